Context: an optimization exercise on an open-source flow, tuned for small area, a short achievable clock period and few clock cycles. The choices shown serve that exercise and are no tape-out recipe.
RTL that was checked went through simulation tests only; none was proved equivalent to the original.
Runs are listed by start time; runs that overlapped did not see each other's results, and the first one shown may already differ from the original design.
The series may have gaps, and a smaller design here may also do less where the tests do not look.
The RTL of runs 2 to 4 and 6 was laid out without a check of its function.

$ cat design.v
module tinyvm_core (
    input  wire        clk,
    input  wire        rst,             
    input  wire [63:0] budget_init,     
    input  wire [63:0] counter_init,    
    input  wire [15:0] rng_seed,        
    input  wire        resume,          
    output wire [15:0] imem_addr,
    input  wire [15:0] imem_rdata,
    output wire [15:0] dmem_addr,
    output wire        dmem_we,
    output wire [15:0] dmem_wdata,
    input  wire [15:0] dmem_rdata,
    output wire        suspended,
    output wire [15:0] yield_value,
    output wire        halted,
    output wire        timed_out,
    output wire [15:0] pc_out,
    output wire        debug_valid,
    output wire [15:0] debug_pc
);
    localparam [2:0] S_FETCH  = 3'd0,    
                     S_DECODE = 3'd1,    
                     S_EXEC   = 3'd2,    
                     S_LOAD   = 3'd3,    
                     S_DIV    = 3'd4;    
    localparam [1:0] ST_RUN  = 2'd0,
                     ST_SUSP = 2'd1,
                     ST_HALT = 2'd2;
    reg [2:0]  state;
    reg [1:0]  status;
    reg [15:0] pc;
    reg [63:0] counter;
    reg [63:0] budget;
    reg [15:0] yield_latch;
    reg [15:0] rng;
    reg [15:0] regs [0:15];
    reg [15:0] ir;
    reg [15:0] opa;    
    reg [15:0] opb;    
    reg [15:0] opr;    
    reg        dbg_v;
    reg [15:0] dbg_pc;
    wire [3:0] op  = ir[15:12];
    wire [3:0] fn  = ir[11:8];
    wire [3:0] rb  = ir[3:0];
    wire is_ret    = (ir == 16'h102A);
    wire is_cpuid  = (ir == 16'h102B);
    wire is_debug  = (ir == 16'h102C);
    wire is_time   = (ir == 16'h102D);
    wire is_sw     = (op == 4'h2) && (fn == 4'h0);
    wire is_lw     = (op == 4'h2) && (fn == 4'h1);
    wire is_lwi    = (op == 4'h2) && (fn == 4'h2);
    wire is_lb     = (op == 4'h3);
    wire is_lhi    = (op == 4'h4);
    wire is_unary  = (op == 4'h5) && (fn >= 4'hA);
    wire is_binary = (op == 4'h6) && (fn <= 4'hD);
    wire is_cmp    = (op == 4'h8);
    wire is_br     = (op == 4'h9);
    wire is_jmp    = (op == 4'hA);
    wire is_jr     = (op == 4'hB);
    wire is_div    = is_binary && (fn >= 4'h4) && (fn <= 4'h7);
    wire is_rnd    = is_unary && (fn == 4'hE);
    wire legal = is_ret | is_cpuid | is_debug | is_time | is_sw | is_lw | is_lwi |
                 is_lb | is_lhi | is_unary | is_binary | is_cmp | is_br | is_jmp | is_jr;
    wire [15:0] lhs = opb;
    wire [15:0] rhs = opa;
    wire [15:0] mul_a   = is_rnd ? rng : lhs;
    wire [15:0] mul_b   = is_rnd ? opa : rhs;
    wire [31:0] mul_p   = mul_a * mul_b;
    wire [31:0] mul_sum = mul_p + (is_rnd ? {16'd0, rng} : 32'd0);    
    wire        sh_big  = (rhs[15:4] != 12'd0);
    wire [15:0] shl_r   = sh_big ? 16'd0 : (lhs << rhs[3:0]);
    wire [15:0] shru_r  = sh_big ? 16'd0 : (lhs >> rhs[3:0]);
    wire [15:0] sra_r   = $signed(lhs) >>> rhs[3:0];
    wire [15:0] shrs_r  = sh_big ? {16{lhs[15]}} : sra_r;
    reg  [4:0]  popcnt_r;
    reg  [4:0]  clz_r;
    reg  [4:0]  ctz_r;
    integer i;
    always @(*) begin
        popcnt_r = 5'd0;
        for (i = 0; i < 16; i = i + 1)
            popcnt_r = popcnt_r + {4'd0, opa[i]};
        clz_r = 5'd16;
        for (i = 0; i < 16; i = i + 1)
            if (opa[i]) clz_r = 5'd15 - i[4:0];
        ctz_r = 5'd16;
        for (i = 15; i >= 0; i = i - 1)
            if (opa[i]) ctz_r = i[4:0];
    end
    wire cmp_lt = ir[8] ? ($signed(opa) < $signed(opb)) : (opa < opb);
    wire cmp_eq = (opa == opb);
    wire cmp_gt = ir[8] ? ($signed(opa) > $signed(opb)) : (opa > opb);
    wire cmp_res = (ir[11] & cmp_lt) | (ir[10] & cmp_eq) | (ir[9] & cmp_gt);
    reg [15:0] alu_r;
    always @(*) begin
        alu_r = 16'd0;
        if (is_unary) begin
            case (fn)
                4'hA: alu_r = ~opa;
                4'hB: alu_r = {11'd0, popcnt_r};
                4'hC: alu_r = {11'd0, clz_r};
                4'hD: alu_r = {11'd0, ctz_r};
                4'hE: alu_r = mul_sum[31:16];
                default: alu_r = opa;            
            endcase
        end else if (is_binary) begin
            case (fn)
                4'h0: alu_r = lhs + rhs;
                4'h1: alu_r = lhs - rhs;
                4'h2: alu_r = mul_p[15:0];
                4'h3: alu_r = mul_p[31:16];
                4'h8: alu_r = lhs & rhs;
                4'h9: alu_r = lhs | rhs;
                4'hA: alu_r = lhs ^ rhs;
                4'hB: alu_r = shl_r;
                4'hC: alu_r = shru_r;
                default: alu_r = shrs_r;
            endcase
        end else begin
            alu_r = {15'd0, cmp_res};
        end
    end
    wire [15:0] off8  = ir[7]  ? (16'hFFFF - {9'd0, ir[6:0]})  : (16'd2 + {9'd0, ir[6:0]});
    wire [15:0] off12 = ir[11] ? (16'hFFFF - {5'd0, ir[10:0]}) : (16'd2 + {5'd0, ir[10:0]});
    wire [15:0] simm8 = {{8{ir[7]}}, ir[7:0]};
    reg  [15:0] next_pc;
    always @(*) begin
        if (is_br && (opr != 16'd0)) next_pc = pc + off8;
        else if (is_jmp)             next_pc = pc + off12;
        else if (is_jr)              next_pc = opr + simm8;
        else                         next_pc = pc + 16'd1;
    end
    reg  [15:0] dv_q;       
    reg  [15:0] dv_r;       
    reg  [15:0] dv_d;       
    reg  [4:0]  dv_cnt;
    wire        div_signed = fn[0];                   
    wire        div_isrem  = fn[1];                   
    wire        a_neg      = div_signed & lhs[15];
    wire        b_neg      = div_signed & rhs[15];
    wire [15:0] a_mag      = a_neg ? (16'd0 - lhs) : lhs;
    wire [15:0] b_mag      = b_neg ? (16'd0 - rhs) : rhs;
    wire [16:0] dv_shift   = {dv_r, dv_q[15]};
    wire [16:0] dv_trial   = dv_shift - {1'b0, dv_d};
    wire        dv_ge      = ~dv_trial[16];
    wire [15:0] q_trunc    = (a_neg ^ b_neg) ? (16'd0 - dv_q) : dv_q;
    wire [15:0] r_trunc    = a_neg ? (16'd0 - dv_r) : dv_r;
    wire        fix        = div_signed && (dv_r != 16'd0) && (a_neg ^ b_neg);
    wire [15:0] q_floor    = fix ? (q_trunc - 16'd1) : q_trunc;
    wire [15:0] r_floor    = fix ? (r_trunc + rhs) : r_trunc;
    reg  [15:0] div_result;
    always @(*) begin
        if (rhs == 16'd0)
            div_result = div_isrem ? 16'd0 : (div_signed ? 16'h7FFF : 16'hFFFF);
        else
            div_result = div_isrem ? r_floor : q_floor;
    end
    assign imem_addr  = (state == S_EXEC && is_lwi) ? opa : pc;
    assign dmem_addr  = opa;
    assign dmem_we    = (state == S_EXEC) && is_sw;
    assign dmem_wdata = opb;
    wire [15:0] rng_next0 = rng ^ (rng << 7);
    wire [15:0] rng_next1 = rng_next0 ^ (rng_next0 >> 9);
    wire [15:0] rng_next  = rng_next1 ^ (rng_next1 << 8);
    integer k;
    always @(posedge clk) begin
        if (rst) begin
            state       <= S_FETCH;
            status      <= ST_RUN;
            pc          <= 16'd0;
            counter     <= counter_init;
            budget      <= budget_init;
            yield_latch <= 16'd0;
            rng         <= (rng_seed == 16'd0) ? 16'd1 : rng_seed;
            ir          <= 16'd0;
            opa         <= 16'd0;
            opb         <= 16'd0;
            opr         <= 16'd0;
            dv_q        <= 16'd0;
            dv_r        <= 16'd0;
            dv_d        <= 16'd0;
            dv_cnt      <= 5'd0;
            dbg_v       <= 1'b0;
            dbg_pc      <= 16'd0;
            for (k = 0; k < 16; k = k + 1)
                regs[k] <= 16'd0;
        end else begin
            dbg_v <= 1'b0;
            if (status == ST_SUSP && resume)
                status <= ST_RUN;
            case (state)
                S_FETCH: begin
                    if (status == ST_RUN && budget != 64'd0)
                        state <= S_DECODE;
                end
                S_DECODE: begin
                    ir    <= imem_rdata;
                    opa   <= regs[imem_rdata[7:4]];
                    opb   <= regs[imem_rdata[3:0]];
                    opr   <= regs[imem_rdata[11:8]];
                    state <= S_EXEC;
                end
                S_EXEC: begin
                    if (!legal) begin
                        status <= ST_HALT;
                        state  <= S_FETCH;
                    end else if (is_lw || is_lwi) begin
                        state <= S_LOAD;
                    end else if (is_div) begin
                        dv_q   <= a_mag;
                        dv_r   <= 16'd0;
                        dv_d   <= b_mag;
                        dv_cnt <= 5'd16;
                        state  <= S_DIV;
                    end else begin
                        pc      <= next_pc;
                        counter <= counter + 64'd1;
                        budget  <= budget - 64'd1;
                        state   <= S_FETCH;
                        if (is_ret) begin
                            yield_latch <= regs[0];
                            status      <= ST_SUSP;
                        end
                        if (is_debug) begin
                            dbg_v  <= 1'b1;
                            dbg_pc <= pc;
                        end
                        if (is_cpuid) begin
                            regs[0] <= (regs[0] == 16'd0) ? 16'h8000 : 16'h0000;
                            regs[1] <= 16'd0;
                            regs[2] <= 16'd0;
                            regs[3] <= 16'd0;
                        end
                        if (is_time) begin
                            regs[0] <= counter[63:48];
                            regs[1] <= counter[47:32];
                            regs[2] <= counter[31:16];
                            regs[3] <= counter[15:0];
                        end
                        if (is_lb)
                            regs[fn] <= simm8;
                        if (is_lhi)
                            regs[fn] <= {ir[7:0], opr[7:0]};
                        if (is_unary || is_binary || is_cmp)
                            regs[rb] <= alu_r;
                        if (is_rnd)
                            rng <= rng_next;
                    end
                end
                S_LOAD: begin
                    regs[rb] <= is_lwi ? imem_rdata : dmem_rdata;
                    pc       <= pc + 16'd1;
                    counter  <= counter + 64'd1;
                    budget   <= budget - 64'd1;
                    state    <= S_FETCH;
                end
                S_DIV: begin
                    if (dv_cnt != 5'd0) begin
                        dv_r   <= dv_ge ? dv_trial[15:0] : dv_shift[15:0];
                        dv_q   <= {dv_q[14:0], dv_ge};
                        dv_cnt <= dv_cnt - 5'd1;
                    end else begin
                        regs[rb] <= div_result;
                        pc       <= pc + 16'd1;
                        counter  <= counter + 64'd1;
                        budget   <= budget - 64'd1;
                        state    <= S_FETCH;
                    end
                end
                default: state <= S_FETCH;
            endcase
        end
    end
    assign suspended   = (status == ST_SUSP);
    assign yield_value = yield_latch;
    assign halted      = (status == ST_HALT);
    assign timed_out   = (status == ST_RUN) && (state == S_FETCH) && (budget == 64'd0);
    assign pc_out      = pc;
    assign debug_valid = dbg_v;
    assign debug_pc    = dbg_pc;
endmodule
$ cat run.sh
#!/bin/bash
# synth_recipe.tcl (not shown) runs the flow's synth.tcl, then flattens the netlist and writes it again
# the make line also repeats each setting of config.mk as NAME=value (left out here)
make -C /OpenROAD-flow-scripts/flow DESIGN_CONFIG=/design/flow/config.mk WORK_HOME=/design/flow/orfs CLKGATE_MAP_FILE= SYNTH_SCRIPT=/design/flow/synth_recipe.tcl finish
$ cat config.mk
export PLATFORM = sky130hd
export DESIGN_NAME = tinyvm_core
export DESIGN_NICKNAME = tinyvm_core
export VERILOG_FILES = /design/flow/design.v
export SDC_FILE = /design/flow/constraint.sdc
export NUM_CORES = 4
export LEC_CHECK = 0
export CAP_MARGIN = 20
export CORE_MARGIN = 2
export CORE_UTILIZATION = 40
export PLACE_DENSITY = 0.6
export SLEW_MARGIN = 20
$ cat constraint.sdc
create_clock -name core_clock -period 10.0 [get_ports {clk}]
set_input_delay 2.0000 -clock core_clock [delete_from_list [all_inputs] [get_ports {clk}]]
set_output_delay 2.0000 -clock core_clock [all_outputs]
set_load 0.01 [all_outputs]
==> reports/qor.yml, run 1 <==
sta:
  fmax_mhz: 107
  fin_ws_ns: 0.623
  finClkSkew_ns: 0.0430
  finalCritPeriodShare: 0.938
  finalHoldViolations: 0
  slew_headroom: 0.195
  finalSetupTns_ns: 0
  setup_viol: 0
  worstMarginPinSlew_ns: 1.20
  drv_slew: 0
  rsz0062_at_grt: "false"
  fin_crit_ns: 9.38
global_routing:
  grt_pass1_wl_mm: 327
  grt_pass1_vias: 48000
  grt_use_total: 0.325
  antenna_found_initial: 7
  grt.overflow.total: 0
  grt_max_degree: 122
route:
  first_pass_iters: 8
  drt_iter0_drc: 6042
  wirelength_mm: 225
  via_count: 49200
  drc: 0
  avgRoutedWirePerCell_um: 28.3
  drt.antenna.violating_nets: 0
  viasPerCell: 6.19
floorplanning:
  die_w_um: 368
  io-pin-count: 280
  die_area_um2: 136000
  row_count: 133
  die_height_um: 368
  start_util: 0.403
  core-area_um2: 132000
layout:
  multi_input_area_um2: 34800
  layout.area.seq_um2: 15400
  drive_gt1_frac: 0.104
  finalNonFillerCells: 7948
  num-fill-cells: 12700
  areaGrowthSynthToFinish_pct: 14.4
  final_nets: 6802
logic_synthesis:
  synth_flop_cell: "edfxtp_1"
  synth_nets: 6636
  synth_comb_area_leader: "simple AND/OR/NAND/NOR gates"
  synthAdderAreaFrac: 0.145
  ys_async_sr_fraction: 0
  synth_compound_area_frac: 0.161
  netlist_instances: 5968
  synth-simple-area-share: 0.180
  ys_seq_area_frac: 0.291
  synthXorXnorAreaFrac: 0.0556
  muxShareOfSynthArea: 0.112
  mappedNetlistArea_um2: 53100
  syn_avg_cell_area_um2: 8.89
  synth_warnings: 1
  yosys_register_bits: 571
  synth_edf_count: 400
  synthDistinctLibCells: 97
clock_network:
  clock_sinks: 571
  insertion_delay_ns: 0.69
  hold_buffers: 0
  postCtsSetupRepairBufs: 0
  numCtsBuffers: 67
  cts_tree: "built"
  clkSlewWorstSetupHoldPaths_ns: 0.06
  clock_tree.buffer_depth: 3
  root_buffer: "clkbuf_16"
  htreeDepth: 3
critical_path:
  end_kind: "flip-flop"
  slowest_stage: "fa_1"
  setup.worst_path.start_class: "flip-flop"
  critical_path.max_fanout: 16
  path_class: "flip-flop to flip-flop"
  critPathMostFrequentCell: "fa_1"
  crit_path_start: "ir[15]"
  ff2ff_path_depth: 35
  crit_arrival_ns: 9.78
  r2r_start: "ir[15]"
  critical_path_required_ns: 10.40
  max_stage_delay_ns: 0.56
outcome:
  status: "complete, no violations"
place:
  placedCellCount: 7819
  preCtsSetupSlack_ns: 0.610
  hpwl_mm: 167
  port_buffers: 279
  gp_congestion: 1.04
worst_hold_path:
  hold_depth: 2
  hp-start: "yield_latch[7]"
  hp-class: "flip-flop to flip-flop"
flow_run:
  drv_cap: 0
## worst max-delay path: cells and delay by family, from the launching register on
kind | cells | cell delay [ns]
xor+xnor | 2 | 0.32
fa+ha+maj | 8 | 3.70
simple gates | 7 | 1.68
flops | 1 | 0.32
compound gates | 9 | 1.74
buf+inv | 9 | 1.31
## stage by stage
stage / area (µm²) / hold WS, ns / util
finish: 60700 / 0.456 / 0.461
floorplan: 53100 / 0.432 / -
CTS: 60700 / 0.456 / 0.461
global placement: 58300 / 0.445 / 0.443
detailed placement: 58300 / 0.446 / 0.443
global route: 60700 / 0.471 / 0.461
## cells in the final DEF (no fill, tap or decap), types with 21 or more instances in the layout
cell type | synthesis | layout
nor2b_1 | 74 | 74
inv_1 | 354 | 354
clkdlybuf4s50_1 | 0 | 269
a22oi_1 | 26 | 26
nor2_1 | 612 | 608
o211ai_1 | 53 | 53
a2111oi_0 | 22 | 21
nor3_1 | 129 | 124
mux4_2 | 202 | 202
o31ai_1 | 24 | 23
nand4_1 | 28 | 28
and3_1 | 70 | 69
xnor2_1 | 211 | 210
edfxtp_1 | 400 | 400
fa_1 | 211 | 211
nor4_1 | 52 | 52
and2_1 | 68 | 68
dfxtp_1 | 171 | 164
a221oi_1 | 25 | 25
xor2_1 | 126 | 126
a21oi_1 | 315 | 314
or3_1 | 40 | 40
a211oi_1 | 149 | 146
clkbuf_16 | 0 | 72
nand2b_1 | 41 | 41
nand3_1 | 98 | 98
mux2i_1 | 126 | 126
o21ai_0 | 418 | 416
ha_1 | 278 | 278
nand2_1 | 792 | 790
buf_4 | 2 | 226
a31oi_1 | 49 | 49
a21o_1 | 64 | 64
o21bai_1 | 22 | 22
## path summary, 6_finish.rpt
check	end	slack (ns)
hold / removal	yield_latch[7]	0.46
setup reg to reg	regs[2][6]	0.62
hold reg to reg	yield_latch[7]	0.46
setup / recovery	regs[2][6]	0.62
## layer usage
metal  global-route usage  routed length (µm)
met5                    0                 190
met4                0.141               10800
met3               0.0745               24000
met1                0.433               88900
met2                0.505              101000
## registers in the layout, summed over array words and instances (netlist names)
register / count
dv_q: 16
dbg_pc: 16
opb: 16
budget: 64
counter: 64
status: 2
opr: 16
dv_d: 16
rng: 16
dv_cnt: 5
yield_latch: 16
dbg_v: 1
pc: 16
opa: 16
dv_r: 16
state: 3
regs: 256
ir: 16
## cells by family (layout without fill, tap and decap cells)
logic type	after synthesis	count (layout)
buf+inv	775	996
compound gates	1358	1358
fa+ha+maj	489	489
xor+xnor	337	337
simple gates	2100	2100
flops	571	571
mux	338	338
other cells	0	4
## cells in the mapped netlist, types with 52 or more instances
cell type | instances | share of area
a211oi_1 | 149 | 0.021
a21o_1 | 64 | 0.0091
a21oi_1 | 315 | 0.030
and2_1 | 68 | 0.0080
and3_1 | 70 | 0.0083
clkbuf_1 | 348 | 0.025
dfxtp_1 | 171 | 0.065
edfxtp_1 | 400 | 0.23
fa_1 | 211 | 0.080
ha_1 | 278 | 0.066
inv_1 | 354 | 0.025
mux2i_1 | 126 | 0.024
mux4_2 | 202 | 0.086
nand2_1 | 792 | 0.056
nand3_1 | 98 | 0.0092
nor2_1 | 612 | 0.043
nor2b_1 | 74 | 0.0087
nor3_1 | 129 | 0.012
nor4_1 | 52 | 0.0061
o211ai_1 | 53 | 0.0075
o21ai_0 | 418 | 0.039
xnor2_1 | 211 | 0.035
xor2_1 | 126 | 0.021
## final cells by class
class,instances,area share
diodes,4,0.000165
clock buffers,91,0.0318
clock inverters,33,0.00735
inverters,364,0.0225
multi-input cells,4622,0.573
flip-flops and latches,571,0.254
well taps,1755,0.0362
repair buffers,508,0.0747
## repair_timing
item,4_1_cts,5_1_grt
resized for setup,0,3
endpoints found under the setup margin,0,38
hold endpoints to repair,0,0
Testbench counts, summed over its fixed seeds: cycles 883,899.
Power of run 1 is not shown: the default activity estimate is doubtful for this run.
==> run 2: changes to the inputs <==
==> design.v (replaced) <==
module tinyvm_core (
    input  wire        clk,
    input  wire        rst,             
    input  wire [63:0] budget_init,     
    input  wire [63:0] counter_init,    
    input  wire [15:0] rng_seed,        
    input  wire        resume,          
    output wire [15:0] imem_addr,
    input  wire [15:0] imem_rdata,
    output wire [15:0] dmem_addr,
    output wire        dmem_we,
    output wire [15:0] dmem_wdata,
    input  wire [15:0] dmem_rdata,
    output wire        suspended,
    output wire [15:0] yield_value,
    output wire        halted,
    output wire        timed_out,
    output wire [15:0] pc_out,
    output wire        debug_valid,
    output wire [15:0] debug_pc
);
    localparam [2:0] PH_EXEC = 3'd0,    
                     PH_LOAD = 3'd1,    
                     PH_MUL1 = 3'd2,    
                     PH_MUL2 = 3'd3,    
                     PH_DIV  = 3'd4,    
                     PH_SEQ  = 3'd5,    
                     PH_LWI1 = 3'd6,    
                     PH_LWI2 = 3'd7;    
    localparam [1:0] ST_RUN  = 2'd0,
                     ST_SUSP = 2'd1,
                     ST_HALT = 2'd2;
    reg [15:0] fpc;         
    reg        aval;        
    reg        apred;       
    reg        btb_v;
    reg [15:0] btb_src, btb_tgt;
    reg [15:0] ir;
    reg        ival, ipred;
    reg [3:0]  ras;         
    reg [2:0]  ph;
    reg [1:0]  status;
    reg        bz;          
    reg [15:0] epc;         
    reg [63:0] nret;        
    reg [15:0] rng;
    reg [15:0] regs [0:15];
    reg [3:0]  rd;
    reg        tcarry, seq_time;
    reg [15:0] dq;          
    reg [15:0] dr;          
    reg [15:0] dd;          
    reg [3:0]  dcnt;
    reg        m_hi, m_rnd;
    reg        d_rem, d_sgn, d_aneg, d_neg, d_bz;
    wire [3:0]  op = ir[15:12];
    wire [3:0]  fn = ir[11:8];
    wire is_sys    = (ir[15:4] == 12'h102);
    wire is_ret    = is_sys && (ir[3:0] == 4'hA);
    wire is_cpuid  = is_sys && (ir[3:0] == 4'hB);
    wire is_debug  = is_sys && (ir[3:0] == 4'hC);
    wire is_time   = is_sys && (ir[3:0] == 4'hD);
    wire is_mem    = (op == 4'h2);
    wire is_sw     = is_mem && (fn == 4'h0);
    wire is_lw     = is_mem && (fn == 4'h1);
    wire is_lwi    = is_mem && (fn == 4'h2);
    wire is_lb     = (op == 4'h3);
    wire is_lhi    = (op == 4'h4);
    wire is_unary  = (op == 4'h5) && (fn >= 4'hA);
    wire is_binary = (op == 4'h6) && (fn <= 4'hD);
    wire is_cmp    = (op == 4'h8);
    wire is_br     = (op == 4'h9);
    wire is_jmp    = (op == 4'hA);
    wire is_jr     = (op == 4'hB);
    wire is_rnd    = is_unary && (fn == 4'hE);
    wire is_mul    = is_binary && (fn[3:1] == 3'b001);           
    wire is_div    = is_binary && (fn[3:2] == 2'b01);            
    wire is_seqop  = is_time | is_cpuid;
    wire legal = is_ret | is_cpuid | is_debug | is_time | is_sw | is_lw | is_lwi |
                 is_lb | is_lhi | is_unary | is_binary | is_cmp | is_br | is_jmp | is_jr;
    wire e_rdy  = (ph == PH_EXEC) && (status == ST_RUN) && !bz;
    wire e_take = e_rdy && ival;            
    wire e_ok   = e_take && legal;
    wire [15:0] rs = regs[ras];             
    wire [15:0] rt = regs[ir[3:0]];         
    wire        sub   = ir[15] | ir[8];              
    wire        sx    = ir[15] & ir[8];              
    wire [16:0] add_a = {sx & rt[15], rt};
    wire [16:0] add_b = {sx & rs[15], rs} ^ {17{sub}};
    wire [16:0] sum   = add_a + add_b + {16'd0, sub};
    wire        eq    = (rt == rs);
    wire        q_lt_p = sum[16];                    
    wire cmp_res = (ir[11] & ~q_lt_p & ~eq) | (ir[10] & eq) | (ir[9] & q_lt_p);
    wire        sh_big = (rs[15:4] != 12'd0);
    wire [15:0] shl_r  = sh_big ? 16'd0 : (rt << rs[3:0]);
    wire        sfill  = ir[8] & rt[15];             
    wire [16:0] shr_w  = $signed({sfill, rt}) >>> rs[3:0];
    wire [15:0] shr_r  = sh_big ? {16{sfill}} : shr_w[15:0];
    reg  [4:0]  popcnt_r, clz_r, ctz_r;
    integer i;
    always @(*) begin
        popcnt_r = 5'd0;
        for (i = 0; i < 16; i = i + 1)
            popcnt_r = popcnt_r + {4'd0, rs[i]};
        clz_r = 5'd16;
        for (i = 0; i < 16; i = i + 1)
            if (rs[i]) clz_r = 5'd15 - i[4:0];
        ctz_r = 5'd16;
        for (i = 15; i >= 0; i = i - 1)
            if (rs[i]) ctz_r = i[4:0];
    end
    reg [15:0] xres;
    always @(*) begin
        case (op)
            4'h3: xres = {{8{ir[7]}}, ir[7:0]};
            4'h4: xres = {ir[7:0], 8'h00};
            4'h5: begin
                case (fn[2:0])
                    3'h2:    xres = ~rs;
                    3'h3:    xres = {11'd0, popcnt_r};
                    3'h4:    xres = {11'd0, clz_r};
                    3'h5:    xres = {11'd0, ctz_r};
                    default: xres = rs;                  
                endcase
            end
            4'h6: begin
                case (fn)
                    4'h8:    xres = rt & rs;
                    4'h9:    xres = rt | rs;
                    4'hA:    xres = rt ^ rs;
                    4'hB:    xres = shl_r;
                    4'hC:    xres = shr_r;
                    4'hD:    xres = shr_r;
                    default: xres = sum[15:0];           
                endcase
            end
            default: xres = {15'd0, cmp_res};
        endcase
    end
    wire exec_wr = is_lb | is_lhi | (is_unary & ~is_rnd) | (is_binary & ~is_mul & ~is_div) | is_cmp;
    wire [15:0] epc_inc = epc + 16'd1;
    wire        rneg    = ir[13] ? ir[11] : ir[7];   
    wire [15:0] rmag    = ir[13] ? {5'd0, ir[10:0]} : {9'd0, ir[6:0]};
    wire [15:0] rel_tgt = (rneg ? epc : epc + 16'd2) + (rneg ? ~rmag : rmag);
    wire [15:0] jr_tgt  = rs + {{8{ir[7]}}, ir[7:0]};
    wire        take    = is_jmp | (is_br && (rs != 16'd0));
    wire [15:0] npc     = is_jr ? jr_tgt : (take ? rel_tgt : epc_inc);
    wire        mispred = ipred ? ~is_jmp : (take | is_jr);
    wire        redir   = e_take & (mispred | is_lwi);
    wire        mph2    = (ph == PH_MUL2);
    wire [7:0]  m_b     = mph2 ? dd[15:8] : dd[7:0];
    wire [15:0] m_c     = mph2 ? dr : (m_rnd ? dq : 16'd0);
    wire [23:0] mac     = dq * m_b + {8'd0, m_c};
    wire [15:0] mul_res = m_hi ? mac[23:8] : {mac[7:0], dd[7:0]};
    wire        a_neg = ir[8] & rt[15];
    wire        b_neg = ir[8] & rs[15];
    wire [15:0] a_mag = a_neg ? (16'd0 - rt) : rt;
    wire [15:0] b_mag = b_neg ? (16'd0 - rs) : rs;
    wire [16:0] s1    = {dr, dq[15]} - {1'b0, dd};
    wire [15:0] r1    = s1[16] ? {dr[14:0], dq[15]} : s1[15:0];
    wire [16:0] s2    = {r1, dq[14]} - {1'b0, dd};
    wire [15:0] r2    = s2[16] ? {r1[14:0], dq[14]} : s2[15:0];
    wire        fix     = d_neg && (dr != 16'd0);
    wire [15:0] rem_t   = fix ? (dr - dd) : dr;
    wire [15:0] rem_f   = d_aneg ? (16'd0 - rem_t) : rem_t;
    wire [15:0] quo_f   = d_neg ? (fix ? ~dq : (16'd0 - dq)) : dq;
    wire [15:0] div_res = d_bz ? (d_rem ? 16'd0 : {~d_sgn, 15'h7FFF})
                               : (d_rem ? rem_f : quo_f);
    wire        in_seq  = (ph == PH_SEQ);
    wire [3:0]  sdst    = in_seq ? rd : 4'd3;
    wire [1:0]  chunk   = ~sdst[1:0];
    wire [15:0] ci_ch   = counter_init[{chunk, 4'd0} +: 16];
    wire [15:0] nr_ch   = nret[{chunk, 4'd0} +: 16];
    wire [16:0] t_sum   = {1'b0, ci_ch} + {1'b0, nr_ch} + {16'd0, in_seq & tcarry};
    wire [15:0] cpu_v   = (sdst == 4'd0 && regs[0] == 16'd0) ? 16'h8000 : 16'h0000;
    wire        s_time  = in_seq ? seq_time : is_time;
    wire [15:0] seq_res = s_time ? t_sum[15:0] : cpu_v;
    reg        we_hi, we_lo;
    reg [3:0]  wa;
    reg [15:0] wd;
    always @(*) begin
        we_hi = 1'b0;
        we_lo = 1'b0;
        wa    = rd;
        wd    = xres;
        case (ph)
            PH_EXEC: begin
                wa    = is_seqop ? 4'd3 : ((is_lb | is_lhi) ? fn : ir[3:0]);
                wd    = is_seqop ? seq_res : xres;
                we_hi = e_ok & (exec_wr | is_seqop);
                we_lo = e_ok & (exec_wr | is_seqop) & ~is_lhi;
            end
            PH_LOAD: begin
                wd    = dmem_rdata;
                we_hi = 1'b1;
                we_lo = 1'b1;
            end
            PH_LWI2: begin
                wd    = imem_rdata;
                we_hi = 1'b1;
                we_lo = 1'b1;
            end
            PH_MUL2: begin
                wd    = mul_res;
                we_hi = 1'b1;
                we_lo = 1'b1;
            end
            PH_DIV: begin
                wd    = div_res;
                we_hi = (dcnt == 4'd0);
                we_lo = (dcnt == 4'd0);
            end
            PH_SEQ: begin
                wd    = seq_res;
                we_hi = 1'b1;
                we_lo = 1'b1;
            end
            default: ;
        endcase
    end
    wire inc_ret = (e_ok & ~is_seqop) | (in_seq && rd == 4'd0);
    reg  [2:0]  ph_n;
    reg  [1:0]  status_n;
    always @(*) begin
        ph_n     = ph;
        status_n = status;
        if (status == ST_SUSP && resume)
            status_n = ST_RUN;
        case (ph)
            PH_EXEC: if (e_take) begin
                if (!legal)
                    status_n = ST_HALT;
                else begin
                    if (is_ret)           status_n = ST_SUSP;
                    if (is_lw)            ph_n = PH_LOAD;
                    if (is_lwi)           ph_n = PH_LWI1;
                    if (is_mul | is_rnd)  ph_n = PH_MUL1;
                    if (is_div)           ph_n = PH_DIV;
                    if (is_seqop)         ph_n = PH_SEQ;
                end
            end
            PH_LOAD: ph_n = PH_EXEC;
            PH_MUL1: ph_n = PH_MUL2;
            PH_MUL2: ph_n = PH_EXEC;
            PH_DIV:  if (dcnt == 4'd0) ph_n = PH_EXEC;
            PH_SEQ:  if (rd == 4'd0) ph_n = PH_EXEC;
            PH_LWI1: ph_n = PH_LWI2;
            default: ph_n = PH_EXEC;
        endcase
        if (rst) begin
            ph_n     = PH_EXEC;
            status_n = ST_RUN;
        end
    end
    wire [63:0] nret_n = rst ? 64'd0 : (inc_ret ? nret + 64'd1 : nret);
    wire        bz_n   = (nret_n == budget_init);
    wire cap     = !ival | e_take;
    wire capture = aval & cap & ~redir;
    wire ival_n  = rst ? 1'b0 : (redir ? 1'b0 : (capture | (ival & ~e_take)));
    wire cap_n   = !ival_n | (ph_n == PH_EXEC && status_n == ST_RUN && !bz_n);
    wire        btb_hit = btb_v && (fpc == btb_src);
    wire [15:0] fpc_seq = btb_hit ? btb_tgt : fpc + 16'd1;
    reg  [15:0] fpc_n;
    always @(*) begin
        if (ph == PH_LWI1)
            fpc_n = epc;
        else if (redir)
            fpc_n = is_lwi ? rs : npc;
        else if (cap_n)
            fpc_n = fpc_seq;
        else
            fpc_n = fpc;
        if (rst)
            fpc_n = 16'd1;
    end
    wire aval_n = rst | (~redir & (ph != PH_LWI1));
    assign imem_addr  = rst ? 16'd0 : fpc;
    assign dmem_addr  = rs;
    assign dmem_we    = e_take & is_sw;
    assign dmem_wdata = rt;
    assign suspended   = (status == ST_SUSP);
    assign yield_value = regs[0];
    assign halted      = (status == ST_HALT) | (e_take & ~legal);
    assign timed_out   = (ph == PH_EXEC) && (status == ST_RUN) && bz;
    assign pc_out      = epc;
    assign debug_valid = e_take & is_debug;
    assign debug_pc    = epc;
    wire [15:0] rng_next0 = rng ^ (rng << 7);
    wire [15:0] rng_next1 = rng_next0 ^ (rng_next0 >> 9);
    wire [15:0] rng_next  = rng_next1 ^ (rng_next1 << 8);
    wire        sel_r = imem_rdata[15] & ~imem_rdata[14] & imem_rdata[12];    
    integer k;
    always @(posedge clk) begin
        if (rst) begin
            for (k = 0; k < 16; k = k + 1)
                regs[k] <= 16'd0;
        end else begin
            if (we_hi) regs[wa][15:8] <= wd[15:8];
            if (we_lo) regs[wa][7:0]  <= wd[7:0];
        end
    end
    always @(posedge clk) begin
        ph     <= ph_n;
        status <= status_n;
        nret   <= nret_n;
        bz     <= bz_n;
        fpc    <= fpc_n;
        aval   <= aval_n;
        apred  <= btb_hit;
        ival   <= ival_n;
        if (capture) begin
            ir    <= imem_rdata;
            ipred <= apred;
            ras   <= sel_r ? imem_rdata[11:8] : imem_rdata[7:4];
        end
        if (rst) begin
            epc      <= 16'd0;
            btb_v    <= 1'b0;
            btb_src  <= 16'd0;
            btb_tgt  <= 16'd0;
            rng      <= (rng_seed == 16'd0) ? 16'd1 : rng_seed;
            rd       <= 4'd0;
            seq_time <= 1'b0;
            tcarry   <= 1'b0;
            dq       <= 16'd0;
            dr       <= 16'd0;
            dd       <= 16'd0;
            dcnt     <= 4'd0;
            m_hi     <= 1'b0;
            m_rnd    <= 1'b0;
            d_rem    <= 1'b0;
            d_sgn    <= 1'b0;
            d_aneg   <= 1'b0;
            d_neg    <= 1'b0;
            d_bz     <= 1'b0;
        end else begin
            if (e_ok) begin
                epc <= npc;
                rd  <= ir[3:0];
                if (is_jmp && !ipred) begin
                    btb_v   <= 1'b1;
                    btb_src <= epc;
                    btb_tgt <= rel_tgt;
                end
                if (is_mul | is_rnd) begin
                    dq    <= is_rnd ? rng : rt;
                    dd    <= rs;
                    m_hi  <= is_rnd | ir[8];
                    m_rnd <= is_rnd;
                end
                if (is_rnd)
                    rng <= rng_next;
                if (is_div) begin
                    dq     <= a_mag;
                    dr     <= 16'd0;
                    dd     <= b_mag;
                    dcnt   <= 4'd8;
                    d_rem  <= ir[9];
                    d_sgn  <= ir[8];
                    d_aneg <= a_neg;
                    d_neg  <= a_neg ^ b_neg;
                    d_bz   <= (rs == 16'd0);
                end
                if (is_seqop) begin
                    rd       <= 4'd2;
                    seq_time <= is_time;
                    tcarry   <= t_sum[16];
                end
            end
            case (ph)
                PH_MUL1: begin
                    dr <= mac[23:8];
                    dd <= {dd[15:8], mac[7:0]};
                end
                PH_DIV: begin
                    if (dcnt != 4'd0) begin
                        dr   <= r2;
                        dq   <= {dq[13:0], ~s1[16], ~s2[16]};
                        dcnt <= dcnt - 4'd1;
                    end
                end
                PH_SEQ: begin
                    tcarry <= t_sum[16];
                    rd     <= rd - 4'd1;
                end
                default: ;
            endcase
        end
    end
endmodule
--- a/config.mk
+++ b/config.mk
@@ -7,2 +7,3 @@
 export LEC_CHECK = 0
+export ABC_CLOCK_PERIOD_IN_PS = 4000
 export CAP_MARGIN = 20
@@ -11,2 +12,3 @@
 export PLACE_DENSITY = 0.6
+export SETUP_SLACK_MARGIN = 5
 export SLEW_MARGIN = 20
==> reports/qor.yml, run 2 <==
floorplanning:
  die_w_um: 341  # was 368 µm
  io-pin-count: 280  # unchanged
  core-area_um2: 112000  # was 132000 µm²
  row_count: 123  # was 133
  start_util: 0.403  # about the same
  die_area_um2: 116000  # was 136000 µm²
  die_height_um: 341  # was 368 µm
global_routing:
  grt_use_total: 0.336  # was 0.325
  grt_pass1_wl_mm: 291  # was 327 mm
  grt_max_degree: 55  # was 122
  grt_pass1_vias: 42700  # was 48.0k
  grt.overflow.total: 0  # unchanged
  antenna_found_initial: 5  # was 7
critical_path:
  critical_path_required_ns: 10.43  # was 10.40 ns
  end_kind: "flip-flop"  # unchanged
  path_class: "flip-flop to flip-flop"  # unchanged
  critical_path.max_fanout: 16  # unchanged
  critPathMostFrequentCell: "fa_1"  # unchanged
  max_stage_delay_ns: 0.55  # was 0.56 ns
  slowest_stage: "fa_1"  # unchanged
  setup.worst_path.start_class: "flip-flop"  # unchanged
  crit_arrival_ns: 7.01  # was 9.78 ns
  worst-r2r-setup-slack_ns: 3.43  # was 0.62 ns
logic_synthesis:
  yosys_register_bits: 504  # was 571
  ys_async_sr_fraction: 0  # unchanged
  yosys-top-cells-count: "723 x nor2_1, 514 x nand2_1, 343 x a21oi_1"  # was 792 x nand2_1, 612 x nor2_1, 418 x o21ai_0
  synth_warnings: 1  # unchanged
  synth_edf_count: 293  # was 400
  ys_seq_area_frac: 0.287  # was 0.291
  synthDistinctLibCells: 99  # was 97
  synth_nets: 5749  # was 6636
  ys_top_cells_by_area: "edfxtp_1 19%, dfxtp_1 9.3%, mux4_2 7.8%"  # was edfxtp_1 23%, mux4_2 8.6%, fa_1 8.0%
  synth_largest_area_cell: "edfxtp_1"  # unchanged
  syn_avg_cell_area_um2: 8.63  # was 8.89 µm²
  synth_most_common_cell: "nor2_1"  # was nand2_1
  netlist_instances: 5254  # was 5968
  synth_flop_cell: "edfxtp_1"  # unchanged
  synth_top_area_frac: 0.194  # was 0.226
  mappedNetlistArea_um2: 45300  # was 53100 µm²
layout:
  top_register: "regs"  # unchanged
  final_common_cell: "nor2_1"  # was nand2_1
  areaGrowthSynthToFinish_pct: 28.6  # was 14.4%
  final_cell_mix: "644 x nor2_1, 497 x nand2_1, 307 x a21oi_1, 293 x edfxtp_1, 288 x buf_4"  # was 790 x nand2_1, 608 x nor2_1, 416 x o21ai_0, 400 x edfxtp_1, 354 x inv_1
  largest_reg_flops: 256  # unchanged
  final_nets: 6198  # was 6802
  drive_gt1_frac: 0.216  # was 0.104
  top_regs: "regs x256, nret x64"  # was regs x256, budget x64, counter x64
sta:
  drv_slew: 0  # unchanged
  fmax_mhz: 152  # was 107 MHz
  finalCritPeriodShare: 0.657  # was 0.938
  finalHoldViolations: 0  # unchanged
  setup_viol: 0  # unchanged
  finalSetupTns_ns: 0  # unchanged
  slew_headroom: 0.195  # about the same
  fin_crit_ns: 6.57  # was 9.38 ns
  worstMarginPinSlew_ns: 1.21  # was 1.20 ns
  finClkSkew_ns: 0.0898  # was 0.0430 ns
  rsz0062_at_grt: "true"  # was false
place:
  gp_congestion: 1.00  # was 1.04
  hpwl_mm: 141  # was 167 mm
  port_buffers: 279  # unchanged
clock_network:
  clock_tree.buffer_depth: 3  # unchanged
  numCtsBuffers: 61  # was 67
  root_buffer: "clkbuf_16"  # unchanged
  htreeDepth: 2  # was 3
  clkSlewWorstSetupHoldPaths_ns: 0.06  # about the same
  insertion_delay_ns: 0.73  # was 0.69 ns
  hold_buffers: 0  # unchanged
  clock_sinks: 504  # was 571
  cts_tree: "built"  # unchanged
route:
  drt_iter0_drc: 6025  # was 6042
  drc: 0  # unchanged
  via_count: 46200  # was 49.2k
  avgRoutedWirePerCell_um: 28.3  # about the same
  drt.antenna.violating_nets: 0  # unchanged
  viasPerCell: 6.36  # was 6.19
  wirelength_mm: 206  # was 225 mm
  first_pass_iters: 8  # unchanged
worst_hold_path:
  hp-class: "flip-flop to flip-flop"  # unchanged
flow_run:
  drv_cap: 0  # unchanged
outcome:
  status: "complete, no violations"  # unchanged
==> run 2: through the flow <==
step / hold WS (ns) / std cells / cell area [µm²] / util / setup slack [ns]
global route: 0.466 / 7256 / 58300 / 0.518 / 3.29
global placement: 0.441 / 6742 / 49900 / 0.444 / 2.23
detailed placement: 0.444 / 6742 / 49900 / 0.444 / 2.17
finish: 0.454 / 7262 / 58300 / 0.518 / 3.43
CTS: 0.452 / 7129 / 56300 / 0.500 / 3.59
floorplan: 0.386 / 5254 / 46600 / - / 3.53
==> run 2: layout make-up <==
class,instances,area (µm²)
clock buffer,75,1620
sequential,504,13100
multi-input combinational,4109,32100
clock inverter,40,375
timing repair buffer,753,8140
inverter,274,1070
antenna,7,17.5
fill,10300,54200
tap,1500,1880
==> run 2: worst paths after layout <==
path | start | to | cells after the start
worst min-delay path | btb_tgt[12] | btb_tgt[12] | 2
worst max-delay path | ph[0] | regs[3][4] | 26
worst max register to register | ph[0] | regs[3][4] | 26
worst min register to register | btb_tgt[12] | btb_tgt[12] | 2
==> run 2: logic make-up (layout without fill, tap and decap cells) <==
| family | after synthesis | count (layout) | synth area share |
|---|---|---|---|
| compound gates | 1200 | 1202 | 0.172 |
| xor+xnor | 326 | 326 | 0.0638 |
| fa+ha+maj | 316 | 316 | 0.107 |
| buf+inv | 646 | 1142 | 0.0566 |
| flops | 504 | 504 | 0.287 |
| mux | 316 | 316 | 0.116 |
| other cells | 0 | 7 | 0 |
| simple gates | 1946 | 1949 | 0.198 |
==> run 2: critical path: cells and delay by family, from the launching register on <==
kind,cells,cell delay (ns)
AOI/OAI and AO/OA,6,1.55
buffers and inverters,8,1.03
DFF,1,0.36
and+or+nand+nor,6,0.67
muxes,1,0.31
adders and majority gates,5,2.33
==> run 2: what timing repair did <==
item,4_1_cts,5_1_grt
gates resized for setup,428,279
setup endpoints to repair,630,335
setup buffers,245,117
gates cloned,27,8
pin swaps,82,78
==> run 2: routing by layer <==
metal,vias up,track usage,share of wire
met2,3146,0.497,0.43
met4,4,0.172,0.064
met1,22400,0.453,0.39
li1,19900,-,-
met3,685,0.0864,0.13
met5,-,0,0.00011
Power of run 2 is not shown: the default activity estimate is doubtful for this run.
==> run 3: changes to the inputs <==
--- a/design.v
+++ b/design.v
@@ -21,10 +21,11 @@
 );
-    localparam [2:0] PH_EXEC = 3'd0,    
-                     PH_LOAD = 3'd1,    
-                     PH_MUL1 = 3'd2,    
-                     PH_MUL2 = 3'd3,    
-                     PH_DIV  = 3'd4,    
-                     PH_SEQ  = 3'd5,    
-                     PH_LWI1 = 3'd6,    
-                     PH_LWI2 = 3'd7;    
+    localparam [3:0] PH_EXEC = 4'd0,    
+                     PH_LOAD = 4'd1,    
+                     PH_MUL1 = 4'd2,    
+                     PH_MUL2 = 4'd3,    
+                     PH_DIV  = 4'd4,    
+                     PH_SEQ  = 4'd5,    
+                     PH_LWI1 = 4'd6,    
+                     PH_LWI2 = 4'd7,    
+                     PH_UN   = 4'd8;    
     localparam [1:0] ST_RUN  = 2'd0,
@@ -40,3 +41,3 @@
     reg [3:0]  ras;         
-    reg [2:0]  ph;
+    reg [3:0]  ph;
     reg [1:0]  status;
@@ -54,2 +55,3 @@
     reg        m_hi, m_rnd;
+    reg [1:0]  u_fn;        
     reg        d_rem, d_sgn, d_aneg, d_neg, d_bz;
@@ -103,9 +105,9 @@
         for (i = 0; i < 16; i = i + 1)
-            popcnt_r = popcnt_r + {4'd0, rs[i]};
+            popcnt_r = popcnt_r + {4'd0, dq[i]};
         clz_r = 5'd16;
         for (i = 0; i < 16; i = i + 1)
-            if (rs[i]) clz_r = 5'd15 - i[4:0];
+            if (dq[i]) clz_r = 5'd15 - i[4:0];
         ctz_r = 5'd16;
         for (i = 15; i >= 0; i = i - 1)
-            if (rs[i]) ctz_r = i[4:0];
+            if (dq[i]) ctz_r = i[4:0];
     end
@@ -117,9 +119,4 @@
             4'h5: begin
-                case (fn[2:0])
-                    3'h2:    xres = ~rs;
-                    3'h3:    xres = {11'd0, popcnt_r};
-                    3'h4:    xres = {11'd0, clz_r};
-                    3'h5:    xres = {11'd0, ctz_r};
-                    default: xres = rs;                  
-                endcase
+                if (fn[2:0] == 3'h2) xres = ~rs;
+                else                 xres = rs;          
             end
@@ -139,3 +136,5 @@
     end
-    wire exec_wr = is_lb | is_lhi | (is_unary & ~is_rnd) | (is_binary & ~is_mul & ~is_div) | is_cmp;
+    wire is_cnt  = is_unary && (fn == 4'hB || fn == 4'hC || fn == 4'hD);    
+    wire exec_wr = is_lb | is_lhi | (is_unary & ~is_rnd & ~is_cnt) | (is_binary & ~is_mul & ~is_div) | is_cmp;
+    wire [15:0] un_res = (u_fn == 2'd3) ? {11'd0, popcnt_r} : (u_fn == 2'd0) ? {11'd0, clz_r} : {11'd0, ctz_r};
     wire [15:0] epc_inc = epc + 16'd1;
@@ -158,6 +157,10 @@
     wire [15:0] b_mag = b_neg ? (16'd0 - rs) : rs;
-    wire [16:0] s1    = {dr, dq[15]} - {1'b0, dd};
-    wire [15:0] r1    = s1[16] ? {dr[14:0], dq[15]} : s1[15:0];
-    wire [16:0] s2    = {r1, dq[14]} - {1'b0, dd};
-    wire [15:0] r2    = s2[16] ? {r1[14:0], dq[14]} : s2[15:0];
+    wire [18:0] dx    = {1'b0, dr, dq[15:14]};
+    wire [18:0] t1    = dx - {3'd0, dd};
+    wire [18:0] t2    = dx - {2'd0, dd, 1'b0};
+    wire [18:0] t3    = dx - {3'd0, dd} - {2'd0, dd, 1'b0};
+    wire        ge1   = ~t1[18];
+    wire        ge2   = ~t2[18];
+    wire        ge3   = ~t3[18];
+    wire [15:0] r2    = ge3 ? t3[15:0] : ge2 ? t2[15:0] : ge1 ? t1[15:0] : dx[15:0];
     wire        fix     = d_neg && (dr != 16'd0);
@@ -217,2 +220,7 @@
             end
+            PH_UN: begin
+                wd    = un_res;
+                we_hi = 1'b1;
+                we_lo = 1'b1;
+            end
             default: ;
@@ -221,3 +229,3 @@
     wire inc_ret = (e_ok & ~is_seqop) | (in_seq && rd == 4'd0);
-    reg  [2:0]  ph_n;
+    reg  [3:0]  ph_n;
     reg  [1:0]  status_n;
@@ -239,2 +247,3 @@
                     if (is_seqop)         ph_n = PH_SEQ;
+                    if (is_cnt)           ph_n = PH_UN;
                 end
@@ -247,2 +256,3 @@
             PH_LWI1: ph_n = PH_LWI2;
+            PH_UN:   ph_n = PH_EXEC;
             default: ph_n = PH_EXEC;
@@ -330,2 +340,3 @@
             m_rnd    <= 1'b0;
+            u_fn     <= 2'd0;
             d_rem    <= 1'b0;
@@ -352,2 +363,6 @@
                     rng <= rng_next;
+                if (is_cnt) begin
+                    dq   <= rs;
+                    u_fn <= fn[1:0];
+                end
                 if (is_div) begin
@@ -377,3 +392,3 @@
                         dr   <= r2;
-                        dq   <= {dq[13:0], ~s1[16], ~s2[16]};
+                        dq   <= {dq[13:0], ge2, ge3 | (ge1 & ~ge2)};
                         dcnt <= dcnt - 4'd1;
--- a/config.mk
+++ b/config.mk
@@ -12,3 +12,2 @@
 export PLACE_DENSITY = 0.6
-export SETUP_SLACK_MARGIN = 5
 export SLEW_MARGIN = 20
==> reports/qor.yml, run 3 <==
logic_synthesis:
  synth_flop_cell: "edfxtp_1"  # unchanged
  yosys-top-cells-count: "686 x nor2_1, 551 x nand2_1, 338 x a21oi_1"  # was 723 x nor2_1, 514 x nand2_1, 343 x a21oi_1
  netlist_instances: 5386  # was 5254
  synth_nets: 5897  # was 5749
  synth_largest_area_cell: "edfxtp_1"  # unchanged
  ys_top_cells_by_area: "edfxtp_1 19%, dfxtp_1 9.2%, mux4_2 7.3%"  # was edfxtp_1 19%, dfxtp_1 9.3%, mux4_2 7.8%
  yosys_register_bits: 507  # was 504
  ys_seq_area_frac: 0.280  # was 0.287
  syn_avg_cell_area_um2: 8.66  # was 8.63 µm²
  ys_async_sr_fraction: 0  # unchanged
  synth_most_common_cell: "nor2_1"  # unchanged
  synth_top_area_frac: 0.189  # was 0.194
  synthDistinctLibCells: 114  # was 99
  mappedNetlistArea_um2: 46600  # was 45300 µm²
  synth_warnings: 1  # unchanged
  synth_edf_count: 293  # unchanged
sta:
  slew_headroom: 0.209  # was 0.195
  fmax_mhz: 121  # was 152 MHz
  finClkSkew_ns: 0.0667  # was 0.0898 ns
  setup_viol: 0  # unchanged
  fin_crit_ns: 8.26  # was 6.57 ns
  finalHoldViolations: 0  # unchanged
  rsz0062_at_grt: "false"  # was true
  finalCritPeriodShare: 0.826  # was 0.657
  finalSetupTns_ns: 0  # unchanged
  drv_slew: 0  # unchanged
  fin_ws_ns: 1.74  # was 3.43 ns
  worstMarginPinSlew_ns: 1.18  # was 1.21 ns
floorplanning:
  die_area_um2: 119000  # was 116000 µm²
  core-area_um2: 116000  # was 112000 µm²
  die_height_um: 345  # was 341 µm
  die_w_um: 345  # was 341 µm
  start_util: 0.402  # was 0.403
  io-pin-count: 280  # unchanged
  row_count: 125  # was 123
critical_path:
  end_kind: "flip-flop"  # unchanged
  r2r_end: "regs[11][13]"  # was regs[3][4]
  ff2ff_path_depth: 24  # was 26
  r2r_start: "ph[1]"  # was ph[0]
  setup.worst_path.start_class: "flip-flop"  # unchanged
  crit_arrival_ns: 8.67  # was 7.01 ns
  worst-r2r-setup-slack_ns: 1.74  # was 3.43 ns
  critical_path_required_ns: 10.40  # was 10.43 ns
  path_class: "flip-flop to flip-flop"  # unchanged
  critical_path.max_fanout: 34  # was 16
outcome:
  status: "complete, no violations"  # unchanged
place:
  port_buffers: 279  # unchanged
  hpwl_mm: 148  # was 141 mm
  placed_area_um2: 50900  # was 49900 µm²
  gp_congestion: 1.02  # was 1.00
  preCtsSetupSlack_ns: 1.86  # was 2.17 ns
route:
  drt.antenna.violating_nets: 0  # unchanged
  viasPerCell: 6.27  # was 6.36
  avgRoutedWirePerCell_um: 27.4  # was 28.3 µm
  drt_iter0_drc: 5468  # was 6025
  drc: 0  # unchanged
  first_pass_iters: 6  # was 8
  via_count: 44300  # was 46.2k
  wirelength_mm: 194  # was 206 mm
worst_hold_path:
  hp-start: "apred"  # was btb_tgt[12]
  hold_depth: 0  # was 2
  hp-class: "flip-flop to flip-flop"  # unchanged
  hold_end: "ipred"  # was btb_tgt[12]
clock_network:
  hold_buffers: 0  # unchanged
  insertion_delay_ns: 0.71  # was 0.73 ns
  cts.repair.resized: 0  # was 428
  cts_tree: "built"  # unchanged
  postCtsSetupRepairBufs: 0  # was 245
  root_buffer: "clkbuf_16"  # unchanged
  numCtsBuffers: 60  # was 61
  clock_tree.buffer_depth: 3  # unchanged
  clock_sinks: 507  # was 504
  clkSlewWorstSetupHoldPaths_ns: 0.06  # about the same
  htreeDepth: 2  # unchanged
layout:
  final_nets: 5988  # was 6198
  design_area_um2: 52900  # was 58300 µm²
  num-fill-cells: 11300  # was 10.3k
  drive_gt1_frac: 0.0919  # was 0.216
  final_common_cell: "nor2_1"  # unchanged
  final_cell_mix: "682 x nor2_1, 550 x nand2_1, 329 x a21oi_1, 293 x edfxtp_1, 278 x clkdlybuf4s50_1"  # was 644 x nor2_1, 497 x nand2_1, 307 x a21oi_1, 293 x edfxtp_1, 288 x buf_4
  largest_reg_flops: 256  # unchanged
  top_register: "regs"  # unchanged
  top_regs: "regs x256, nret x64"  # unchanged
  areaGrowthSynthToFinish_pct: 13.5  # was 28.6%
global_routing:
  grt.busiest_layer: "met2"  # unchanged
  antenna_found_initial: 17  # was 5
  met2_usage: 0.488  # was 0.497
  grt_max_degree: 92  # was 55
  use_met3: 0.0565  # was 0.0864
  grt.overflow.total: 0  # unchanged
  grt_use_total: 0.314  # was 0.336
  grt_pass1_vias: 42100  # was 42.7k
  grtUsageMet1: 0.430  # was 0.453
  grt_pass1_wl_mm: 284  # was 291 mm
flow_run:
  drv_cap: 0  # unchanged
## run 3: cell types whose count changed after synthesis, moves of 20 or more
cell      previous run  this run
xor2_1             112       133
nor2b_1            126        86
mux2_2              67        41
nand2_1            514       551
o22ai_1             43        22
o211ai_1            34        82
and2_1              29        58
nor3_1             119        99
a211oi_1            78       112
nor2_1             723       686
## run 3: worst max-delay path, stage by stage, from the launching register on
cell and delay, ns:
dfxtp_1 0.60, nand2_1 0.15, nor3_2 0.12, buf_4 0.39, mux2i_1 0.69, nor2_1 0.13
fa_1 0.54, inv_1 0.06, fa_1 0.51, fa_1 0.53, fa_1 0.57, inv_1 0.05
ha_1 0.35, and2_1 0.17, o21ai_0 0.17, o31ai_1 0.15, o41ai_1 0.66, o221ai_1 0.32
nand2_1 0.23, nand2_1 0.07, nand2_1 0.09, xor2_1 0.19, a21oi_1 0.21, nor4_4 0.90
nor2_1 0.10
## run 3: kinds of logic (layout without fill, tap and decap cells)
logic type,count (synthesis),count (layout),synth area share
AOI/OAI and AO/OA,1297,1297,0.185
xor gates and xnor gates,366,366,0.0712
other,0,15,0
and+or+nand+nor,1945,1945,0.196
DFF,507,507,0.280
adders and majority gates,333,333,0.108
muxes,287,287,0.103
buffers and inverters,651,790,0.0556
## run 3: area by class of cell
class,count,area (µm²),share of cell area
multi-input cells,4228,31100,0.588
flip-flops and latches,507,13100,0.247
repair buffers,405,3740,0.0707
well taps,1524,1910,0.0360
clock buffers,78,1680,0.0317
inverters,275,1030,0.0195
clock inverters,32,315,0.00596
diodes,15,37.5,0.000709
## run 3: worst max path at each step
stage,start,to,slack (ns)
2_1_floorplan,ph[1],regs[0][13],2.50
3_3_place_gp,ph[1],regs[7][13],1.96
3_5_place_dp,ph[1],regs[11][13],1.86
4_1_cts,ph[1],regs[11][13],1.86
5_1_grt,ph[1],regs[8][13],1.13
6_report,ph[1],regs[11][13],1.74
## run 3: metal layers
layer | part of all wire | up-vias
li1 | - | 19800
met1 | 0.41 | 21700
met2 | 0.45 | 2342
met3 | 0.095 | 440
met4 | 0.046 | 2
met5 | 0.000057 | -
## run 3: through the flow
step / cells / utilization / hold slack (ns)
global route: 7061 / 0.457 / 0.433
finish: 7064 / 0.457 / 0.413
floorplan: 5386 / - / 0.386
CTS: 7048 / 0.456 / 0.416
detailed placement: 6938 / 0.439 / 0.391
global placement: 6938 / 0.439 / 0.401
Power of run 3 is not shown: the default activity estimate is doubtful for this run.
==> run 4: changes to the inputs <==
--- a/design.v
+++ b/design.v
@@ -54,3 +54,3 @@
     reg [3:0]  dcnt;
-    reg        m_hi, m_rnd;
+    reg        m_hi;
     reg [1:0]  u_fn;        
@@ -148,7 +148,4 @@
     wire        redir   = e_take & (mispred | is_lwi);
-    wire        mph2    = (ph == PH_MUL2);
-    wire [7:0]  m_b     = mph2 ? dd[15:8] : dd[7:0];
-    wire [15:0] m_c     = mph2 ? dr : (m_rnd ? dq : 16'd0);
-    wire [23:0] mac     = dq * m_b + {8'd0, m_c};
-    wire [15:0] mul_res = m_hi ? mac[23:8] : {mac[7:0], dd[7:0]};
+    wire [23:0] mac     = dq * dd[7:0] + {8'd0, dr};
+    wire [15:0] mul_res = m_hi ? mac[23:8] : {mac[7:0], dd[15:8]};
     wire        a_neg = ir[8] & rt[15];
@@ -264,4 +261,7 @@
     end
-    wire [63:0] nret_n = rst ? 64'd0 : (inc_ret ? nret + 64'd1 : nret);
-    wire        bz_n   = (nret_n == budget_init);
+    wire [63:0] nret_p = nret + 64'd1;
+    wire [63:0] nret_n = rst ? 64'd0 : (inc_ret ? nret_p : nret);
+    wire        bz_eq0 = (nret == budget_init);
+    wire        bz_eq1 = (nret_p == budget_init);
+    wire        bz_n   = rst ? (budget_init == 64'd0) : (inc_ret ? bz_eq1 : bz_eq0);
     wire cap     = !ival | e_take;
@@ -339,3 +339,2 @@
             m_hi     <= 1'b0;
-            m_rnd    <= 1'b0;
             u_fn     <= 2'd0;
@@ -358,4 +357,4 @@
                     dd    <= rs;
+                    dr    <= is_rnd ? rng : 16'd0;
                     m_hi  <= is_rnd | ir[8];
-                    m_rnd <= is_rnd;
                 end
@@ -387,3 +386,3 @@
                     dr <= mac[23:8];
-                    dd <= {dd[15:8], mac[7:0]};
+                    dd <= {mac[7:0], dd[15:8]};
                 end
--- a/config.mk
+++ b/config.mk
@@ -12,2 +12,3 @@
 export PLACE_DENSITY = 0.6
+export SETUP_SLACK_MARGIN = 5
 export SLEW_MARGIN = 20
==> reports/qor.yml, run 4 <==
layout:
  largest_reg_flops: 256  # unchanged
  layout.area.seq_um2: 13200  # was 13100 µm²
  top_regs: "regs x256, nret x64"  # unchanged
  top_register: "regs"  # unchanged
  final_nets: 6305  # was 5988
  multi_input_area_um2: 34600  # was 31100 µm²
  areaGrowthSynthToFinish_pct: 28.7  # was 13.5%
  final_common_cell: "nor2_1"  # unchanged
  final_cell_mix: "574 x nor2_1, 550 x nand2_1, 304 x a21oi_1, 293 x edfxtp_1, 273 x buf_4"  # was 682 x nor2_1, 550 x nand2_1, 329 x a21oi_1, 293 x edfxtp_1, 278 x clkdlybuf4s50_1
  final_util: 0.518  # was 0.457
  drive_gt1_frac: 0.222  # was 0.0919
  num-fill-cells: 10600  # was 11.3k
  design_area_um2: 60000  # was 52900 µm²
clock_network:
  root_buffer: "clkbuf_16"  # unchanged
  numCtsBuffers: 59  # was 60
  clkSlewWorstSetupHoldPaths_ns: 0.06  # about the same
  clock_sinks: 506  # was 507
  clock_tree.buffer_depth: 3  # unchanged
  htreeDepth: 2  # unchanged
  insertion_delay_ns: 0.70  # was 0.71 ns
  cts_tree: "built"  # unchanged
sta:
  finClkSkew_ns: 0.0205  # was 0.0667 ns
  fin_crit_ns: 5.74  # was 8.26 ns
  slew_headroom: 0.211  # was 0.209
  finalCritPeriodShare: 0.574  # was 0.826
  finalHoldViolations: 0  # unchanged
  fmax_mhz: 174  # was 121 MHz
  finalSetupTns_ns: 0  # unchanged
  worstMarginPinSlew_ns: 1.17  # was 1.18 ns
  finalHoldWorstSlack_ns: 0.453  # was 0.413 ns
  drv_slew: 0  # unchanged
  setup_viol: 0  # unchanged
  rsz0062_at_grt: "true"  # was false
critical_path:
  setup.worst_path.start_class: "input port"  # was flip-flop
  path_class: "input port to flip-flop"  # was flip-flop to flip-flop
  critical_path.max_fanout: 8  # was 34
  critical_path_required_ns: 10.42  # was 10.40 ns
  ff2ff_path_depth: 19  # was 24
  end_kind: "flip-flop"  # unchanged
  worst-r2r-setup-slack_ns: 4.29  # was 1.74 ns
  r2r_end: "regs[2][15]"  # was regs[11][13]
  r2r_start: "dr[0]"  # was ph[1]
  crit_arrival_ns: 6.16  # was 8.67 ns
global_routing:
  grtUsageMet1: 0.457  # was 0.430
  grt_pass1_vias: 44700  # was 42.1k
  grt.busiest_layer: "met2"  # unchanged
  grt_use_total: 0.348  # was 0.314
  use_met3: 0.0796  # was 0.0565
  grt.overflow.total: 0  # unchanged
  antenna_found_initial: 25  # was 17
  grt_max_degree: 79  # was 92
  grt_pass1_wl_mm: 311  # was 284 mm
  met2_usage: 0.524  # was 0.488
worst_hold_path:
  hold_end: "btb_tgt[14]"  # was ipred
  hp-start: "btb_tgt[14]"  # was apred
  hp-class: "flip-flop to flip-flop"  # unchanged
  hold_depth: 2  # was 0
logic_synthesis:
  ys_seq_area_frac: 0.280  # about the same
  yosys-top-cells-count: "721 x nor2_1, 571 x nand2_1, 340 x a21oi_1"  # was 686 x nor2_1, 551 x nand2_1, 338 x a21oi_1
  yosys_register_bits: 506  # was 507
  ys_async_sr_fraction: 0  # unchanged
  synth_nets: 5929  # was 5897
  ys_top_cells_by_area: "edfxtp_1 19%, dfxtp_1 9.1%, mux4_2 7.1%"  # was edfxtp_1 19%, dfxtp_1 9.2%, mux4_2 7.3%
  synth_largest_area_cell: "edfxtp_1"  # unchanged
  synth_flop_cell: "edfxtp_1"  # unchanged
  synth_edf_count: 293  # unchanged
  mappedNetlistArea_um2: 46600  # about the same
  synth_most_common_cell: "nor2_1"  # unchanged
  synth_top_area_frac: 0.189  # about the same
  netlist_instances: 5415  # was 5386
  synth_warnings: 1  # unchanged
  synthDistinctLibCells: 108  # was 114
  syn_avg_cell_area_um2: 8.61  # was 8.66 µm²
floorplanning:
  start_util: 0.402  # about the same
  die_height_um: 345  # about the same
  core-area_um2: 116000  # unchanged
  row_count: 125  # unchanged
  io-pin-count: 280  # unchanged
  die_w_um: 345  # about the same
  die_area_um2: 119000  # about the same
outcome:
  status: "complete, no violations"  # unchanged
place:
  gp_congestion: 1.03  # was 1.02
  placed_area_um2: 51000  # was 50900 µm²
  port_buffers: 279  # unchanged
  hpwl_mm: 152  # was 148 mm
route:
  avgRoutedWirePerCell_um: 29.8  # was 27.4 µm
  drt_iter0_drc: 6782  # was 5468
  drt.antenna.violating_nets: 0  # unchanged
  drc: 0  # unchanged
  first_pass_iters: 7  # was 6
  via_count: 47600  # was 44.3k
  wirelength_mm: 220  # was 194 mm
  viasPerCell: 6.45  # was 6.27
flow_run:
  drv_cap: 0  # unchanged
run 4: cell count changes in the layout (fill, tap and decap cells not counted), sizes merged, moves of 23 or more:
cell and delta:
o211ai -36, dlygate4sd2 +26, o22ai +23, nor2 +33, buf +277, nor3 +28
clkdlybuf4s50 -46, xnor2 +48, nor2b -24, inv -35
run 4: critical path, stage by stage:
cell and delay, ns:
clkdlybuf4s50_1 0.41, mux2_4 0.27, o21ai_4 0.21, fa_2 0.26, inv_2 0.04, fa_2 0.34, a21o_1 0.17, a21o_1 0.18
a21oi_2 0.19, o21ai_2 0.09, a211oi_2 0.22, o21ai_1 0.10, o211ai_1 0.15, o21a_1 0.25, xnor2_1 0.10, a21oi_1 0.24
o31ai_1 0.19, a311oi_4 0.28, buf_12 0.18, buf_16 0.19, nor2_1 0.08
run 4: how the worst max path moves through the flow:
stage,startpoint,end,slack [ns],depth (start not counted)
floorplan,flip-flop,regs[0][0],4.63,24
global placement,flip-flop,fpc[2],2.92,13
detailed placement,flip-flop,fpc[2],2.95,13
CTS,dd[4],regs[12][14],4.38,22
global route,counter_init[33],regs[5][15],4.12,20
finish,counter_init[32],regs[12][14],4.26,21
run 4: kinds of logic after synthesis:
group / share of synthesized area
AND/OR/NAND/NOR: 0.201
XOR/XNOR: 0.0786
flip-flops: 0.280
multiplexers: 0.0946
buffers and inverters: 0.0549
AO/OA/AOI/OAI: 0.182
adder cells (fa/ha/maj): 0.109
run 4: cell type report:
type	count	area share
multi-input cells	4282	0.577
flip-flops and latches	506	0.220
repair buffers	689	0.120
well taps	1524	0.0318
clock buffers	74	0.0260
inverters	252	0.0174
clock inverters	34	0.00657
diodes	18	0.000751
repair inverters	1	0.000146
run 4: metal layers:
metal | wire, µm | up-vias | part of all wire
met1 | 84000 | 23200 | 0.38
met5 | 48 | - | 0.00022
met4 | 16000 | 8 | 0.073
met2 | 94200 | 3124 | 0.43
li1 | - | 20500 | -
met3 | 25400 | 764 | 0.12
run 4: repair_timing:
item                                    4_1_cts  5_1_grt
pin swaps                                   117      134
gates cloned                                 24        9
resized for setup                           531      468
endpoints found under the setup margin      642      412
hold endpoints to repair                      0        0
setup buffers                               227       59
hold buffers                                  0        0
run 4: per-stage QoR:
step / worst slack, ns / instances
global placement: 2.92 / 6935
floorplan: 4.63 / 5415
CTS: 4.38 / 7294
finish: 4.26 / 7380
detailed placement: 2.95 / 6935
global route: 4.12 / 7376
Power of run 4 is not shown: the default activity estimate is doubtful for this run.
==> run 5: changes to the inputs <==
--- a/design.v
+++ b/design.v
@@ -91,3 +91,4 @@
     wire [16:0] add_b = {sx & rs[15], rs} ^ {17{sub}};
-    wire [16:0] sum   = add_a + add_b + {16'd0, sub};
+    wire [17:0] sum_c = {add_a, 1'b1} + {add_b, sub};     
+    wire [16:0] sum   = sum_c[17:1];
     wire        eq    = (rt == rs);
@@ -149,3 +150,6 @@
     wire [23:0] mac     = dq * dd[7:0] + {8'd0, dr};
-    wire [15:0] mul_res = m_hi ? mac[23:8] : {mac[7:0], dd[15:8]};
+    wire        m_one   = (ph == PH_MUL1);       
+    wire [15:0] mul_res = m_one ? (m_hi ? {8'd0, mac[23:16]} : mac[15:0])
+                                : (m_hi ? mac[23:8] : {mac[7:0], dd[15:8]});
+    wire        m_swap  = ~is_rnd & (rs[15:8] != 8'd0) & (rt[15:8] == 8'd0);
     wire        a_neg = ir[8] & rt[15];
@@ -162,3 +166,6 @@
     wire [15:0] r2    = ge3 ? t3[15:0] : ge2 ? t2[15:0] : ge1 ? t1[15:0] : dx[15:0];
-    wire        fix     = d_neg && (dr != 16'd0);
+    wire        dv_r0   = (dr == 16'd0);
+    wire        dv_z8   = dv_r0 && (dq[15:8] == 8'd0) && (dcnt[3] | dcnt[2]);
+    wire        dv_z4   = dv_r0 && (dq[15:12] == 4'd0) && (dcnt[3] | dcnt[2] | dcnt[1]);
+    wire        fix     = d_neg && !dv_r0;
     wire [15:0] rem_t   = fix ? (dr - dd) : dr;
@@ -202,2 +209,7 @@
             end
+            PH_MUL1: begin
+                wd    = mul_res;
+                we_hi = (dd[15:8] == 8'd0);
+                we_lo = (dd[15:8] == 8'd0);
+            end
             PH_MUL2: begin
@@ -248,3 +260,3 @@
             PH_LOAD: ph_n = PH_EXEC;
-            PH_MUL1: ph_n = PH_MUL2;
+            PH_MUL1: ph_n = (dd[15:8] == 8'd0) ? PH_EXEC : PH_MUL2;
             PH_MUL2: ph_n = PH_EXEC;
@@ -261,7 +273,4 @@
     end
-    wire [63:0] nret_p = nret + 64'd1;
-    wire [63:0] nret_n = rst ? 64'd0 : (inc_ret ? nret_p : nret);
-    wire        bz_eq0 = (nret == budget_init);
-    wire        bz_eq1 = (nret_p == budget_init);
-    wire        bz_n   = rst ? (budget_init == 64'd0) : (inc_ret ? bz_eq1 : bz_eq0);
+    wire [63:0] nret_n = rst ? 64'd0 : (inc_ret ? nret + 64'd1 : nret);
+    wire        bz_n   = (nret_n == budget_init);
     wire cap     = !ival | e_take;
@@ -269,3 +278,3 @@
     wire ival_n  = rst ? 1'b0 : (redir ? 1'b0 : (capture | (ival & ~e_take)));
-    wire cap_n   = !ival_n | (ph_n == PH_EXEC && status_n == ST_RUN && !bz_n);
+    wire cap_n   = !ival_n | (ph_n == PH_EXEC && status_n == ST_RUN);
     wire        btb_hit = btb_v && (fpc == btb_src);
@@ -355,4 +364,4 @@
                 if (is_mul | is_rnd) begin
-                    dq    <= is_rnd ? rng : rt;
-                    dd    <= rs;
+                    dq    <= is_rnd ? rng : (m_swap ? rs : rt);
+                    dd    <= m_swap ? rt : rs;
                     dr    <= is_rnd ? rng : 16'd0;
@@ -389,3 +398,9 @@
                 PH_DIV: begin
-                    if (dcnt != 4'd0) begin
+                    if (dv_z8) begin
+                        dq   <= {dq[7:0], 8'd0};
+                        dcnt <= dcnt - 4'd4;
+                    end else if (dv_z4) begin
+                        dq   <= {dq[11:0], 4'd0};
+                        dcnt <= dcnt - 4'd2;
+                    end else if (dcnt != 4'd0) begin
                         dr   <= r2;
==> reports/qor.yml, run 5 <==
outcome:
  status: "complete, no violations"  # unchanged
logic_synthesis:
  ys_async_sr_fraction: 0  # unchanged
  synth_nets: 6076  # was 5929
  synth_warnings: 1  # unchanged
  synth_flop_cell: "edfxtp_1"  # unchanged
  netlist_instances: 5559  # was 5415
  yosys_register_bits: 506  # unchanged
  mappedNetlistArea_um2: 46900  # was 46600 µm²
  synth_top_area_frac: 0.187  # was 0.189
  synth_edf_count: 293  # unchanged
  ys_seq_area_frac: 0.278  # was 0.280
  synth_largest_area_cell: "edfxtp_1"  # unchanged
  synthDistinctLibCells: 97  # was 108
  yosys-top-cells-count: "740 x nor2_1, 564 x nand2_1, 383 x a21oi_1"  # was 721 x nor2_1, 571 x nand2_1, 340 x a21oi_1
  syn_avg_cell_area_um2: 8.45  # was 8.61 µm²
  synth_most_common_cell: "nor2_1"  # unchanged
  ys_top_cells_by_area: "edfxtp_1 19%, dfxtp_1 9.1%, mux4_2 7.3%"  # was edfxtp_1 19%, dfxtp_1 9.1%, mux4_2 7.1%
sta:
  drv_slew: 0  # unchanged
  rsz0062_at_grt: "true"  # unchanged
  slew_headroom: 0.213  # was 0.211
  fin_crit_ns: 6.06  # was 5.74 ns
  finalCritPeriodShare: 0.606  # was 0.574
  finClkSkew_ns: 0.0956  # was 0.0205 ns
  setup_viol: 0  # unchanged
  finalSetupTns_ns: 0  # unchanged
  finalHoldViolations: 0  # unchanged
  worstMarginPinSlew_ns: 1.17  # about the same
  fmax_mhz: 165  # was 174 MHz
route:
  first_pass_iters: 7  # unchanged
  wirelength_mm: 226  # was 220 mm
  avgRoutedWirePerCell_um: 29.8  # about the same
  drc: 0  # unchanged
  drt.antenna.violating_nets: 0  # unchanged
  viasPerCell: 6.50  # was 6.45
  drt_iter0_drc: 7025  # was 6782
  via_count: 49300  # was 47.6k
clock_network:
  htreeDepth: 2  # unchanged
  clkSlewWorstSetupHoldPaths_ns: 0.06  # about the same
  insertion_delay_ns: 0.73  # was 0.70 ns
  clock_sinks: 506  # unchanged
  root_buffer: "clkbuf_16"  # unchanged
  clock_tree.buffer_depth: 3  # unchanged
  hold_buffers: 0  # unchanged
  numCtsBuffers: 61  # was 59
  cts_tree: "built"  # unchanged
critical_path:
  max_stage_delay_ns: 0.51  # was 0.41 ns
  critical_path_required_ns: 10.43  # was 10.42 ns
  setup.worst_path.start_class: "flip-flop"  # was input port
  critical_path.max_fanout: 8  # unchanged
  ff2ff_path_depth: 24  # was 19
  crit_arrival_ns: 6.49  # was 6.16 ns
  end_kind: "flip-flop"  # unchanged
  cp_num_buf_inv: 6  # was 4
  crit_chain: "clkinvlp_4 -> nor2_2 -> fa_1 -> fa_1 -> fa_1 -> inv_1 -> fa_1 -> inv_2 -> ha_4 -> o21a_1 -> o211ai_1 -> buf_4 -> a211oi_4 -> o31ai_4 -> o21ai_4 -> and2_4 -> o21ai_2 -> nand2b_1 -> xnor2_2 -> o211ai_1 -> a311oi_4 -> buf_6 -> buf_12 -> nor2_1"  # was clkdlybuf4s50_1 -> mux2_4 -> o21ai_4 -> fa_2 -> inv_2 -> fa_2 -> a21o_1 -> a21o_1 -> a21oi_2 -> o21ai_2 -> a211oi_2 -> o21ai_1 -> o211ai_1 -> o21a_1 -> xnor2_1 -> a21oi_1 -> o31ai_1 -> a311oi_4 -> buf_12 -> buf_16 -> nor2_1
  critPathMostFrequentCell: "fa_1"
  path_class: "flip-flop to flip-flop"  # was input port to flip-flop
  r2r_start: "dq[3]"  # was dr[0]
  slowest_stage: "fa_1"  # was clkdlybuf4s50_1
  worst-r2r-setup-slack_ns: 3.94  # was 4.29 ns
  r2r_end: "regs[11][4]"  # was regs[2][15]
  path_delay_family: "adder cells"  # was compound AO/OA/AOI/OAI gates
flow_run:
  drv_cap: 0  # unchanged
layout:
  drive_gt1_frac: 0.197  # was 0.222
  final_common_cell: "nor2_1"  # unchanged
  final_nets: 6512  # was 6305
  top_regs: "regs x256, nret x64"  # unchanged
  top_register: "regs"  # unchanged
  areaGrowthSynthToFinish_pct: 27.0  # was 28.7%
  largest_reg_flops: 256  # unchanged
  final_cell_mix: "649 x nor2_1, 553 x nand2_1, 353 x a21oi_1, 329 x buf_4, 293 x edfxtp_1"  # was 574 x nor2_1, 550 x nand2_1, 304 x a21oi_1, 293 x edfxtp_1, 273 x buf_4
floorplanning:
  io-pin-count: 280  # unchanged
  start_util: 0.403  # was 0.402
  die_area_um2: 120000  # was 119000 µm²
  die_height_um: 347  # was 345 µm
  row_count: 125  # unchanged
  die_w_um: 347  # was 345 µm
  core-area_um2: 116000  # about the same
global_routing:
  grt_max_degree: 71  # was 79
  grt_pass1_vias: 46000  # was 44.7k
  grt.overflow.total: 0  # unchanged
  grt_pass1_wl_mm: 320  # was 311 mm
  antenna_found_initial: 22  # was 25
  grt_use_total: 0.359  # was 0.348
worst_hold_path:
  hold_end: "ipred"  # was btb_tgt[14]
  hp-start: "apred"  # was btb_tgt[14]
  hp-class: "flip-flop to flip-flop"  # unchanged
  hold_depth: 0  # was 2
place:
  port_buffers: 279  # unchanged
  gp_congestion: 1.04  # was 1.03
  hpwl_mm: 157  # was 152 mm
## run 5: worst max path at each step
stage          startpoint      endpoint  slack [ns]  depth (start not counted)
2_1_floorplan       dd[7]  regs[12][15]        4.45                         24
3_3_place_gp        dd[3]    regs[0][5]        3.35                         21
3_5_place_dp        dq[1]  regs[13][15]        3.12                         21
4_1_cts             dd[4]   regs[12][4]        4.13                         25
5_1_grt             dq[3]   regs[11][4]        3.84                         24
6_report            dq[3]   regs[11][4]        3.94                         24
## run 5: metal layers
layer | up-vias | global-route usage | wire (µm)
li1 | 21200 | - | -
met1 | 23800 | 0.459 | 84500
met2 | 3509 | 0.541 | 96200
met3 | 879 | 0.105 | 28500
met4 | 12 | 0.201 | 16500
met5 | - | 0 | 77
## run 5: repair_timing
action | CTS | global route
setup buffers | 233 | 92
gates cloned | 23 | 4
endpoints found under the setup margin | 667 | 417
gates resized for setup | 435 | 251
pin swaps | 55 | 56
## run 5: final cells by class
class	count	area, µm²
sequential	506	13200
antenna	11	27.5
tap	1524	1910
fill	10900	56700
clock inverter	41	435
multi-input combinational	4401	33600
clock buffer	75	1640
timing repair buffer	744	7650
inverter	281	1190
## run 5: logic make-up after synthesis
| group | Yosys count | share of synthesized area |
|---|---|---|
| adders and majority gates | 339 | 0.109 |
| buffers and inverters | 657 | 0.0555 |
| xor gates and xnor gates | 356 | 0.0664 |
| AOI/OAI and AO/OA | 1372 | 0.190 |
| and+or+nand+nor | 2055 | 0.201 |
| DFF | 506 | 0.278 |
| muxes | 274 | 0.0998 |
## run 5: through the flow
| stage | cells | hold slack, ns | utilization | setup slack, ns | cell area [µm²] |
|---|---|---|---|---|---|
| final | 7583 | 0.432 | 0.512 | 3.94 | 59600 |
| after global routing | 7579 | 0.444 | 0.512 | 3.84 | 59600 |
| after CTS | 7475 | 0.439 | 0.496 | 4.13 | 57700 |
| after detailed placement | 7103 | 0.400 | 0.443 | 3.12 | 51600 |
| after global placement | 7103 | 0.410 | 0.443 | 3.35 | 51600 |
| after floorplan | 5559 | 0.386 | - | 4.45 | 48000 |
Testbench counts for the RTL of run 5, summed over its fixed seeds: cycles 339,870.
Power of run 5 is not shown: the default activity estimate is doubtful for this run.
==> run 6: changes to the inputs <==
--- a/design.v
+++ b/design.v
@@ -29,3 +29,4 @@
                      PH_LWI2 = 4'd7,    
-                     PH_UN   = 4'd8;    
+                     PH_UN   = 4'd8,    
+                     PH_MULW = 4'd9;    
     localparam [1:0] ST_RUN  = 2'd0,
@@ -40,3 +41,4 @@
     reg        ival, ipred;
-    reg [3:0]  ras;         
+    reg [15:0] ohs;         
+    reg [15:0] oht;         
     reg [3:0]  ph;
@@ -55,2 +57,3 @@
     reg        m_hi;
+    reg        m_one;       
     reg [1:0]  u_fn;        
@@ -85,4 +88,13 @@
     wire e_ok   = e_take && legal;
-    wire [15:0] rs = regs[ras];             
-    wire [15:0] rt = regs[ir[3:0]];         
+    reg  [15:0] rs;                         
+    reg  [15:0] rt;                         
+    integer ri;
+    always @(*) begin
+        rs = 16'd0;
+        rt = 16'd0;
+        for (ri = 0; ri < 16; ri = ri + 1) begin
+            rs = rs | (regs[ri] & {16{ohs[ri]}});
+            rt = rt | (regs[ri] & {16{oht[ri]}});
+        end
+    end
     wire        sub   = ir[15] | ir[8];              
@@ -150,5 +162,4 @@
     wire [23:0] mac     = dq * dd[7:0] + {8'd0, dr};
-    wire        m_one   = (ph == PH_MUL1);       
-    wire [15:0] mul_res = m_one ? (m_hi ? {8'd0, mac[23:16]} : mac[15:0])
-                                : (m_hi ? mac[23:8] : {mac[7:0], dd[15:8]});
+    wire [15:0] mul_res = m_one ? (m_hi ? {8'd0, dr[15:8]} : {dr[7:0], dd[15:8]})
+                                : (m_hi ? dr : dd);
     wire        m_swap  = ~is_rnd & (rs[15:8] != 8'd0) & (rt[15:8] == 8'd0);
@@ -209,8 +220,3 @@
             end
-            PH_MUL1: begin
-                wd    = mul_res;
-                we_hi = (dd[15:8] == 8'd0);
-                we_lo = (dd[15:8] == 8'd0);
-            end
-            PH_MUL2: begin
+            PH_MULW: begin
                 wd    = mul_res;
@@ -260,4 +266,5 @@
             PH_LOAD: ph_n = PH_EXEC;
-            PH_MUL1: ph_n = (dd[15:8] == 8'd0) ? PH_EXEC : PH_MUL2;
-            PH_MUL2: ph_n = PH_EXEC;
+            PH_MUL1: ph_n = (dd[15:8] == 8'd0) ? PH_MULW : PH_MUL2;
+            PH_MUL2: ph_n = PH_MULW;
+            PH_MULW: ph_n = PH_EXEC;
             PH_DIV:  if (dcnt == 4'd0) ph_n = PH_EXEC;
@@ -332,3 +339,4 @@
             ipred <= apred;
-            ras   <= sel_r ? imem_rdata[11:8] : imem_rdata[7:4];
+            ohs   <= 16'd1 << (sel_r ? imem_rdata[11:8] : imem_rdata[7:4]);
+            oht   <= 16'd1 << imem_rdata[3:0];
         end
@@ -349,2 +357,3 @@
             u_fn     <= 2'd0;
+            m_one    <= 1'b0;
             d_rem    <= 1'b0;
@@ -393,5 +402,6 @@
             case (ph)
-                PH_MUL1: begin
-                    dr <= mac[23:8];
-                    dd <= {mac[7:0], dd[15:8]};
+                PH_MUL1, PH_MUL2: begin
+                    dr    <= mac[23:8];
+                    dd    <= {mac[7:0], dd[15:8]};
+                    m_one <= (ph == PH_MUL1);
                 end
--- a/config.mk
+++ b/config.mk
@@ -10,4 +10,4 @@
 export CORE_MARGIN = 2
-export CORE_UTILIZATION = 40
-export PLACE_DENSITY = 0.6
+export CORE_UTILIZATION = 55
+export PLACE_DENSITY = 0.7
 export SETUP_SLACK_MARGIN = 5
==> reports/qor.yml, run 6 <==
logic_synthesis:
  synthDistinctLibCells: 113  # was 97
  synth_largest_area_cell: "edfxtp_1"  # unchanged
  syn_avg_cell_area_um2: 8.30  # was 8.45 µm²
  ys_seq_area_frac: 0.291  # was 0.278
  synth_top_area_frac: 0.204  # was 0.187
  synth_edf_count: 321  # was 293
  mappedNetlistArea_um2: 47300  # was 46900 µm²
  synth_nets: 6213  # was 6076
  synth_flop_cell: "edfxtp_1"  # unchanged
  ys_async_sr_fraction: 0  # unchanged
  synth_warnings: 1  # unchanged
  synth_most_common_cell: "nor2_1"  # unchanged
  ys_top_cells_by_area: "edfxtp_1 20%, dfxtp_1 8.7%, ha_1 5.8%"  # was edfxtp_1 19%, dfxtp_1 9.1%, mux4_2 7.3%
  yosys-top-cells-count: "685 x nor2_1, 633 x nand2_1, 321 x edfxtp_1"  # was 740 x nor2_1, 564 x nand2_1, 383 x a21oi_1
  yosys_register_bits: 527  # was 506
  netlist_instances: 5697  # was 5559
sta:
  fin_crit_ns: 5.33  # was 6.06 ns
  finalHoldWorstSlack_ns: 0.457  # was 0.432 ns
  finClkSkew_ns: 0.0770  # was 0.0956 ns
  slew_headroom: -0.221  # was 0.213
  fmax_mhz: 188  # was 165 MHz
  worstMarginPinSlew_ns: 1.80  # was 1.17 ns
  setup_viol: 0  # unchanged
  drv_slew: 4  # was 0
  finalHoldViolations: 0  # unchanged
  rsz0062_at_grt: "true"  # unchanged
  finalSetupTns_ns: 0  # unchanged
  finalCritPeriodShare: 0.533  # was 0.606
layout:
  final_cell_mix: "635 x nor2_1, 596 x nand2_1, 321 x edfxtp_1, 291 x a21oi_1, 271 x buf_4"  # was 649 x nor2_1, 553 x nand2_1, 353 x a21oi_1, 329 x buf_4, 293 x edfxtp_1
  areaGrowthSynthToFinish_pct: 21.5  # was 27.0%
  num-fill-cells: 7035  # was 10.9k
  final_nets: 6503  # was 6512
  largest_reg_flops: 256  # unchanged
  final_common_cell: "nor2_1"  # unchanged
  top_register: "regs"  # unchanged
  drive_gt1_frac: 0.164  # was 0.197
  finalNonFillerCells: 7189  # was 7583
  final_util: 0.675  # was 0.512
  top_regs: "regs x256, nret x64"  # unchanged
critical_path:
  crit_arrival_ns: 5.91  # was 6.49 ns
  max_stage_delay_ns: 0.53  # was 0.51 ns
  setup.worst_path.start_class: "flip-flop"  # unchanged
  cp_num_buf_inv: 4  # was 6
  slowest_stage: "fa_1"  # unchanged
  end_kind: "flip-flop"  # unchanged
  critical_path.max_fanout: 5  # was 8
  critical_path_required_ns: 10.58  # was 10.43 ns
  path_class: "flip-flop to flip-flop"  # unchanged
  path_delay_family: "adder cells"  # unchanged
  critPathMostFrequentCell: "fa_1"  # unchanged
  crit_chain: "buf_12 -> nand2_4 -> fa_1 -> inv_1 -> fa_1 -> inv_2 -> fa_1 -> inv_1 -> fa_1 -> ha_2 -> or3_4 -> nand3_4 -> o21ai_2 -> o41a_1 -> a41o_1 -> o41ai_4 -> o21ai_2 -> xor2_2 -> nand2_1 -> a21oi_1"  # was clkinvlp_4 -> nor2_2 -> fa_1 -> fa_1 -> fa_1 -> inv_1 -> fa_1 -> inv_2 -> ha_4 -> o21a_1 -> o211ai_1 -> buf_4 -> a211oi_4 -> o31ai_4 -> o21ai_4 -> and2_4 -> o21ai_2 -> nand2b_1 -> xnor2_2 -> o211ai_1 -> a311oi_4 -> buf_6 -> buf_12 -> nor2_1
global_routing:
  antenna_found_initial: 12  # was 22
  grt_pass1_wl_mm: 320  # about the same
  grt_pass1_vias: 47400  # was 46.0k
  grt_max_degree: 75  # was 71
  grt.overflow.total: 0  # unchanged
  grt_use_total: 0.484  # was 0.359
floorplanning:
  die_area_um2: 88300  # was 120000 µm²
  row_count: 107  # was 125
  io-pin-count: 280  # unchanged
  start_util: 0.555  # was 0.403
  core-area_um2: 85100  # was 116000 µm²
  die_w_um: 297  # was 347 µm
  die_height_um: 297  # was 347 µm
clock_network:
  insertion_delay_ns: 0.73  # about the same
  cts_tree: "built"  # unchanged
  numCtsBuffers: 60  # was 61
  clkSlewWorstSetupHoldPaths_ns: 0.06  # about the same
  clock_sinks: 527  # was 506
  hold_buffers: 0  # unchanged
  clock_tree.buffer_depth: 3  # unchanged
  htreeDepth: 2  # unchanged
  root_buffer: "clkbuf_16"  # unchanged
route:
  first_pass_iters: 9  # was 7
  wirelength_mm: 227  # was 226 mm
  drc: 0  # unchanged
  drt.antenna.violating_nets: 0  # unchanged
  drt_iter0_drc: 8239  # was 7025
  viasPerCell: 7.12  # was 6.50
  avgRoutedWirePerCell_um: 31.6  # was 29.8 µm
  via_count: 51200  # was 49.3k
place:
  placedCellCount: 6830  # was 7103
  gp_congestion: 1.06  # was 1.04
  port_buffers: 279  # unchanged
  hpwl_mm: 156  # was 157 mm
outcome:
  status: "complete, but fails checks"  # was complete, no violations
  so.violations: "capacitance limit, slew limit"
worst_hold_path:
  hp-class: "flip-flop to flip-flop"  # unchanged
flow_run:
  drv_cap: 1  # was 0
-- run 6: metal layers --
layer  up-vias  track usage  wire length (µm)
li1      21500            -                 -
met1     24000        0.609             79400
met2      4562        0.697             92200
met3      1160        0.169             34600
met4        10        0.331             20800
met5         -      0.00541               104
-- run 6: area by class of cell --
cell class / count / area [µm²] / area share
Clock buffer: 82 / 1700 / 0.0295
Tap cell: 1144 / 1430 / 0.0249
Multi-Input combinational cell: 4489 / 32500 / 0.565
Sequential cell: 527 / 13900 / 0.242
Antenna cell: 6 / 15.0 / 0.000261
Timing Repair Buffer: 643 / 6420 / 0.112
Inverter: 266 / 1130 / 0.0196
Clock inverter: 32 / 378 / 0.00658
-- run 6: cell families after synthesis --
group                      after synthesis  share of synthesized area
muxes                                  138                     0.0302
xor gates and xnor gates               364                     0.0680
and+or+nand+nor                       2061                      0.206
buffers and inverters                  686                     0.0606
DFF                                    527                      0.291
AOI/OAI and AO/OA                     1583                      0.236
adders and majority gates              338                      0.108
-- run 6: path summary, 6_finish.rpt --
| kind | startpoint | to | slack [ns] | depth (start not counted) |
|---|---|---|---|---|
| max | dd[1] | dr[14] | 4.67 | 20 |
| min reg2reg | d_sgn | d_sgn | 0.46 | 2 |
| max reg2reg | dd[1] | dr[14] | 4.67 | 20 |
| min | d_sgn | d_sgn | 0.46 | 2 |
-- run 6: timing repair --
| action | CTS | global route |
|---|---|---|
| resized for setup | 344 | 253 |
| setup buffers | 144 | 74 |
| cloned | 13 | 7 |
| setup endpoints to repair | 584 | 521 |
| endpoints found under the hold margin | 0 | 0 |
| pin swaps | 81 | 86 |
-- run 6: metrics by stage --
stage	setup WS, ns	area, µm²
finish	4.67	57400
global route	4.54	57400
CTS	4.81	55700
detailed placement	3.79	50900
global placement	3.85	50900
floorplan	4.81	47700
-- run 6: worst register-to-register path, stage by stage, from the launching register on --
cell,delay [ns]
dfxtp_4,0.36
buf_12,0.13
nand2_4,0.05
fa_1,0.53
inv_1,0.05
fa_1,0.51
inv_2,0.05
fa_1,0.52
inv_1,0.05
fa_1,0.45
ha_2,0.23
or3_4,0.41
nand3_4,0.10
o21ai_2,0.08
o41a_1,0.44
a41o_1,0.28
o41ai_4,0.31
o21ai_2,0.14
xor2_2,0.31
nand2_1,0.11
a21oi_1,0.14
Power of run 6 is not shown: the default activity estimate is doubtful for this run.
==> run 7: changes to the inputs <==
--- a/design.v
+++ b/design.v
@@ -334,3 +334,3 @@
         aval   <= aval_n;
-        apred  <= btb_hit;
+        apred  <= btb_hit & ~rst;
         ival   <= ival_n;
--- a/config.mk
+++ b/config.mk
@@ -8,7 +8,7 @@
 export ABC_CLOCK_PERIOD_IN_PS = 4000
-export CAP_MARGIN = 20
+export CAP_MARGIN = 30
 export CORE_MARGIN = 2
-export CORE_UTILIZATION = 55
-export PLACE_DENSITY = 0.7
+export CORE_UTILIZATION = 48
+export PLACE_DENSITY = 0.65
 export SETUP_SLACK_MARGIN = 5
-export SLEW_MARGIN = 20
+export SLEW_MARGIN = 30
==> reports/qor.yml, run 7 <==
route:
  drt_iter0_drc: 8052  # was 8239
  via_count: 51300  # was 51.2k
  drc: 0  # unchanged
  first_pass_iters: 8  # was 9
  wirelength_mm: 219  # was 227 mm
  drt.antenna.violating_nets: 0  # unchanged
  viasPerCell: 6.86  # was 7.12
  avgRoutedWirePerCell_um: 29.2  # was 31.6 µm
logic_synthesis:
  synth_top_area_frac: 0.203  # was 0.204
  ys_seq_area_frac: 0.290  # was 0.291
  yosys_register_bits: 527  # unchanged
  ys_top_cells_by_area: "edfxtp_1 20%, dfxtp_1 8.7%, ha_1 5.8%"  # unchanged
  synth_warnings: 1  # unchanged
  ys_async_sr_fraction: 0  # unchanged
  netlist_instances: 5846  # was 5697
  synth_edf_count: 321  # unchanged
  mappedNetlistArea_um2: 47400  # was 47300 µm²
  synth_nets: 6362  # was 6213
  synth_flop_cell: "edfxtp_1"  # unchanged
  syn_avg_cell_area_um2: 8.11  # was 8.30 µm²
  synthDistinctLibCells: 102  # was 113
  synth_largest_area_cell: "edfxtp_1"  # unchanged
  synth_most_common_cell: "nor2_1"  # unchanged
  yosys-top-cells-count: "707 x nor2_1, 637 x nand2_1, 387 x clkbuf_1"  # was 685 x nor2_1, 633 x nand2_1, 321 x edfxtp_1
sta:
  setup_viol: 0  # unchanged
  rsz0062_at_grt: "true"  # unchanged
  finalSetupTns_ns: 0  # unchanged
  drv_slew: 0  # was 4
  finalCritPeriodShare: 0.518  # was 0.533
  finalHoldWorstSlack_ns: 0.453  # was 0.457 ns
  fin_ws_ns: 4.82  # was 4.67 ns
  finClkSkew_ns: 0.0682  # was 0.0770 ns
  finalHoldViolations: 0  # unchanged
  slew_headroom: 0.268  # was -0.221
  fin_crit_ns: 5.18  # was 5.33 ns
  fmax_mhz: 193  # was 188 MHz
  worstMarginPinSlew_ns: 1.10  # was 1.80 ns
floorplanning:
  die_area_um2: 101000  # was 88300 µm²
  row_count: 115  # was 107
  core-area_um2: 98100  # was 85100 µm²
  io-pin-count: 280  # unchanged
  die_w_um: 318  # was 297 µm
  die_height_um: 318  # was 297 µm
  start_util: 0.483  # was 0.555
critical_path:
  crit_path_start: "dq[9]"  # was dd[1]
  critical_path_required_ns: 10.39  # was 10.58 ns
  crit_chain: "clkinvlp_4 -> fa_1 -> fa_2 -> fa_2 -> fa_1 -> inv_2 -> ha_4 -> nand4_1 -> nand4_1 -> a221oi_2 -> o41ai_2 -> a21oi_2 -> nand4_1 -> nand2_1 -> o2bb2ai_4 -> buf_8 -> nor2_1"  # was buf_12 -> nand2_4 -> fa_1 -> inv_1 -> fa_1 -> inv_2 -> fa_1 -> inv_1 -> fa_1 -> ha_2 -> or3_4 -> nand3_4 -> o21ai_2 -> o41a_1 -> a41o_1 -> o41ai_4 -> o21ai_2 -> xor2_2 -> nand2_1 -> a21oi_1
  ff2ff_path_depth: 17  # was 20
  path_class: "flip-flop to flip-flop"  # unchanged
  setup.worst_path.start_class: "flip-flop"  # unchanged
  max_stage_delay_ns: 0.54  # was 0.53 ns
  crit_end: "regs[11][0]"  # was dr[14]
  slowest_stage: "fa_2"  # was fa_1
  path_delay_family: "adder cells"  # unchanged
  crit_arrival_ns: 5.58  # was 5.91 ns
  cp_num_buf_inv: 3  # was 4
  critPathMostFrequentCell: "nand4_1"  # was fa_1
  worst-r2r-setup-slack_ns: 4.82  # was 4.67 ns
  r2r_end: "regs[11][0]"  # was dr[14]
  end_kind: "flip-flop"  # unchanged
  cp.depth: 17  # was 20
  critical_path.max_fanout: 8  # was 5
  r2r_start: "dq[9]"  # was dd[1]
layout:
  final_cell_mix: "656 x nor2_1, 627 x nand2_1, 355 x a21oi_1, 321 x edfxtp_1, 313 x buf_4"  # was 635 x nor2_1, 596 x nand2_1, 321 x edfxtp_1, 291 x a21oi_1, 271 x buf_4
  final_nets: 6653  # was 6503
  top_register: "regs"  # unchanged
  largest_reg_flops: 256  # unchanged
  multi_input_area_um2: 32700  # was 32500 µm²
  finalNonFillerCells: 7479  # was 7189
  top_regs: "regs x256, nret x64"  # unchanged
  drive_gt1_frac: 0.160  # was 0.164
  num-fill-cells: 8721  # was 7035
  final_common_cell: "nor2_1"  # unchanged
  layout.area.seq_um2: 13900  # about the same
  areaGrowthSynthToFinish_pct: 22.5  # was 21.5%
clock_network:
  clkSlewWorstSetupHoldPaths_ns: 0.07  # was 0.06 ns
  insertion_delay_ns: 0.68  # was 0.73 ns
  hold_buffers: 0  # unchanged
  root_buffer: "clkbuf_16"  # unchanged
  clock_sinks: 527  # unchanged
  clock_tree.buffer_depth: 3  # unchanged
  cts_tree: "built"  # unchanged
  htreeDepth: 3  # was 2
  numCtsBuffers: 67  # was 60
worst_hold_path:
  hold_depth: 2  # unchanged
  hp-class: "flip-flop to flip-flop"  # unchanged
place:
  hpwl_mm: 157  # was 156 mm
  placedCellCount: 7093  # was 6830
  preCtsSetupSlack_ns: 3.54  # was 3.79 ns
  gp_congestion: 1.06  # about the same
  port_buffers: 279  # unchanged
global_routing:
  antenna_found_initial: 10  # was 12
  grt_use_total: 0.411  # was 0.484
  grt_pass1_wl_mm: 313  # was 320 mm
  grt_pass1_vias: 47700  # was 47.4k
  grt_max_degree: 70  # was 75
  grt.overflow.total: 0  # unchanged
flow_run:
  drv_cap: 0  # was 1
outcome:
  status: "complete, no violations"  # was complete, but fails checks
-- run 7: changes by cell type after synthesis, moves of 17 or more --
cell | before | now
and3_1 | 41 | 62
a22oi_1 | 198 | 180
and2_1 | 63 | 45
buf_6 | 21 | 0
nand2b_1 | 42 | 59
nor2_1 | 685 | 707
xnor2_1 | 265 | 229
nand3_1 | 159 | 128
nor3_1 | 100 | 141
clkbuf_1 | 314 | 387
a21oi_1 | 308 | 378
-- run 7: how the worst min path moves through the flow --
stage | startpoint | endpoint | slack [ns]
floorplan | apred | ipred | 0.39
global placement | d_sgn | d_sgn | 0.44
detailed placement | btb_tgt[12] | btb_tgt[12] | 0.45
CTS | btb_tgt[12] | btb_tgt[12] | 0.46
global route | btb_tgt[12] | btb_tgt[12] | 0.48
finish | btb_tgt[1] | btb_tgt[1] | 0.45
-- run 7: per-layer routing --
metal | share of wire | track usage
met5 | 0.00072 | 0
met4 | 0.060 | 0.201
met3 | 0.14 | 0.127
met2 | 0.42 | 0.606
met1 | 0.38 | 0.545
-- run 7: per-stage QoR --
step | cell area (µm²) | utilization
after CTS | 56400 | 0.575
after floorplan | 47700 | -
after global routing | 58100 | 0.592
final | 58100 | 0.592
after detailed placement | 51300 | 0.523
after global placement | 51200 | 0.522
-- run 7: cell type report --
type / count / share of cell area
antenna: 4 / 0.000172
clock buffer: 88 / 0.0314
clock inverter: 32 / 0.00704
inverter: 266 / 0.0189
multi-input combinational: 4596 / 0.562
sequential: 527 / 0.239
tap: 1287 / 0.0277
timing repair buffer: 679 / 0.113
-- run 7: cell families after synthesis --
kind of cell / count (synthesis) / synth area share
AOI/OAI and AO/OA: 1595 / 0.229
adders and majority gates: 338 / 0.108
buffers and inverters: 723 / 0.0594
muxes: 156 / 0.0341
and+or+nand+nor: 2165 / 0.216
DFF: 527 / 0.290
xor gates and xnor gates: 342 / 0.0632
-- run 7: repair_timing --
| action | in CTS | in global routing |
|---|---|---|
| cloned | 9 | 5 |
| resized for setup | 342 | 259 |
| pin swaps | 98 | 106 |
| setup buffers | 169 | 78 |
| setup endpoints to repair | 568 | 399 |
-- run 7: worst min-delay path: stages (launching register included) --
cell     delay (ns)
dfxtp_1        0.30
nand2_1        0.05
a21oi_1        0.05
Testbench counts for the RTL of run 7, summed over its fixed seeds: cycles 349,080.
Power of run 7 is not shown: the default activity estimate is doubtful for this run.
==> run 8: changes to the inputs <==
--- a/config.mk
+++ b/config.mk
@@ -11,2 +11,3 @@
 export CORE_UTILIZATION = 48
+export CTS_BUF_LIST = sky130_fd_sc_hd__clkbuf_8
 export PLACE_DENSITY = 0.65
==> reports/qor.yml, run 8 <==
outcome:
  status: "complete, no violations"  # unchanged
layout:
  top_regs: "regs x256, nret x64"  # unchanged
  largest_reg_flops: 256  # unchanged
  final_common_cell: "nor2_1"  # unchanged
  finalNonFillerCells: 7516  # was 7479
  final_cell_mix: "672 x nor2_1, 627 x nand2_1, 361 x a21oi_1, 321 x edfxtp_1, 294 x buf_4"  # was 656 x nor2_1, 627 x nand2_1, 355 x a21oi_1, 321 x edfxtp_1, 313 x buf_4
  top_register: "regs"  # unchanged
  drive_gt1_frac: 0.159  # was 0.160
  areaGrowthSynthToFinish_pct: 21.3  # was 22.5%
  final_nets: 6658  # was 6653
sta:
  setup_viol: 0  # unchanged
  finClkSkew_ns: 0.0699  # was 0.0682 ns
  finalHoldViolations: 0  # unchanged
  worstMarginPinSlew_ns: 1.07  # was 1.10 ns
  slew_headroom: 0.283  # was 0.268
  fmax_mhz: 190  # was 193 MHz
  fin_crit_ns: 5.27  # was 5.18 ns
  finalSetupTns_ns: 0  # unchanged
  drv_slew: 0  # unchanged
  finalCritPeriodShare: 0.527  # was 0.518
  rsz0062_at_grt: "true"  # unchanged
floorplanning:
  start_util: 0.483  # unchanged
  die_height_um: 318  # unchanged
  die_area_um2: 101000  # unchanged
  die_w_um: 318  # unchanged
  row_count: 115  # unchanged
  io-pin-count: 280  # unchanged
  core-area_um2: 98100  # unchanged
clock_network:
  cts_tree: "built"  # unchanged
  numCtsBuffers: 96  # was 67
  clock_tree.buffer_depth: 3  # unchanged
  insertion_delay_ns: 0.85  # was 0.68 ns
  clkSlewWorstSetupHoldPaths_ns: 0.07  # about the same
  htreeDepth: 3  # unchanged
  root_buffer: "clkbuf_8"  # was clkbuf_16
  clock_sinks: 527  # unchanged
  hold_buffers: 0  # unchanged
critical_path:
  end_kind: "flip-flop"  # unchanged
  ff2ff_path_depth: 20  # was 17
  critical_path.max_fanout: 8  # unchanged
  crit_arrival_ns: 6.00  # was 5.58 ns
  worst-r2r-setup-slack_ns: 4.73  # was 4.82 ns
  setup.worst_path.start_class: "flip-flop"  # unchanged
  r2r_start: "dd[1]"  # was dq[9]
  path_class: "flip-flop to flip-flop"  # unchanged
  crit_path_start: "dd[1]"  # was dq[9]
  critical_path_required_ns: 10.74  # was 10.39 ns
  r2r_end: "dr[13]"  # was regs[11][0]
logic_synthesis:
  ys_top_cells_by_area: "edfxtp_1 20%, dfxtp_1 8.7%, ha_1 5.8%"  # unchanged
  yosys-top-cells-count: "707 x nor2_1, 637 x nand2_1, 387 x clkbuf_1"  # unchanged
  netlist_instances: 5846  # unchanged
  mappedNetlistArea_um2: 47400  # unchanged
  yosys_register_bits: 527  # unchanged
  syn_avg_cell_area_um2: 8.11  # unchanged
  synth_top_area_frac: 0.203  # unchanged
  synth_nets: 6362  # unchanged
  ys_seq_area_frac: 0.290  # unchanged
  ys_async_sr_fraction: 0  # unchanged
  synth_warnings: 1  # unchanged
  synth_flop_cell: "edfxtp_1"  # unchanged
  synth_most_common_cell: "nor2_1"  # unchanged
  synthDistinctLibCells: 102  # unchanged
  synth_edf_count: 321  # unchanged
  synth_largest_area_cell: "edfxtp_1"  # unchanged
place:
  placedCellCount: 7093  # unchanged
  hpwl_mm: 157  # unchanged
  gp_congestion: 1.06  # unchanged
  port_buffers: 279  # unchanged
global_routing:
  grtUsageMet1: 0.542  # was 0.545
  grt_use_total: 0.409  # was 0.411
  grt.busiest_layer: "met2"  # unchanged
  grt.overflow.total: 0  # unchanged
  grt_max_degree: 70  # unchanged
  grt_pass1_vias: 47500  # was 47.7k
  antenna_found_initial: 13  # was 10
  grt_pass1_wl_mm: 312  # was 313 mm
  met2_usage: 0.602  # was 0.606
  use_met3: 0.131  # was 0.127
route:
  via_count: 51300  # about the same
  drc: 0  # unchanged
  first_pass_iters: 11  # was 8
  avgRoutedWirePerCell_um: 29.1  # was 29.2 µm
  viasPerCell: 6.82  # was 6.86
  wirelength_mm: 219  # about the same
  drt.antenna.violating_nets: 0  # unchanged
  drt_iter0_drc: 7685  # was 8052
worst_hold_path:
  hold_end: "btb_tgt[1]"  # unchanged
  hold_depth: 2  # unchanged
  hp-start: "btb_tgt[1]"  # unchanged
  hp-class: "flip-flop to flip-flop"  # unchanged
flow_run:
  drv_cap: 0  # unchanged
[run 8: cell counts after synthesis]
Identical to the previous run, type by type.
[run 8: worst max-delay path by stage]
| stage | endpoint | slack (ns) | cells after the start |
|---|---|---|---|
| floorplan | imem_addr[13] | 4.76 | 9 |
| global placement | regs[14][9] | 3.66 | 14 |
| detailed placement | regs[3][15] | 3.54 | 16 |
| CTS | dr[11] | 4.78 | 19 |
| global route | dr[13] | 4.64 | 19 |
| finish | dr[13] | 4.73 | 20 |
[run 8: worst max-delay path: stages (launching register included)]
cell and delay [ns]:
dfxtp_4 0.45, buf_6 0.13, buf_4 0.12, nand2_1 0.06
fa_1 0.48, inv_1 0.05, fa_1 0.49, inv_1 0.05
fa_1 0.53, inv_1 0.06, fa_1 0.53, ha_4 0.23
and3_1 0.18, a21oi_1 0.16, o21ai_2 0.11, o41a_1 0.44
a41oi_2 0.25, nor2b_4 0.21, xor2_2 0.23, o22ai_1 0.12
a22o_1 0.25
[run 8: per-layer routing]
layer	up-vias	share of wire	wire length [µm]
met2	3998	0.42	91300
li1	22000	-	-
met4	4	0.057	12600
met1	24500	0.38	84100
met5	-	0.00012	27
met3	810	0.14	30800
[run 8: metrics by stage]
| stage | setup slack, ns | hold slack (ns) | instance area, µm² | utilization |
|---|---|---|---|---|
| 6_report | 4.73 | 0.454 | 57500 | 0.586 |
| 3_3_place_gp | 3.66 | 0.439 | 51200 | 0.522 |
| 3_5_place_dp | 3.54 | 0.447 | 51300 | 0.523 |
| 4_1_cts | 4.78 | 0.455 | 55700 | 0.567 |
| 2_1_floorplan | 4.76 | 0.386 | 47700 | - |
| 5_1_grt | 4.64 | 0.479 | 57500 | 0.586 |
[run 8: kinds of logic (layout without fill, tap and decap cells)]
| family | Yosys count | count (layout) | synth area share |
|---|---|---|---|
| other | 0 | 8 | 0 |
| muxes | 156 | 156 | 0.0341 |
| DFF | 527 | 527 | 0.290 |
| and+or+nand+nor | 2165 | 2165 | 0.216 |
| buffers and inverters | 723 | 1098 | 0.0594 |
| AOI/OAI and AO/OA | 1595 | 1595 | 0.229 |
| xor gates and xnor gates | 342 | 342 | 0.0632 |
| adders and majority gates | 338 | 338 | 0.108 |
[run 8: timing repair]
| action | in CTS | in global routing |
|---|---|---|
| resized for setup | 303 | 252 |
| pin swaps | 45 | 93 |
| setup buffers | 134 | 89 |
| cloned | 9 | 5 |
| endpoints found under the setup margin | 554 | 368 |
[run 8: layout make-up]
type	instances	area (µm²)
fill	8889	40600
multi-input combinational	4596	32600
sequential	527	13900
timing repair buffer	655	6340
tap	1287	1610
clock buffer	103	1420
inverter	266	1100
clock inverter	74	578
antenna	8	20.0
Power of run 8 is not shown: the default activity estimate is doubtful for this run.
==> run 9: changes to the inputs <==
--- a/config.mk
+++ b/config.mk
@@ -7,3 +7,3 @@
 export LEC_CHECK = 0
-export ABC_CLOCK_PERIOD_IN_PS = 4000
+export ABC_CLOCK_PERIOD_IN_PS = 3000
 export CAP_MARGIN = 30
@@ -11,3 +11,2 @@
 export CORE_UTILIZATION = 48
-export CTS_BUF_LIST = sky130_fd_sc_hd__clkbuf_8
 export PLACE_DENSITY = 0.65
==> reports/qor.yml, run 9 <==
outcome:
  status: "complete, no violations"  # unchanged
layout:
  top_register: "regs"  # unchanged
  final_cell_mix: "656 x nor2_1, 627 x nand2_1, 355 x a21oi_1, 321 x edfxtp_1, 313 x buf_4"  # was 672 x nor2_1, 627 x nand2_1, 361 x a21oi_1, 321 x edfxtp_1, 294 x buf_4
  top_regs: "regs x256, nret x64"  # unchanged
  areaGrowthSynthToFinish_pct: 22.5  # was 21.3%
  final_common_cell: "nor2_1"  # unchanged
  final_nets: 6653  # was 6658
  largest_reg_flops: 256  # unchanged
  drive_gt1_frac: 0.160  # was 0.159
sta:
  finalCritPeriodShare: 0.518  # was 0.527
  worstMarginPinSlew_ns: 1.10  # was 1.07 ns
  finalSetupTns_ns: 0  # unchanged
  slew_headroom: 0.268  # was 0.283
  finalHoldViolations: 0  # unchanged
  fmax_mhz: 193  # was 190 MHz
  setup_viol: 0  # unchanged
  fin_crit_ns: 5.18  # was 5.27 ns
  rsz0062_at_grt: "true"  # unchanged
  drv_slew: 0  # unchanged
  finClkSkew_ns: 0.0682  # was 0.0699 ns
critical_path:
  path_delay_family: "adder cells"  # unchanged
  setup.worst_path.start_class: "flip-flop"  # unchanged
  critical_path.max_fanout: 8  # unchanged
  worst-r2r-setup-slack_ns: 4.82  # was 4.73 ns
  slowest_stage: "fa_2"  # was fa_1
  critical_path_required_ns: 10.39  # was 10.74 ns
  path_class: "flip-flop to flip-flop"  # unchanged
  max_stage_delay_ns: 0.54  # was 0.53 ns
  crit_chain: "clkinvlp_4 -> fa_1 -> fa_2 -> fa_2 -> fa_1 -> inv_2 -> ha_4 -> nand4_1 -> nand4_1 -> a221oi_2 -> o41ai_2 -> a21oi_2 -> nand4_1 -> nand2_1 -> o2bb2ai_4 -> buf_8 -> nor2_1"  # was buf_6 -> buf_4 -> nand2_1 -> fa_1 -> inv_1 -> fa_1 -> inv_1 -> fa_1 -> inv_1 -> fa_1 -> ha_4 -> and3_1 -> a21oi_1 -> o21ai_2 -> o41a_1 -> a41oi_2 -> nor2b_4 -> xor2_2 -> o22ai_1 -> a22o_1
  cp.depth: 17  # was 20
  cp_num_buf_inv: 3  # was 5
  end_kind: "flip-flop"  # unchanged
  crit_arrival_ns: 5.58  # was 6.00 ns
  critPathMostFrequentCell: "nand4_1"  # was fa_1
  ff2ff_path_depth: 17  # was 20
logic_synthesis:
  mappedNetlistArea_um2: 47400  # unchanged
  ys_async_sr_fraction: 0  # unchanged
  synth_most_common_cell: "nor2_1"  # unchanged
  yosys_register_bits: 527  # unchanged
  netlist_instances: 5846  # unchanged
  syn_avg_cell_area_um2: 8.11  # unchanged
  synthDistinctLibCells: 102  # unchanged
  synth_warnings: 1  # unchanged
  ys_seq_area_frac: 0.290  # unchanged
  ys_top_cells_by_area: "edfxtp_1 20%, dfxtp_1 8.7%, ha_1 5.8%"  # unchanged
  synth_nets: 6362  # unchanged
  yosys-top-cells-count: "707 x nor2_1, 637 x nand2_1, 387 x clkbuf_1"  # unchanged
  synth_largest_area_cell: "edfxtp_1"  # unchanged
  synth_top_area_frac: 0.203  # unchanged
  synth_edf_count: 321  # unchanged
  synth_flop_cell: "edfxtp_1"  # unchanged
floorplanning:
  die_w_um: 318  # unchanged
  io-pin-count: 280  # unchanged
  core-area_um2: 98100  # unchanged
  die_height_um: 318  # unchanged
  row_count: 115  # unchanged
  start_util: 0.483  # unchanged
  die_area_um2: 101000  # unchanged
route:
  viasPerCell: 6.86  # was 6.82
  drc: 0  # unchanged
  avgRoutedWirePerCell_um: 29.2  # was 29.1 µm
  first_pass_iters: 8  # was 11
  via_count: 51300  # about the same
  drt_iter0_drc: 8052  # was 7685
  drt.antenna.violating_nets: 0  # unchanged
  wirelength_mm: 219  # about the same
worst_hold_path:
  hold_depth: 2  # unchanged
  hp-class: "flip-flop to flip-flop"  # unchanged
place:
  port_buffers: 279  # unchanged
  gp_congestion: 1.06  # unchanged
  hpwl_mm: 157  # unchanged
clock_network:
  clock_sinks: 527  # unchanged
  root_buffer: "clkbuf_16"  # was clkbuf_8
  clock_tree.buffer_depth: 3  # unchanged
  htreeDepth: 3  # unchanged
  cts_tree: "built"  # unchanged
  numCtsBuffers: 67  # was 96
  insertion_delay_ns: 0.68  # was 0.85 ns
  clkSlewWorstSetupHoldPaths_ns: 0.07  # about the same
global_routing:
  antenna_found_initial: 10  # was 13
  grt_use_total: 0.411  # was 0.409
  grt_max_degree: 70  # unchanged
  grt_pass1_vias: 47700  # was 47.5k
  grt_pass1_wl_mm: 313  # was 312 mm
  grt.overflow.total: 0  # unchanged
flow_run:
  drv_cap: 0  # unchanged
## run 9: timing repair
action,in CTS,in global routing
cloned,9,5
resized for setup,342,259
setup buffers,169,78
pin swaps,98,106
setup endpoints to repair,568,399
hold buffers,0,0
## run 9: layout make-up
type	count	area, µm²
diodes	4	10.0
clock buffers	88	1830
clock inverters	32	409
fillers	8721	40000
inverters	266	1100
multi-input cells	4596	32700
flip-flops and latches	527	13900
well taps	1287	1610
repair buffers	679	6590
## run 9: final timing paths
kind                    from           to
setup / recovery       dq[9]  regs[11][0]
hold / removal    btb_tgt[1]   btb_tgt[1]
setup reg to reg       dq[9]  regs[11][0]
hold reg to reg   btb_tgt[1]   btb_tgt[1]
## run 9: per-stage QoR
| stage | setup slack [ns] | utilization | cells | instance area (µm²) | hold slack, ns |
|---|---|---|---|---|---|
| floorplan | 4.76 | - | 5846 | 47700 | 0.386 |
| global placement | 3.66 | 0.522 | 7093 | 51200 | 0.439 |
| detailed placement | 3.54 | 0.523 | 7093 | 51300 | 0.447 |
| CTS | 4.86 | 0.575 | 7391 | 56400 | 0.455 |
| global route | 4.78 | 0.592 | 7476 | 58100 | 0.479 |
| finish | 4.82 | 0.592 | 7479 | 58100 | 0.453 |
## run 9: logic make-up (layout without fill, tap and decap cells)
kind of cell / count (synthesis) / after routing / share of synthesized area
AND/OR/NAND/NOR: 2165 / 2165 / 0.216
AO/OA/AOI/OAI: 1595 / 1595 / 0.229
buffers and inverters: 723 / 1065 / 0.0594
flip-flops: 527 / 527 / 0.290
XOR/XNOR: 342 / 342 / 0.0632
adder cells (fa/ha/maj): 338 / 338 / 0.108
multiplexers: 156 / 156 / 0.0341
other: 0 / 4 / 0
## run 9: layer usage
layer	routed length, µm	track usage
met1	83600	0.545
met4	13100	0.201
met5	157	0
met3	30700	0.127
met2	91100	0.606
## run 9: tightest hold or removal path, cell delays in order (launching register included)
cell     delay, ns
dfxtp_1       0.30
nand2_1       0.05
a21oi_1       0.05
Power of run 9 is not shown: the default activity estimate is doubtful for this run.

-- afterwards: timing with drivers on the ports --
Ports are ideal in the flow. The routed layouts listed here were re-timed in OpenROAD. Step 1, drivers: a clkbuf_16 drives clk and a buf_2 each remaining input, both assumed. Step 2 adds t to the input delays and takes it off the output delays; t is the mean of the earliest and latest rising clock arrival at the registers after step 1. Input paths then give back, and output paths get back, about the clock's delay inside the block. Three values: ideal ports, drivers, drivers and shift; two values: the first two.
run	t (ns)	setup WS [ns]	latest minus earliest clock arrival (ns)	pins driven straight from the clock port
run 1	0.740	0.623 / 0.623 / 0.623	0.046 / 0.045	1
run 2	0.768	3.425 / 3.425 / 3.076	0.091 / 0.090	1
run 3	0.750	1.738 / 1.738 / 1.738	0.067 / 0.066	1
run 4	0.759	4.258 / 4.293 / 3.549	0.021 / 0.020	1
run 5	0.757	3.940 / 3.940 / 3.602	0.096 / 0.096	1
run 6	0.766	4.671 / 4.671 / 4.023	0.077 / 0.077	1
run 7	0.726	4.817 / 4.817 / 4.281	0.069 / 0.069	1
run 8	0.885	4.733 / 4.733 / 4.144	0.072 / 0.072	1
run 9	0.726	4.817 / 4.817 / 4.281	0.069 / 0.069	1
For run 4, which loses most, drivers alone change the setup slack by +0.035 ns; drivers and shift together by -0.709 ns.
